Source: an optimization exercise on an open RTL-to-GDS flow (aim: small area, a short achievable clock period and few clock cycles per item). Production flows keep margins and buffers that such runs may drop. The RTL was checked by simulation tests, not by an equivalence proof against the original design. Runs are listed by start time; runs that overlapped did not see each other's results, and the first one shown may already differ from the original design. Not every run is shown, and edits may drop behaviour that the tests do not exercise.

### flow/run.sh
#!/bin/bash
# synth_recipe.tcl (not shown) runs the flow's synth.tcl, then flattens the netlist and writes it again
# the make line also repeats each setting of config.mk as NAME=value (left out here)
make -C /OpenROAD-flow-scripts/flow DESIGN_CONFIG=/design/flow/config.mk WORK_HOME=/design/flow/orfs CLKGATE_MAP_FILE= SYNTH_SCRIPT=/design/flow/synth_recipe.tcl finish
### flow/config.mk
export PLATFORM = sky130hd
export DESIGN_NAME = pa_inc
export DESIGN_NICKNAME = pa_inc
export VERILOG_FILES = /design/flow/design.v
export SDC_FILE = /design/flow/constraint.sdc
export NUM_CORES = 4
export LEC_CHECK = 0
export CAP_MARGIN = 20
export CORE_MARGIN = 2
export CORE_UTILIZATION = 30
export SLEW_MARGIN = 20
### flow/constraint.sdc
create_clock -name core_clock -period 25.0 [get_ports {clk}]
set_input_delay 5.0000 -clock core_clock [delete_from_list [all_inputs] [get_ports {clk}]]
set_output_delay 5.0000 -clock core_clock [all_outputs]
set_load 0.01 [all_outputs]
### flow/design.v
module fp64_round (
    input  wire               sign,
    input  wire signed [13:0] e,
    input  wire [54:0]        sig,
    output reg  [63:0]        y
);
    reg [13:0]  sh;
    reg [118:0] wide;
    reg [54:0]  m;
    reg [10:0]  ef;
    reg         rnd;
    reg [62:0]  mag;
    always @* begin
        if (e >= 14'sd1) begin
            m  = sig;
            ef = e[10:0];
            sh = 14'd0;
            wide = 119'd0;
        end else begin
            sh = 14'd1 - e;
            if (sh > 14'd63) sh = 14'd63;
            wide = {sig, 64'd0} >> sh[5:0];
            m  = {wide[118:65], wide[64] | (|wide[63:0])};
            ef = 11'd0;
        end
        rnd = m[1] & (m[0] | m[2]);
        mag = {ef, m[53:2]} + {62'd0, rnd};
        if (e > 14'sd2046)
            y = {sign, 11'h7FF, 52'd0};
        else
            y = {sign, mag};
    end
endmodule
module fp64_mul (
    input  wire [63:0] a,
    input  wire [63:0] b,
    output reg  [63:0] y
);
    localparam [63:0] QNAN = 64'h7FF8000000000000;
    wire        s  = a[63] ^ b[63];
    wire [10:0] ea = a[62:52];
    wire [10:0] eb = b[62:52];
    wire [51:0] fa = a[51:0];
    wire [51:0] fb = b[51:0];
    wire a_nan  = (ea == 11'h7FF) && (fa != 0);
    wire b_nan  = (eb == 11'h7FF) && (fb != 0);
    wire a_inf  = (ea == 11'h7FF) && (fa == 0);
    wire b_inf  = (eb == 11'h7FF) && (fb == 0);
    wire a_zero = (a[62:0] == 0);
    wire b_zero = (b[62:0] == 0);
    wire [52:0]  ma = {ea != 0, fa};
    wire [52:0]  mb = {eb != 0, fb};
    wire [105:0] p  = ma * mb;
    reg  [6:0]         t;      
    reg  [105:0]       n;
    reg  signed [13:0] e;
    reg  [54:0]        sig;
    wire [63:0]        r;
    integer i;
    always @* begin
        t = 7'd0;
        for (i = 0; i < 106; i = i + 1)
            if (p[i]) t = i[6:0];
        n   = p << (7'd105 - t);
        e   = $signed({7'd0, t}) + $signed({3'd0, (ea == 0) ? 11'd1 : ea})
            + $signed({3'd0, (eb == 0) ? 11'd1 : eb}) - 14'sd1127;
        sig = {n[105:52], |n[51:0]};
    end
    fp64_round u_round (.sign(s), .e(e), .sig(sig), .y(r));
    always @* begin
        if (a_nan || b_nan || (a_inf && b_zero) || (b_inf && a_zero))
            y = QNAN;
        else if (a_inf || b_inf)
            y = {s, 11'h7FF, 52'd0};
        else if (a_zero || b_zero)
            y = {s, 63'd0};
        else
            y = r;
    end
endmodule
module fp64_div (
    input  wire        clk,
    input  wire        rst,
    input  wire        start,
    input  wire [63:0] a,
    input  wire [63:0] b,
    output reg         busy,
    output reg         done,
    output reg  [63:0] y
);
    localparam [63:0] QNAN = 64'h7FF8000000000000;
    wire        s  = a[63] ^ b[63];
    wire [10:0] ea = a[62:52];
    wire [10:0] eb = b[62:52];
    wire [51:0] fa = a[51:0];
    wire [51:0] fb = b[51:0];
    wire a_nan  = (ea == 11'h7FF) && (fa != 0);
    wire b_nan  = (eb == 11'h7FF) && (fb != 0);
    wire a_inf  = (ea == 11'h7FF) && (fa == 0);
    wire b_inf  = (eb == 11'h7FF) && (fb == 0);
    wire a_zero = (a[62:0] == 0);
    wire b_zero = (b[62:0] == 0);
    wire [52:0] xa = {ea != 0, fa};
    wire [52:0] xb = {eb != 0, fb};
    reg [52:0] ma, mb;
    reg [5:0]  la, lb;
    reg signed [13:0] e0;
    integer i;
    always @* begin
        la = 6'd0;
        lb = 6'd0;
        for (i = 0; i < 53; i = i + 1) begin
            if (xa[i]) la = 6'd52 - i[5:0];
            if (xb[i]) lb = 6'd52 - i[5:0];
        end
        ma = xa << la;
        mb = xb << lb;
        e0 = $signed({3'd0, (ea == 0) ? 11'd1 : ea}) - $signed({8'd0, la})
           - $signed({3'd0, (eb == 0) ? 11'd1 : eb}) + $signed({8'd0, lb}) + 14'sd1023;
    end
    reg               sign_r;
    reg signed [13:0] e_r;
    reg [53:0]        rem;      
    reg [52:0]        dvs;
    reg [54:0]        q;
    reg [5:0]         cnt;
    wire               top   = q[54];
    wire signed [13:0] e_fin = top ? e_r : e_r - 14'sd1;
    wire [54:0]        sig   = top ? {q[54:1], q[0] | (rem != 0)}
                                   : {q[53:0], rem != 0};
    wire [63:0]        r;
    fp64_round u_round (.sign(sign_r), .e(e_fin), .sig(sig), .y(r));
    always @(posedge clk) begin
        if (rst) begin
            busy <= 1'b0;
            done <= 1'b0;
            y    <= 64'd0;
        end else begin
            done <= 1'b0;
            if (!busy) begin
                if (start) begin
                    if (a_nan || b_nan || (a_inf && b_inf) || (a_zero && b_zero)) begin
                        y    <= QNAN;
                        done <= 1'b1;
                    end else if (a_inf || b_zero) begin
                        y    <= {s, 11'h7FF, 52'd0};
                        done <= 1'b1;
                    end else if (a_zero || b_inf) begin
                        y    <= {s, 63'd0};
                        done <= 1'b1;
                    end else begin
                        sign_r <= s;
                        e_r    <= e0;
                        rem    <= {1'b0, ma};
                        dvs    <= mb;
                        q      <= 55'd0;
                        cnt    <= 6'd0;
                        busy   <= 1'b1;
                    end
                end
            end else begin
                if (cnt == 6'd55) begin
                    y    <= r;
                    done <= 1'b1;
                    busy <= 1'b0;
                end else begin
                    if ({1'b0, rem} >= {2'b00, dvs}) begin
                        q   <= {q[53:0], 1'b1};
                        rem <= {rem[52:0] - dvs[52:0], 1'b0};
                    end else begin
                        q   <= {q[53:0], 1'b0};
                        rem <= {rem[52:0], 1'b0};
                    end
                    cnt <= cnt + 6'd1;
                end
            end
        end
    end
endmodule
module pa_inc (
    input  wire        clk,
    input  wire        rst,
    input  wire        in_valid,
    output wire        in_ready,
    input  wire [63:0] in_f,
    input  wire [63:0] in_fs,
    output reg         out_valid,
    output reg  [63:0] out_inc
);
    localparam [63:0] TWO_PI = 64'h401921FB54442D18;
    localparam [1:0]  S_IDLE = 2'd0, S_MUL = 2'd1, S_DIV = 2'd2, S_WAIT = 2'd3;
    reg [1:0]  state;
    reg [63:0] f_r;
    reg [63:0] fs_r;
    reg [63:0] prod_r;
    wire [63:0] prod;
    fp64_mul u_mul (.a(TWO_PI), .b(f_r), .y(prod));
    wire        div_busy;
    wire        div_done;
    wire [63:0] quot;
    fp64_div u_div (
        .clk(clk), .rst(rst),
        .start(state == S_DIV), .a(prod_r), .b(fs_r),
        .busy(div_busy), .done(div_done), .y(quot));
    assign in_ready = (state == S_IDLE);
    always @(posedge clk) begin
        if (rst) begin
            state     <= S_IDLE;
            out_valid <= 1'b0;
            out_inc   <= 64'd0;
        end else begin
            out_valid <= 1'b0;
            case (state)
                S_IDLE: if (in_valid) begin
                    f_r   <= in_f;
                    fs_r  <= in_fs;
                    state <= S_MUL;
                end
                S_MUL: begin
                    prod_r <= prod;
                    state  <= S_DIV;
                end
                S_DIV: state <= S_WAIT;
                default: if (div_done) begin
                    out_valid <= 1'b1;
                    out_inc   <= quot;
                    state     <= S_IDLE;
                end
            endcase
        end
    end
endmodule
==> results of run 1 <==
## final cells by class
class                      instances  area, um^2  share of cell area [%]
antenna                           26        65.1                  0.0612
tap                             4305        5390                    5.07
clock buffer                      79        1740                    1.64
inverter                        1699        6380                    6.01
clock inverter                    34         355                   0.334
timing repair buffer             434        3790                    3.57
multi-input combinational       8476       74600                    70.2
sequential                       508       13900                    13.1
## cell usage after synthesis (74+ instances only)
cell,n
sky130_fd_sc_hd__edfxtp_1,375
sky130_fd_sc_hd__buf_2,97
sky130_fd_sc_hd__nor2_1,714
sky130_fd_sc_hd__nor3_1,276
sky130_fd_sc_hd__nand4_1,105
sky130_fd_sc_hd__nand2_1,824
sky130_fd_sc_hd__a21oi_1,612
sky130_fd_sc_hd__a31oi_1,111
sky130_fd_sc_hd__fa_1,967
sky130_fd_sc_hd__nand3_1,259
sky130_fd_sc_hd__nor4_1,112
sky130_fd_sc_hd__mux2_2,77
sky130_fd_sc_hd__a21o_1,152
sky130_fd_sc_hd__ha_1,884
sky130_fd_sc_hd__xor2_1,105
sky130_fd_sc_hd__and3_1,80
sky130_fd_sc_hd__a211oi_1,205
sky130_fd_sc_hd__dfxtp_1,133
sky130_fd_sc_hd__inv_1,1687
sky130_fd_sc_hd__mux2i_1,648
sky130_fd_sc_hd__mux4_2,74
sky130_fd_sc_hd__a22oi_1,119
sky130_fd_sc_hd__o22ai_1,123
sky130_fd_sc_hd__clkbuf_1,366
sky130_fd_sc_hd__and2_1,144
sky130_fd_sc_hd__xnor2_1,178
sky130_fd_sc_hd__o211ai_1,107
sky130_fd_sc_hd__o21ai_0,367
## registers in the layout (all words and copies together) (netlist names)
register / flops
state: 2
out_valid: 1
u_div.busy: 1
prod_r: 64
f_r: 64
out_inc: 64
u_div.sign_r: 1
u_div.done: 1
u_div.dvs: 53
fs_r: 64
u_div.y: 64
u_div.q: 55
u_div.cnt: 6
u_div.e_r: 14
u_div.rem: 54
## worst max-delay path, delay by kind of cell, from the launching register on
kind | cells | cell delay (ns)
flip-flops | 1 | 0.94
AO/OA/AOI/OAI | 24 | 6.24
XOR/XNOR | 2 | 0.71
AND/OR/NAND/NOR | 16 | 4.77
adder cells (fa/ha/maj) | 14 | 6.00
buffers and inverters | 10 | 2.34
## how the worst max path moves through the flow
stage	depth (start not counted)	endpoint	start
after floorplan	69	prod_r[55]$_SDFFCE_PP1P_	f_r[56]$_DFFE_PP_
after global placement	63	prod_r[42]$_SDFFCE_PP0P_	f_r[7]$_DFFE_PP_
after detailed placement	66	prod_r[42]$_SDFFCE_PP0P_	f_r[7]$_DFFE_PP_
after CTS	66	prod_r[42]$_SDFFCE_PP0P_	f_r[7]$_DFFE_PP_
after global routing	66	prod_r[60]$_SDFFCE_PP1P_	f_r[7]$_DFFE_PP_
final	66	prod_r[45]$_SDFFCE_PP0P_	f_r[7]$_DFFE_PP_
## routing by layer
metal  track usage [%]  vias to the layer above  share of wire [%]
li1                  -                    39800                  -
met1              36.1                    45200                 42
met2              39.7                     5188                 42
met3              6.53                     1055                 10
met4              12.2                       16                5.5
met5                 0                        -              0.022
## cell usage in the layout, fill, tap and decap left out, types with 178 or more instances in the layout
| cell | count |
|---|---|
| sky130_fd_sc_hd__mux2i_1 | 646 |
| sky130_fd_sc_hd__o21ai_0 | 365 |
| sky130_fd_sc_hd__ha_1 | 883 |
| sky130_fd_sc_hd__nor2_1 | 703 |
| sky130_fd_sc_hd__nand3_1 | 256 |
| sky130_fd_sc_hd__nor3_1 | 267 |
| sky130_fd_sc_hd__xnor2_1 | 178 |
| sky130_fd_sc_hd__a21oi_1 | 608 |
| sky130_fd_sc_hd__inv_1 | 1686 |
| sky130_fd_sc_hd__buf_4 | 234 |
| sky130_fd_sc_hd__clkdlybuf4s50_1 | 195 |
| sky130_fd_sc_hd__a211oi_1 | 203 |
| sky130_fd_sc_hd__nand2_1 | 819 |
| sky130_fd_sc_hd__fa_1 | 967 |
| sky130_fd_sc_hd__edfxtp_1 | 375 |
## cell families after synthesis
family,count (synthesis),synth area share (%)
adder cells (fa/ha/maj),1851,31.4
XOR/XNOR,283,2.56
other,1,0.00387
multiplexers,802,9.35
flip-flops,508,14.4
AO/OA/AOI/OAI,2681,19.1
buffers and inverters,2256,8.98
AND/OR/NAND/NOR,2857,14.2
## stage by stage
stage | util (%) | hold WS [ns] | area [um^2]
floorplan | - | 0.431 | 96800
global placement | 32.4 | 0.442 | 104000
detailed placement | 32.4 | 0.446 | 104000
CTS | 33.1 | 0.394 | 106000
global route | 33.1 | 0.435 | 106000
finish | 33.1 | 0.422 | 106000
==> summary.txt, run 1 <==
hold path endpoint=out_inc[34]$_SDFFE_PP0P_; die boundary height=roughly 570 um; Critical Path Max Stage Delay=between 0.9 and 1 ns; launch point of the worst hold path=u_div.y[34]$_SDFFE_PP0P_; Worst setup EP type=flop; setup repair bufs after CTS=0; number of cells on the worst hold path=2; arrival time worst endpoint=approximately 22 ns; first-pass GRT wire length=roughly 640 mm; global routing usage summed across all routing layers=26.6%; initial cell density of the core=30.1%; cell types with the largest area share after synthesis=sky130_fd_sc_hd__fa_1, sky130_fd_sc_hd__edfxtp_1, sky130_fd_sc_hd__ha_1, sky130_fd_sc_hd__mux2i_1, sky130_fd_sc_hd__inv_1; area of the die=0.327 mm^2; CTS H-Tree Depth=2; aggregate negative setup slack=0 ns; final non-filler cell total=about 16000; initial antenna violation count=34; final-stage net count=13200; Netlist Area Pre-Place=0.0968 mm^2; FMAX=46.6 MHz; worst slack at placement=4.02 ns; crit share post-route=between 80% and 90%; Tightest Hold Check Type=reg2reg; sum of routed wire length over all layers=445 mm; buffer cell driving the clock tree root=sky130_fd_sc_hd__clkbuf_16; cell mode on critical path=sky130_fd_sc_hd__fa_1; skew final=0.0920 ns; cell accounting for the most synthesized area=sky130_fd_sc_hd__fa_1; result of the run=no timing/DRC/antenna violations; minimum clock period after layout=21.47 ns; count of cells resized by post-cts repair=0; portion of the post-synthesis area used by sequential elements=14.4%; most common flop cell mapped by yosys=sky130_fd_sc_hd__edfxtp_1; critical-path maximum fanout=40; Final WS setup=3.53 ns; Worst EP required=approximately 25 ns; horizontal extent of the die=about 570 um; r2r setup slk=3.53 ns; number of endpoints with negative hold slack in the final report=0; share of synthesized registers carrying an async set or reset=0%; worst reg2reg startpoint=f_r[7]$_DFFE_PP_; gr ovfl total=0; Core Rows=about 210; number of setup violations in the final report=0; max-cap check violation count=0; cell count after synthesis=~11000; total CTS buffers=~60; critical path's slowest cell=sky130_fd_sc_hd__edfxtp_1; post-detailed-route via-to-cell ratio=5.86; syn_area_per_cell=~8.6 um^2; detailed-route via count=about 90000; Syn-to-layout area delta=9.75%; maximum number of pins on one net before global-route repair=97; unique cell type count in the Yosys netlist=131; Worst-Margin Slew=~1.3 ns; unrepaired setup endpoints after global routing=false; sinks on the clock net=just over 500; post-placement cell count=15400; core area=approximately 0.32 mm^2; Hold-fix buffers, CTS=0; cells on worst reg2reg path=between 60 and 70; fin. max-slew vios=0; DRC violations left=0; Buffers on Ports=196; later-pin clock latency in the skew report=0.81 ns; final HPWL from detailed placement=362 mm; Yosys reg bits=508; number of enable-type register cells in the synthesized netlist=roughly 380; vias in the first global route=about 89000; antenna-violating nets left=0; detailed-route wire length per cell=28.6 um; Worst Setup Path Type=reg2reg; R2R Path End=prod_r[45]$_SDFFCE_PP0P_; Fill cells=34000; clock-pin slew of the registers on the worst-case setup and hold paths=~0.070 ns; top-area cell type share of the netlist area=20.0%; fraction of final layout cells with drive strength greater than 1=between 6 and 7%; yosys synthesis warning count=4; worst slew margin relative to its limit=around 13%; iteration count of the initial detailed-routing pass=10; number of buffers on the longest clock path=3; first-iteration detailed-routing DRC count=between 10000 and 15000; count of pins on the block boundary=approximately 200; Worst setup SP type=flop; CTS tree=done; Final GP Congestion=between 1 and 1.5
Testbench counts, summed over its fixed seeds: cycles 192,008, items 3,200.
Power of run 1 is not shown: default switching activity piles up to over one toggle a cycle in this logic, so the estimate is an artifact.
==> run 2: changes to the inputs <==
==> flow/design.v (replaced) <==
module pa_inc (
    input  wire        clk,
    input  wire        rst,
    input  wire        in_valid,
    output wire        in_ready,
    input  wire [63:0] in_f,
    input  wire [63:0] in_fs,
    output wire        out_valid,
    output wire [63:0] out_inc
);
    localparam [52:0] MK   = 53'h1921FB54442D18;
    localparam [52:0] TOPC = 53'h145F306DC9C883;
    localparam [3:0] S_IDLE  = 4'd0,
                     S_DONE  = 4'd1,
                     S_MUL   = 4'd2,
                     S_NORM  = 4'd3,
                     S_PCPA  = 4'd4,
                     S_PFIX  = 4'd5,
                     S_DIV   = 4'd6,
                     S_FIN   = 4'd7,
                     S_RND   = 4'd8,
                     S_PSLOW = 4'd9,
                     S_PRND  = 4'd10,
                     S_PPOST = 4'd11;
    function [56:0] tab;    
        input [3:0] n;
        case (n)
            4'd0: tab = 57'h000000000000000;
            4'd1: tab = 57'h01921FB54442D18;
            4'd2: tab = 57'h03243F6A8885A30;
            4'd3: tab = 57'h04B65F1FCCC8748;
            4'd4: tab = 57'h06487ED5110B460;
            4'd5: tab = 57'h07DA9E8A554E178;
            4'd6: tab = 57'h096CBE3F9990E90;
            4'd7: tab = 57'h0AFEDDF4DDD3BA8;
            4'd8: tab = 57'h0C90FDAA22168C0;
            4'd9: tab = 57'h0E231D5F66595D8;
            4'd10: tab = 57'h0FB53D14AA9C2F0;
            4'd11: tab = 57'h11475CC9EEDF008;
            4'd12: tab = 57'h12D97C7F3321D20;
            4'd13: tab = 57'h146B9C347764A38;
            4'd14: tab = 57'h15FDBBE9BBA7750;
            4'd15: tab = 57'h178FDB9EFFEA468;
        endcase
    endfunction
    reg [3:0]         st;
    reg [3:0]         cnt;
    reg [55:0]        Q;       
    reg [55:0]        QM;      
    reg [52:0]        D;       
    reg [57:0]        WS, WC;  
    reg signed [12:0] E;       
    reg signed [12:0] ES;      
    reg               sgn;
    reg               G, S;    
    reg               top_r;   
    reg               pslow;   
    wire idle_like = (st == S_IDLE) | (st == S_DONE);
    assign in_ready  = idle_like;
    assign out_valid = (st == S_DONE);
    assign out_inc   = {sgn, E[10:0], Q[51:0]};
    wire f_man0 = ~|Q[51:0];
    wire f_zero = f_man0 & ~Q[52];
    wire f_max  = (E == 13'sd2047);
    wire f_nan  = f_max & ~f_man0;
    wire f_inf  = f_max & f_man0;
    wire s_man0 = ~|D[51:0];
    wire s_zero = s_man0 & ~D[52];
    wire s_max  = (ES == 13'sd2047);
    wire s_nan  = s_max & ~s_man0;
    wire s_inf  = s_max & s_man0;
    wire sp_nan  = f_nan | s_nan | (f_inf & s_inf) | (f_zero & s_zero);
    wire special = f_nan | s_nan | f_inf | f_zero | s_zero;
    wire sp_inf  = ~sp_nan & (f_inf | s_zero);
    wire need_norm = ~Q[52] | ~D[52];
    wire mul_m = (st == S_MUL);
    wire first = (cnt == 4'd0);
    wire last  = (cnt == 4'd3);
    wire top_now = (Q[52:0] >= TOPC);
    wire signed [12:0] ep_c = E + 13'sd2 + {12'd0, top_now};
    wire pslow_now = (ep_c < 13'sd1) | (ep_c > 13'sd2045) | s_inf;
    wire [3:0] n1 = first ? 4'd0 : Q[11:8];
    wire [3:0] n2 = first ? 4'd0 : Q[15:12];
    wire [3:0] n3 = first ? Q[3:0] : Q[19:16];
    wire [3:0] n4 = first ? Q[7:4] : Q[23:20];
    wire [56:0] T1 = tab(n1);
    wire [56:0] T2 = tab(n2);
    wire [56:0] T3 = tab(n3);
    wire [56:0] T4 = tab(n4);
    wire [76:0] x0 = {15'd0, WS, 4'd0};
    wire [76:0] y0 = {15'd0, WC, 4'd0};
    function [1:0] qsel;    
        input [3:0] a, b;
        reg [3:0] p, g;
        reg c3, e3;
        begin
            p  = a ^ b;
            g  = a & b;
            c3 = g[2] | (p[2] & g[1]) | (p[2] & p[1] & g[0]);
            e3 = p[3] ^ c3;
            qsel = {~e3, e3 & ~&p};
        end
    endfunction
    function [1:0] qnext;
        input [4:0] x, y, z;
        reg [3:0] s, c;
        begin
            s = x[4:1] ^ y[4:1] ^ z[4:1];
            c = (x[3:0] & y[3:0]) | (x[3:0] & z[3:0]) | (y[3:0] & z[3:0]);
            qnext = qsel(s, c);
        end
    endfunction
    wire [61:0] dv1 = {4'd0, D, 5'd0};
    wire [61:0] dv2 = {5'd0, D, 4'd0};
    wire [61:0] dv3 = {6'd0, D, 3'd0};
    wire [61:0] dv4 = {7'd0, D, 2'd0};
    wire [1:0] q1 = qsel(x0[60:57], y0[60:57]);
    wire [1:0] q2p = qnext(x0[59:55], y0[59:55], ~dv1[59:55]);
    wire [1:0] q20 = qnext(x0[59:55], y0[59:55], 5'd0);
    wire [1:0] q2n = qnext(x0[59:55], y0[59:55], dv1[59:55]);
    wire [1:0] q2 = q1[1] ? q2p : q1[0] ? q2n : q20;
    wire [61:0] zd1 = q1[1] ? ~dv1 : q1[0] ? dv1 : 62'd0;
    wire [76:0] z1 = mul_m ? {12'd0, T1, 8'd0} : {15'd0, zd1};
    wire [76:0] x1 = x0 ^ y0 ^ z1;
    wire [75:0] m1 = (x0[75:0] & y0[75:0]) | (x0[75:0] & z1[75:0]) | (y0[75:0] & z1[75:0]);
    wire [76:0] y1 = {m1[75:20], m1[19] & ~mul_m, m1[18:0], ~mul_m & q1[1]};
    wire [1:0] q3p = qnext(x1[58:54], y1[58:54], ~dv2[58:54]);
    wire [1:0] q30 = qnext(x1[58:54], y1[58:54], 5'd0);
    wire [1:0] q3n = qnext(x1[58:54], y1[58:54], dv2[58:54]);
    wire [1:0] q3 = q2[1] ? q3p : q2[0] ? q3n : q30;
    wire [61:0] zd2 = q2[1] ? ~dv2 : q2[0] ? dv2 : 62'd0;
    wire [76:0] z2 = mul_m ? {8'd0, T2, 12'd0} : {15'd0, zd2};
    wire [76:0] x2 = x1 ^ y1 ^ z2;
    wire [75:0] m2 = (x1[75:0] & y1[75:0]) | (x1[75:0] & z2[75:0]) | (y1[75:0] & z2[75:0]);
    wire [76:0] y2 = {m2[75:20], m2[19] & ~mul_m, m2[18:0], ~mul_m & q2[1]};
    wire [1:0] q4p = qnext(x2[57:53], y2[57:53], ~dv3[57:53]);
    wire [1:0] q40 = qnext(x2[57:53], y2[57:53], 5'd0);
    wire [1:0] q4n = qnext(x2[57:53], y2[57:53], dv3[57:53]);
    wire [1:0] q4 = q3[1] ? q4p : q3[0] ? q4n : q40;
    wire [61:0] zd3 = q3[1] ? ~dv3 : q3[0] ? dv3 : 62'd0;
    wire [76:0] z3 = mul_m ? {4'd0, T3, 16'd0} : {15'd0, zd3};
    wire [76:0] x3 = x2 ^ y2 ^ z3;
    wire [75:0] m3 = (x2[75:0] & y2[75:0]) | (x2[75:0] & z3[75:0]) | (y2[75:0] & z3[75:0]);
    wire [76:0] y3 = {m3[75:20], m3[19] & ~mul_m, m3[18:0], ~mul_m & q3[1]};
    wire [61:0] zd4 = q4[1] ? ~dv4 : q4[0] ? dv4 : 62'd0;
    wire [18:0] l1 = {3'd0, WS[15:0]};
    wire [18:0] l2 = {3'd0, WC[15:0]};
    wire [18:0] l3 = {3'd0, T1[11:0], 4'd0};
    wire [18:0] l4 = {3'd0, T2[7:0], 8'd0};
    wire [18:0] l5 = {3'd0, T3[3:0], 12'd0};
    wire [18:0] ls1 = l1 ^ l2 ^ l3;
    wire [18:0] lc1 = {(l1[17:0] & l2[17:0]) | (l1[17:0] & l3[17:0]) | (l2[17:0] & l3[17:0]), 1'b0};
    wire [18:0] ls2 = ls1 ^ lc1 ^ l4;
    wire [18:0] lc2 = {(ls1[17:0] & lc1[17:0]) | (ls1[17:0] & l4[17:0]) | (lc1[17:0] & l4[17:0]), 1'b0};
    wire [18:0] ls3 = ls2 ^ lc2 ^ l5;
    wire [18:0] lc3 = {(ls2[17:0] & lc2[17:0]) | (ls2[17:0] & l5[17:0]) | (lc2[17:0] & l5[17:0]), 1'b0};
    wire [18:0] dsum = ls3 + lc3;
    wire [76:0] z4 = mul_m ? {T4[56:3], dsum[18:16], 20'd0} : {15'd0, zd4};
    wire [76:0] x4 = x3 ^ y3 ^ z4;
    wire [75:0] m4 = (x3[75:0] & y3[75:0]) | (x3[75:0] & z4[75:0]) | (y3[75:0] & z4[75:0]);
    wire [76:0] y4 = {m4[75:20], m4[19] & ~mul_m, m4[18:0], ~mul_m & q4[1]};
    wire [3:0] qp = {q1[1], q2[1], q3[1], q4[1]};
    wire [3:0] qn = {q1[0], q2[0], q3[0], q4[0]};
    wire [3:0] qvt = qp - qn;           
    wire [3:0] qvm = qp + ~qn;          
    wire v_pos = q1[1] | (~q1[0] & (q2[1] | (~q2[0] & (q3[1] | (~q3[0] & q4[1])))));
    wire v_z   = ~(|q1 | |q2 | |q3 | |q4);
    wire [55:0] q_next  = {((v_pos | v_z) ? Q[51:0] : QM[51:0]), qvt};
    wire [55:0] qm_next = {(v_pos ? Q[51:0] : QM[51:0]), qvm};
    wire a0 = WS[0] ^ WC[0];
    wire a1 = WS[1] ^ WC[1] ^ (WS[0] & WC[0]);
    wire rnd_f  = top_r ? (a0 & (G | S | a1)) : (G & (S | a0));
    wire rnd_p  = G & (S | WS[0]);
    wire cpa_ci = (st == S_PCPA) ? (~pslow & rnd_f) : (st == S_PRND) ? rnd_p : 1'b0;
    wire [57:0] wsum = WS + WC + {57'd0, cpa_ci};
    wire [57:0] xprod = {wsum[57:1], wsum[0] & ~(top_r & ~pslow)};
    wire rnd_m = (st == S_RND);
    wire neg   = wsum[57];
    wire [57:0] d4 = {3'd0, D, 2'd0};
    wire z0    = ((WS ^ WC) == {(WS[56:0] | WC[56:0]), 1'b0});
    wire zd    = ((wsum ^ d4) == {(wsum[56:0] | d4[56:0]), 1'b0});
    wire rnz   = neg ? ~zd : ~z0;
    wire [55:0] Qf = neg ? QM : Q;
    wire e_le0 = (E < 13'sd1);
    wire sel55 = rnd_m ? e_le0  : Qf[55];
    wire sel54 = rnd_m ? ~e_le0 : (~Qf[55] & Qf[54]);
    wire [54:0] V = sel55 ? {Qf[55:3], Qf[2], (|Qf[1:0]) | rnz}
                  : sel54 ? {Qf[54:2], Qf[1], Qf[0] | rnz}
                  :         {Qf[53:1], Qf[0], rnz};
    wire signed [12:0] Eq = E + (sel55 ? 13'sd1 : sel54 ? 13'sd0 : -13'sd1);
    wire [52:0] mant = Q[54:2];
    wire        rndq = Q[1] & (Q[0] | mant[0]);
    wire [53:0] mi   = {1'b0, mant} + {53'd0, rndq};
    wire        cq   = mi[53];
    wire        ovf  = (E > 13'sd2046) | ((E == 13'sd2046) & cq);
    wire signed [12:0] Efin = ovf ? 13'sd2047
                            : (mi[52] | cq) ? E + {12'd0, cq} : 13'sd0;
    wire [52:0] mfin = ovf ? 53'd0 : mi[52:0];
    wire [10:0] ef = in_f[62:52];
    wire [10:0] es = in_fs[62:52];
    always @(posedge clk)
        QM <= qm_next;
    always @(posedge clk)
        WC <= (mul_m & ~(first & (special | need_norm))) ? {1'b0, y4[76:20]}
            : (st == S_DIV) ? y4[57:0] : 58'd0;
    always @(posedge clk) begin
        begin
            case (st)
                S_IDLE, S_DONE: begin
                    st <= S_IDLE;
                    if (in_valid) begin
                        Q   <= {3'd0, |ef, in_f[51:0]};
                        D   <= {|es, in_fs[51:0]};
                        E   <= {2'd0, ef[10:1], ef[0] | ~|ef};
                        ES  <= {2'd0, es[10:1], es[0] | ~|es};
                        sgn <= in_f[63] ^ in_fs[63];
                        WS  <= 58'd0;
                        S   <= 1'b0;
                        cnt <= 4'd0;
                        st  <= S_MUL;
                    end
                end
                S_MUL: begin
                    if (first && special) begin
                        Q[52:0] <= {1'b0, sp_nan, 51'd0};
                        E       <= (sp_nan | sp_inf) ? 13'sd2047 : 13'sd0;
                        st      <= S_DONE;
                    end else if (first && need_norm) begin
                        st <= S_NORM;
                    end else begin
                        WS  <= {1'b0, x4[76:20]};
                        if (!first)
                            Q <= {16'd0, Q[55:16]};
                        cnt <= cnt + 4'd1;
                        if (first) begin
                            top_r <= top_now;
                            pslow <= pslow_now;
                            E     <= E + 13'sd2;
                        end
                        if (last) begin
                            G   <= dsum[15];
                            S   <= S | (|dsum[14:0]);
                            st  <= S_PCPA;
                        end else begin
                            S <= S | (|dsum[15:0]);
                        end
                    end
                end
                S_NORM: begin
                    if (!Q[52]) begin
                        Q <= {Q[54:0], 1'b0};
                        E <= E - 13'sd1;
                    end
                    if (!D[52]) begin
                        D  <= {D[51:0], 1'b0};
                        ES <= ES - 13'sd1;
                    end
                    if (Q[52] && D[52])
                        st <= S_MUL;
                end
                S_PCPA: begin
                    WS  <= xprod;
                    cnt <= 4'd0;
                    if (pslow) begin
                        st <= S_PSLOW;
                    end else begin
                        E  <= E - ES + 13'sd1023;
                        st <= xprod[54] ? S_PFIX : S_DIV;
                    end
                end
                S_PFIX: begin
                    WS <= {1'b0, WS[57:1]};
                    E  <= E + 13'sd1;
                    st <= S_DIV;
                end
                S_PSLOW: begin
                    if (WS[53] || E < 13'sd1) begin
                        WS <= {1'b0, WS[57:1]};
                        G  <= WS[0];
                        S  <= S | G;
                        E  <= E + 13'sd1;
                    end else begin
                        st <= S_PRND;
                    end
                end
                S_PRND: begin
                    WS <= wsum;
                    st <= S_PPOST;
                end
                S_PPOST: begin
                    if (WS[53]) begin
                        WS <= {1'b0, WS[57:1]};
                        E  <= E + 13'sd1;
                    end else if (E > 13'sd2046) begin
                        Q[52:0] <= {1'b0, s_inf, 51'd0};
                        E       <= 13'sd2047;
                        st      <= S_DONE;
                    end else if (s_inf) begin
                        Q[52:0] <= 53'd0;
                        E       <= 13'sd0;
                        st      <= S_DONE;
                    end else if (!WS[52]) begin
                        WS <= {WS[56:0], 1'b0};
                        E  <= E - 13'sd1;
                    end else begin
                        E   <= E - ES + 13'sd1023;
                        st  <= S_DIV;
                    end
                end
                S_DIV: begin
                    WS  <= x4[57:0];
                    Q   <= q_next;
                    cnt <= cnt + 4'd1;
                    if (cnt == 4'd13)
                        st <= S_FIN;
                end
                S_FIN: begin
                    Q  <= {1'b0, V};
                    E  <= Eq;
                    WS <= 58'd0;
                    st <= S_RND;
                end
                S_RND: begin
                    if (E < -13'sd52) begin
                        Q[52:0] <= 53'd0;
                        E       <= 13'sd0;
                        st      <= S_DONE;
                    end else if (e_le0) begin
                        Q <= {1'b0, V};
                        E <= Eq;
                    end else begin
                        Q[52:0] <= mfin;
                        E       <= Efin;
                        st      <= S_DONE;
                    end
                end
                default: st <= S_IDLE;
            endcase
        end
        if (rst)
            st <= S_IDLE;
    end
endmodule
==> run 2 against run 1 <==
Die area decreased by 53%. Maximum frequency increased by 92%. Sequential share of layout area increased by 3.8 points. Clock skew decreased by 0.064 ns. First-iteration DRC count decreased by 33%.
==> summary.txt, run 2 <==
Tightest Hold Check Type=reg2reg (unchanged); final-stage net count=6248 (was 13200); initial antenna violation count=16 (was 34); top-area cell type share of the netlist area=13.5% (was 20.0%); arrival time worst endpoint=11.56 ns (was 21.92 ns); total CTS buffers=46 (was 61); minimum clock period after layout=11.16 ns (was 21.47 ns); crit share post-route=44.7% (was 85.9%); max-cap check violation count=0 (unchanged); critical-path maximum fanout=42 (was 40); sum of routed wire length over all layers=252 mm (was 445 mm); most common cell in the synthesized netlist=sky130_fd_sc_hd__inv_1 (unchanged); worst slew margin relative to its limit=13.2% (was 12.6%); DRC violations left=0 (unchanged); unrepaired setup endpoints after global routing=false (unchanged); Worst-Margin Slew=1.29 ns (was 1.31 ns); later-pin clock latency in the skew report=0.67 ns (was 0.81 ns); Worst setup EP type=flop (unchanged); number of setup violations in the final report=0 (unchanged); Netlist Area Pre-Place=0.0448 mm^2 (was 0.0968 mm^2); antenna-violating nets left=0 (unchanged); fraction of final layout cells with drive strength greater than 1=6.77% (was 6.43%); Buffers & Inverters on Critical Path=9 (was 10); most frequent standard cell in the layout excluding fill and tap cells=sky130_fd_sc_hd__inv_1 (unchanged); Worst EP required=25.40 ns (was 25.44 ns); iteration count of the initial detailed-routing pass=9 (was 10); Fill cells=15500 (was 34000); aggregate negative setup slack=0 ns (unchanged); result of the run=no timing/DRC/antenna violations (unchanged); sinks on the clock net=320 (was 508); most common flop cell mapped by yosys=sky130_fd_sc_hd__edfxtp_1 (unchanged); detailed-route via count=46500 (was 91200); cell mode on critical path=sky130_fd_sc_hd__buf_4 (was sky130_fd_sc_hd__fa_1); count of pins on the block boundary=197 (unchanged); post-detailed-route via-to-cell ratio=6.23 (was 5.86); cell types with the largest area share after synthesis=sky130_fd_sc_hd__edfxtp_1, sky130_fd_sc_hd__fa_1, sky130_fd_sc_hd__ha_1, sky130_fd_sc_hd__dfxtp_1, sky130_fd_sc_hd__o21ai_0 (was sky130_fd_sc_hd__fa_1, sky130_fd_sc_hd__edfxtp_1, sky130_fd_sc_hd__ha_1, sky130_fd_sc_hd__mux2i_1, sky130_fd_sc_hd__inv_1); cell accounting for the most synthesized area=sky130_fd_sc_hd__edfxtp_1 (was sky130_fd_sc_hd__fa_1); setup repair bufs after CTS=0 (unchanged); global routing usage summed across all routing layers=32.0% (was 26.6%); Syn-to-layout area delta=11.4% (was 9.75%); detailed-route wire length per cell=33.7 um (was 28.6 um); CTS H-Tree Depth=2 (unchanged); syn_area_per_cell=7.99 um^2 (was 8.61 um^2); cell count after synthesis=5612 (was 11200); final HPWL from detailed placement=195 mm (was 362 mm); core area=0.148 mm^2 (was 0.321 mm^2); Final GP Congestion=1.06 (was 1.05); area of the die=0.153 mm^2 (was 0.327 mm^2); clock-pin slew of the registers on the worst-case setup and hold paths=0.06 ns (was 0.07 ns); yosys synthesis warning count=1 (was 4); delay-heaviest family, CP=buffers and inverters (was compound AO/OA/AOI/OAI gates); first-iteration detailed-routing DRC count=7935 (was 11900); horizontal extent of the die=391 um (was 572 um); vias in the first global route=43400 (was 89100); ranking of synthesized cells by instance count=sky130_fd_sc_hd__inv_1, sky130_fd_sc_hd__nand2_1, sky130_fd_sc_hd__nor2_1 (was sky130_fd_sc_hd__inv_1, sky130_fd_sc_hd__fa_1, sky130_fd_sc_hd__ha_1); dpl cell area=0.0483 mm^2 (was 0.104 mm^2); first-pass GRT wire length=349 mm (was 640 mm); critical path's slowest cell=sky130_fd_sc_hd__edfxtp_1 (unchanged); maximum number of pins on one net before global-route repair=99 (was 97); count of cells resized by post-cts repair=0 (unchanged); share of synthesized registers carrying an async set or reset=0% (unchanged); top flop regs=WC (58), WS (58); fin. max-slew vios=0 (unchanged); number of endpoints with negative hold slack in the final report=0 (unchanged); skew final=0.0277 ns (was 0.0920 ns); CTS tree=done (unchanged); FMAX=89.6 MHz (was 46.6 MHz); Worst Setup Path Type=reg2reg (unchanged); Worst setup SP type=flop (unchanged); unique cell type count in the Yosys netlist=93 (was 131); initial cell density of the core=30.3% (was 30.1%); Buffers on Ports=196 (unchanged); Core Rows=141 (was 208); gr ovfl total=0 (unchanged); buffer cell driving the clock tree root=sky130_fd_sc_hd__clkbuf_16 (unchanged); cell area after layout=0.0499 mm^2 (was 0.106 mm^2); portion of the post-synthesis area used by sequential elements=18.8% (was 14.4%); number of buffers on the longest clock path=3 (unchanged); Yosys reg bits=320 (was 508); number of enable-type register cells in the synthesized netlist=202 (was 375); Hold-fix buffers, CTS=0 (unchanged); most frequent cells in the layout=sky130_fd_sc_hd__inv_1, sky130_fd_sc_hd__nand2_1, sky130_fd_sc_hd__nor2_1 (was sky130_fd_sc_hd__inv_1, sky130_fd_sc_hd__fa_1, sky130_fd_sc_hd__ha_1); die boundary height=391 um (was 572 um); Critical Path Max Stage Delay=0.84 ns (was 0.94 ns)
[run 2: cell types whose count changed after synthesis, moves of 193 or more]
| cell | before | now |
|---|---|---|
| sky130_fd_sc_hd__a21oi_1 | 612 | 399 |
| sky130_fd_sc_hd__mux2i_1 | 648 | 94 |
| sky130_fd_sc_hd__inv_1 | 1687 | 538 |
| sky130_fd_sc_hd__nand2_1 | 824 | 510 |
| sky130_fd_sc_hd__nor3_1 | 276 | 83 |
| sky130_fd_sc_hd__fa_1 | 967 | 290 |
| sky130_fd_sc_hd__nor2_1 | 714 | 482 |
| sky130_fd_sc_hd__ha_1 | 884 | 341 |
[run 2: metal layers]
layer | routed length, um | GRT usage, % | share of wire (%) | vias up
met5 | 78 | 0 | 0.031 | -
met4 | 16700 | 17.3 | 6.6 | 12
met3 | 31500 | 8.35 | 13 | 677
met2 | 102000 | 45.3 | 40 | 3501
met1 | 101000 | 43.9 | 40 | 22800
li1 | - | - | - | 19600
[run 2: logic make-up after synthesis]
logic type | after synthesis | synth area share [%]
adder cells (fa/ha/maj) | 632 | 22.5
multiplexers | 177 | 4.19
XOR/XNOR | 327 | 6.41
flip-flops | 320 | 18.8
AO/OA/AOI/OAI | 1661 | 24.3
AND/OR/NAND/NOR | 1442 | 14.3
buffers and inverters | 1053 | 9.54
[run 2: path summary, 6_finish.rpt]
check	startpoint	endpoint	slack, ns	cells after the start
min reg2reg	QM[15]$_DFF_P_	QM[19]$_DFF_P_	0.47	2
max reg2reg	WS[53]$_DFFE_PP_	Q[21]$_DFFE_PP_	13.84	33
min	QM[15]$_DFF_P_	QM[19]$_DFF_P_	0.47	2
max	WS[53]$_DFFE_PP_	Q[21]$_DFFE_PP_	13.84	33
[run 2: worst min-delay path, delay by kind of cell, from the launching register on]
family	cells	cell delay, ns
flip-flops	1	0.33
AO/OA/AOI/OAI	1	0.07
AND/OR/NAND/NOR	1	0.05
[run 2: stage by stage]
step | worst slack, ns | cells | hold WS [ns] | util [%]
6_report | 13.84 | 7460 | 0.466 | 33.7
5_1_grt | 13.11 | 7454 | 0.509 | 33.7
4_1_cts | 13.89 | 7454 | 0.459 | 33.7
3_5_place_dp | 13.99 | 7368 | 0.450 | 32.6
3_3_place_gp | 14.22 | 7368 | 0.440 | 32.6
2_1_floorplan | 15.33 | 5612 | 0.425 | -
[run 2: final cells by class]
| class | count | area [um^2] | area share [%] |
|---|---|---|---|
| diodes | 6 | 15.0 | 0.0301 |
| clock buffers | 57 | 1220 | 2.45 |
| clock inverters | 29 | 402 | 0.805 |
| inverters | 552 | 2080 | 4.17 |
| multi-input cells | 4239 | 32400 | 64.9 |
| flip-flops and latches | 320 | 8430 | 16.9 |
| well taps | 1930 | 2410 | 4.84 |
| repair buffers | 327 | 2960 | 5.93 |
Testbench counts for the RTL of run 2, summed over its fixed seeds: cycles 70,408, items 3,200.
Power of run 2 is left out for the same reason.
==> run 3: changes to the inputs <==
--- a/flow/design.v
+++ b/flow/design.v
@@ -17,3 +17,3 @@
                      S_PCPA  = 4'd4,
-                     S_PFIX  = 4'd5,
+                     S_PFIX  = 4'd5,  
                      S_DIV   = 4'd6,
@@ -57,2 +57,3 @@
     reg               pslow;   
+    reg [3:0]         dp, dn;  
     wire idle_like = (st == S_IDLE) | (st == S_DONE);
@@ -61,5 +62,6 @@
     assign out_inc   = {sgn, E[10:0], Q[51:0]};
+    wire load = idle_like & in_valid;
     wire f_man0 = ~|Q[51:0];
     wire f_zero = f_man0 & ~Q[52];
-    wire f_max  = (E == 13'sd2047);
+    wire f_max  = (E == 13'sd2049);
     wire f_nan  = f_max & ~f_man0;
@@ -76,6 +78,9 @@
     wire mul_m = (st == S_MUL);
+    wire div_m = (st == S_DIV);
     wire first = (cnt == 4'd0);
+    wire chk   = (cnt[3:1] == 3'd0);    
     wire last  = (cnt == 4'd3);
+    wire mul_go = mul_m & ~(chk & (special | need_norm));
     wire top_now = (Q[52:0] >= TOPC);
-    wire signed [12:0] ep_c = E + 13'sd2 + {12'd0, top_now};
+    wire signed [12:0] ep_c = E + {12'd0, top_now};
     wire pslow_now = (ep_c < 13'sd1) | (ep_c > 13'sd2045) | s_inf;
@@ -144,3 +149,2 @@
     wire [76:0] y3 = {m3[75:20], m3[19] & ~mul_m, m3[18:0], ~mul_m & q3[1]};
-    wire [61:0] zd4 = q4[1] ? ~dv4 : q4[0] ? dv4 : 62'd0;
     wire [18:0] l1 = {3'd0, WS[15:0]};
@@ -157,2 +161,3 @@
     wire [18:0] dsum = ls3 + lc3;
+    wire [61:0] zd4 = q4[1] ? ~dv4 : q4[0] ? dv4 : 62'd0;
     wire [76:0] z4 = mul_m ? {T4[56:3], dsum[18:16], 20'd0} : {15'd0, zd4};
@@ -161,17 +166,20 @@
     wire [76:0] y4 = {m4[75:20], m4[19] & ~mul_m, m4[18:0], ~mul_m & q4[1]};
-    wire [3:0] qp = {q1[1], q2[1], q3[1], q4[1]};
-    wire [3:0] qn = {q1[0], q2[0], q3[0], q4[0]};
-    wire [3:0] qvt = qp - qn;           
-    wire [3:0] qvm = qp + ~qn;          
-    wire v_pos = q1[1] | (~q1[0] & (q2[1] | (~q2[0] & (q3[1] | (~q3[0] & q4[1])))));
-    wire v_z   = ~(|q1 | |q2 | |q3 | |q4);
+    wire [1:0] acc_lo = dsum[17:16] + WS[17:16] + WC[17:16] + T1[13:12] + T2[9:8] + T3[5:4];
+    wire g_now = dsum[15];
+    wire s_now = S | (|dsum[14:0]);
+    wire rnd_nt = g_now & (s_now | acc_lo[0]);
+    wire rnd_tp = acc_lo[0] & (g_now | s_now | acc_lo[1]);
+    wire prnd   = last & ~pslow;                   
+    wire rnd_f  = top_r ? rnd_tp : rnd_nt;
+    wire ws0_m  = (prnd & top_r) ? (x4[20] & rnd_tp) : x4[20];
+    wire [3:0] qvt = dp - dn;           
+    wire [3:0] qvm = dp + ~dn;          
+    wire v_pos = dp[3] | (~dn[3] & (dp[2] | (~dn[2] & (dp[1] | (~dn[1] & dp[0])))));
+    wire v_z   = ~(|dp | |dn);
     wire [55:0] q_next  = {((v_pos | v_z) ? Q[51:0] : QM[51:0]), qvt};
     wire [55:0] qm_next = {(v_pos ? Q[51:0] : QM[51:0]), qvm};
-    wire a0 = WS[0] ^ WC[0];
-    wire a1 = WS[1] ^ WC[1] ^ (WS[0] & WC[0]);
-    wire rnd_f  = top_r ? (a0 & (G | S | a1)) : (G & (S | a0));
     wire rnd_p  = G & (S | WS[0]);
-    wire cpa_ci = (st == S_PCPA) ? (~pslow & rnd_f) : (st == S_PRND) ? rnd_p : 1'b0;
+    wire cpa_ci = (st == S_PRND) & rnd_p;
     wire [57:0] wsum = WS + WC + {57'd0, cpa_ci};
-    wire [57:0] xprod = {wsum[57:1], wsum[0] & ~(top_r & ~pslow)};
+    wire fin_m = (st == S_FIN);
     wire rnd_m = (st == S_RND);
@@ -181,4 +189,4 @@
     wire zd    = ((wsum ^ d4) == {(wsum[56:0] | d4[56:0]), 1'b0});
-    wire rnz   = neg ? ~zd : ~z0;
-    wire [55:0] Qf = neg ? QM : Q;
+    wire rnz   = fin_m & (neg ? ~zd : ~z0);
+    wire [55:0] Qf = ~fin_m ? Q : neg ? qm_next : q_next;
     wire e_le0 = (E < 13'sd1);
@@ -200,141 +208,141 @@
     wire [10:0] es = in_fs[62:52];
-    always @(posedge clk)
+    wire [56:0] T0l = tab(in_f[3:0]);
+    wire [56:0] T1l = tab(in_f[7:4]);
+    always @(posedge clk) begin
+        WC <= load   ? {5'd0, T0l[56:4]}
+            : mul_go ? {1'b0, y4[76:21], prnd ? rnd_f : y4[20]}
+            : div_m  ? y4[57:0] : 58'd0;
         QM <= qm_next;
-    always @(posedge clk)
-        WC <= (mul_m & ~(first & (special | need_norm))) ? {1'b0, y4[76:20]}
-            : (st == S_DIV) ? y4[57:0] : 58'd0;
+        dp <= {q1[1], q2[1], q3[1], q4[1]};
+        dn <= {q1[0], q2[0], q3[0], q4[0]};
+    end
     always @(posedge clk) begin
-        begin
-            case (st)
-                S_IDLE, S_DONE: begin
-                    st <= S_IDLE;
-                    if (in_valid) begin
-                        Q   <= {3'd0, |ef, in_f[51:0]};
-                        D   <= {|es, in_fs[51:0]};
-                        E   <= {2'd0, ef[10:1], ef[0] | ~|ef};
-                        ES  <= {2'd0, es[10:1], es[0] | ~|es};
-                        sgn <= in_f[63] ^ in_fs[63];
-                        WS  <= 58'd0;
-                        S   <= 1'b0;
-                        cnt <= 4'd0;
-                        st  <= S_MUL;
+        case (st)
+            S_IDLE, S_DONE: begin
+                st <= S_IDLE;
+                if (in_valid) begin
+                    Q   <= {3'd0, |ef, in_f[51:0]};
+                    D   <= {|es, in_fs[51:0]};
+                    E   <= {2'd0, ef} + ((ef == 11'd0) ? 13'sd3 : 13'sd2);
+                    ES  <= {2'd0, es[10:1], es[0] | ~|es};
+                    sgn <= in_f[63] ^ in_fs[63];
+                    WS  <= {1'b0, T1l};
+                    S   <= in_f[0];
+                    cnt <= 4'd1;
+                    st  <= S_MUL;
+                end
+            end
+            S_MUL: begin
+                if (chk && special) begin
+                    Q[52:0] <= {1'b0, sp_nan, 51'd0};
+                    E       <= (sp_nan | sp_inf) ? 13'sd2047 : 13'sd0;
+                    st      <= S_DONE;
+                end else if (chk && need_norm) begin
+                    WS  <= 58'd0;
+                    S   <= 1'b0;
+                    cnt <= 4'd0;
+                    st  <= S_NORM;
+                end else begin
+                    WS  <= {1'b0, x4[76:21], ws0_m};
+                    if (!first)
+                        Q <= {16'd0, Q[55:16]};
+                    cnt <= cnt + 4'd1;
+                    if (chk) begin
+                        top_r <= top_now;
+                        pslow <= pslow_now;
                     end
-                end
-                S_MUL: begin
-                    if (first && special) begin
-                        Q[52:0] <= {1'b0, sp_nan, 51'd0};
-                        E       <= (sp_nan | sp_inf) ? 13'sd2047 : 13'sd0;
-                        st      <= S_DONE;
-                    end else if (first && need_norm) begin
-                        st <= S_NORM;
-                    end else begin
-                        WS  <= {1'b0, x4[76:20]};
-                        if (!first)
-                            Q <= {16'd0, Q[55:16]};
-                        cnt <= cnt + 4'd1;
-                        if (first) begin
-                            top_r <= top_now;
-                            pslow <= pslow_now;
-                            E     <= E + 13'sd2;
-                        end
-                        if (last) begin
-                            G   <= dsum[15];
-                            S   <= S | (|dsum[14:0]);
-                            st  <= S_PCPA;
+                    if (last) begin
+                        G   <= g_now;
+                        S   <= s_now;
+                        cnt <= 4'd0;
+                        if (pslow) begin
+                            st <= S_PCPA;
                         end else begin
-                            S <= S | (|dsum[15:0]);
+                            E  <= E - ES + 13'sd1023;
+                            st <= S_DIV;
                         end
-                    end
-                end
-                S_NORM: begin
-                    if (!Q[52]) begin
-                        Q <= {Q[54:0], 1'b0};
-                        E <= E - 13'sd1;
-                    end
-                    if (!D[52]) begin
-                        D  <= {D[51:0], 1'b0};
-                        ES <= ES - 13'sd1;
-                    end
-                    if (Q[52] && D[52])
-                        st <= S_MUL;
-                end
-                S_PCPA: begin
-                    WS  <= xprod;
-                    cnt <= 4'd0;
-                    if (pslow) begin
-                        st <= S_PSLOW;
                     end else begin
-                        E  <= E - ES + 13'sd1023;
-                        st <= xprod[54] ? S_PFIX : S_DIV;
+                        S <= S | (|dsum[15:0]);
                     end
                 end
-                S_PFIX: begin
+            end
+            S_NORM: begin
+                if (!Q[52]) begin
+                    Q <= {Q[54:0], 1'b0};
+                    E <= E - 13'sd1;
+                end
+                if (!D[52]) begin
+                    D  <= {D[51:0], 1'b0};
+                    ES <= ES - 13'sd1;
+                end
+                if (Q[52] && D[52])
+                    st <= S_MUL;
+            end
+            S_PCPA: begin
+                WS <= wsum;
+                st <= S_PSLOW;
+            end
+            S_PSLOW: begin
+                if (WS[53] || E < 13'sd1) begin
                     WS <= {1'b0, WS[57:1]};
+                    G  <= WS[0];
+                    S  <= S | G;
                     E  <= E + 13'sd1;
-                    st <= S_DIV;
+                end else begin
+                    st <= S_PRND;
                 end
-                S_PSLOW: begin
-                    if (WS[53] || E < 13'sd1) begin
-                        WS <= {1'b0, WS[57:1]};
-                        G  <= WS[0];
-                        S  <= S | G;
-                        E  <= E + 13'sd1;
-                    end else begin
-                        st <= S_PRND;
-                    end
-                end
-                S_PRND: begin
-                    WS <= wsum;
-                    st <= S_PPOST;
-                end
-                S_PPOST: begin
-                    if (WS[53]) begin
-                        WS <= {1'b0, WS[57:1]};
-                        E  <= E + 13'sd1;
-                    end else if (E > 13'sd2046) begin
-                        Q[52:0] <= {1'b0, s_inf, 51'd0};
-                        E       <= 13'sd2047;
-                        st      <= S_DONE;
-                    end else if (s_inf) begin
-                        Q[52:0] <= 53'd0;
-                        E       <= 13'sd0;
-                        st      <= S_DONE;
-                    end else if (!WS[52]) begin
-                        WS <= {WS[56:0], 1'b0};
-                        E  <= E - 13'sd1;
-                    end else begin
-                        E   <= E - ES + 13'sd1023;
-                        st  <= S_DIV;
-                    end
-                end
-                S_DIV: begin
-                    WS  <= x4[57:0];
-                    Q   <= q_next;
-                    cnt <= cnt + 4'd1;
-                    if (cnt == 4'd13)
-                        st <= S_FIN;
-                end
-                S_FIN: begin
-                    Q  <= {1'b0, V};
-                    E  <= Eq;
-                    WS <= 58'd0;
-                    st <= S_RND;
-                end
-                S_RND: begin
-                    if (E < -13'sd52) begin
-                        Q[52:0] <= 53'd0;
-                        E       <= 13'sd0;
-                        st      <= S_DONE;
-                    end else if (e_le0) begin
-                        Q <= {1'b0, V};
-                        E <= Eq;
-                    end else begin
-                        Q[52:0] <= mfin;
-                        E       <= Efin;
-                        st      <= S_DONE;
-                    end
+            end
+            S_PRND: begin
+                WS <= wsum;
+                st <= S_PPOST;
+            end
+            S_PPOST: begin
+                if (WS[53]) begin
+                    WS <= {1'b0, WS[57:1]};
+                    E  <= E + 13'sd1;
+                end else if (E > 13'sd2046) begin
+                    Q[52:0] <= {1'b0, s_inf, 51'd0};
+                    E       <= 13'sd2047;
+                    st      <= S_DONE;
+                end else if (s_inf) begin
+                    Q[52:0] <= 53'd0;
+                    E       <= 13'sd0;
+                    st      <= S_DONE;
+                end else if (!WS[52]) begin
+                    WS <= {WS[56:0], 1'b0};
+                    E  <= E - 13'sd1;
+                end else begin
+                    E   <= E - ES + 13'sd1023;
+                    st  <= S_DIV;
+                end
+            end
+            S_DIV: begin
+                WS  <= x4[57:0];
+                Q   <= q_next;
+                cnt <= cnt + 4'd1;
+                if (cnt == 4'd13)
+                    st <= S_FIN;
+            end
+            S_FIN: begin
+                Q  <= {1'b0, V};
+                E  <= Eq;
+                WS <= 58'd0;
+                st <= S_RND;
+            end
+            S_RND: begin
+                if (E < -13'sd52) begin
+                    Q[52:0] <= 53'd0;
+                    E       <= 13'sd0;
+                    st      <= S_DONE;
+                end else if (e_le0) begin
+                    Q <= {1'b0, V};
+                    E <= Eq;
+                end else begin
+                    Q[52:0] <= mfin;
+                    E       <= Efin;
+                    st      <= S_DONE;
                 end
-                default: st <= S_IDLE;
-            endcase
-        end
+            end
+            default: st <= S_IDLE;
+        endcase
         if (rst)
==> flow/flow/run.sh (new file) <==
#!/bin/bash
set -euo pipefail
bash standard.sh SETUP_SLACK_MARGIN=18 finish > standard_flow.log 2>&1
==> flow/standard.sh (new file) <==
#!/bin/bash
# synth_recipe.tcl (not shown) runs the flow's synth.tcl, then flattens the netlist and writes it again
# the make line also repeats each setting of config.mk as NAME=value (left out here)
make -C /OpenROAD-flow-scripts/flow DESIGN_CONFIG=/design/flow/config.mk WORK_HOME=/design/flow/orfs CLKGATE_MAP_FILE= SYNTH_SCRIPT=/design/flow/synth_recipe.tcl "${@:-finish}"
--- a/flow/config.mk
+++ b/flow/config.mk
@@ -9,3 +9,3 @@
 export CORE_MARGIN = 2
-export CORE_UTILIZATION = 30
+export CORE_UTILIZATION = 45
 export SLEW_MARGIN = 20
removed: flow/run.sh
==> run 3 against run 2 <==
Flip-flop and latch count increased by 4. Non-clock buffer count increased by 243. Critical endpoint is now WS[48]$_DFFE_PP_. Final area increased by 12%.
==> summary.txt, run 3 <==
result of the run=no timing/DRC/antenna violations (unchanged); clock-pin slew of the registers on the worst-case setup and hold paths=0.07 ns (was 0.06 ns); launch point of the worst hold path=QM[34]$_DFF_P_ (was QM[15]$_DFF_P_); core area=0.103 mm^2 (was 0.148 mm^2); top-area cell type share of the netlist area=12.9% (was 13.5%); Worst setup endpoint=WS[48]$_DFFE_PP_ (was Q[21]$_DFFE_PP_); most frequent standard cell in the layout excluding fill and tap cells=sky130_fd_sc_hd__nand2_1 (was sky130_fd_sc_hd__inv_1); minimum clock period after layout=7.55 ns (was 11.16 ns); critical-path maximum fanout=5 (was 42); initial antenna violation count=21 (was 16); Tightest Hold Check Type=reg2reg (unchanged); cells on worst reg2reg path=35 (was 33); Buffers on Ports=196 (unchanged); skew final=0.0341 ns (was 0.0277 ns); iteration count of the initial detailed-routing pass=11 (was 9); cell types with the largest area share after synthesis=sky130_fd_sc_hd__edfxtp_1, sky130_fd_sc_hd__fa_1, sky130_fd_sc_hd__ha_1, sky130_fd_sc_hd__o21ai_0, sky130_fd_sc_hd__a21oi_1 (was sky130_fd_sc_hd__edfxtp_1, sky130_fd_sc_hd__fa_1, sky130_fd_sc_hd__ha_1, sky130_fd_sc_hd__dfxtp_1, sky130_fd_sc_hd__o21ai_0); most common flop cell mapped by yosys=sky130_fd_sc_hd__edfxtp_1 (unchanged); unrepaired setup endpoints after global routing=true (was false); Final GP Congestion=1.11 (was 1.06); Hold-fix buffers, CTS=0 (unchanged); launching instance or port of the critical path=WS[54]$_DFFE_PP_ (was WS[53]$_DFFE_PP_); number of endpoints with negative hold slack in the final report=0 (unchanged); CTS H-Tree Depth=2 (unchanged); unique cell type count in the Yosys netlist=92 (was 93); worst reg2reg startpoint=WS[54]$_DFFE_PP_ (was WS[53]$_DFFE_PP_); detailed-route via count=51600 (was 46500); Worst setup SP type=flop (unchanged); total CTS buffers=47 (was 46); yosys synthesis warning count=1 (unchanged); gr ovfl total=0 (unchanged); top flop regs=WC (58), WS (58), Q (56) (was WC (58), WS (58)); cell mode on critical path=sky130_fd_sc_hd__fa_2 (was sky130_fd_sc_hd__buf_4); most common cell in the synthesized netlist=sky130_fd_sc_hd__nand2_1 (was sky130_fd_sc_hd__inv_1); count of pins on the block boundary=197 (unchanged); number of buffers on the longest clock path=3 (unchanged); XOR/XNOR share of the synthesized area=6.29% (was 6.41%); post-detailed-route via-to-cell ratio=6.83 (was 6.23); crit share post-route=30.2% (was 44.7%); multiplexer fraction of the synthesized cell area=4.01% (was 4.19%); compound-cell area share of the yosys netlist=24.9% (was 24.3%); area of the die=0.107 mm^2 (was 0.153 mm^2); cell count after synthesis=6030 (was 5612); cell accounting for the most synthesized area=sky130_fd_sc_hd__edfxtp_1 (unchanged); syn_area_per_cell=7.77 um^2 (was 7.99 um^2); area share of and/or/nand/nor cells after synthesis=15.1% (was 14.3%); final-stage net count=6896 (was 6248); Yosys reg bits=324 (was 320); share of synthesized registers carrying an async set or reset=0% (unchanged); adder-cell share of the synthesized area=22.0% (was 22.5%); Sequential cell area=0.00852 mm^2 (was 0.00843 mm^2); global routing usage summed across all routing layers=49.3% (was 32.0%); FMAX=132 MHz (was 89.6 MHz); number of setup violations in the final report=0 (unchanged); r2r setup slk=17.45 ns (was 13.84 ns); detailed-route wire length per cell=36.2 um (was 33.7 um); vias in the first global route=47100 (was 43400); first-iteration detailed-routing DRC count=8145 (was 7935); max-cap check violation count=0 (unchanged); first-pass GRT wire length=371 mm (was 349 mm); number of enable-type register cells in the synthesized netlist=202 (unchanged); aggregate negative setup slack=0 ns (unchanged); maximum number of pins on one net before global-route repair=112 (was 99); die boundary height=327 um (was 391 um); fin. max-slew vios=0 (unchanged); critical path's slowest cell=sky130_fd_sc_hd__a222oi_1 (was sky130_fd_sc_hd__edfxtp_1); Critical Path Max Stage Delay=0.64 ns (was 0.84 ns); fraction of final layout cells with drive strength greater than 1=15.2% (was 6.77%); arrival time worst endpoint=7.90 ns (was 11.56 ns); buffer cell driving the clock tree root=sky130_fd_sc_hd__clkbuf_16 (unchanged); DRC violations left=0 (unchanged); Syn-to-layout area delta=19.3% (was 11.4%); Worst Setup Path Type=reg2reg (unchanged); portion of the post-synthesis area used by sequential elements=18.2% (was 18.8%); Worst-Margin Slew=1.42 ns (was 1.29 ns); Netlist Area Pre-Place=0.0469 mm^2 (was 0.0448 mm^2); initial cell density of the core=45.4% (was 30.3%); antenna-violating nets left=0 (unchanged); most frequent cells in the layout=sky130_fd_sc_hd__nand2_1, sky130_fd_sc_hd__inv_1, sky130_fd_sc_hd__a21oi_1 (was sky130_fd_sc_hd__inv_1, sky130_fd_sc_hd__nand2_1, sky130_fd_sc_hd__nor2_1); Worst EP required=25.35 ns (was 25.40 ns); Worst setup EP type=flop (unchanged); horizontal extent of the die=327 um (was 391 um); ranking of synthesized cells by instance count=sky130_fd_sc_hd__nand2_1, sky130_fd_sc_hd__inv_1, sky130_fd_sc_hd__o21ai_0 (was sky130_fd_sc_hd__inv_1, sky130_fd_sc_hd__nand2_1, sky130_fd_sc_hd__nor2_1); worst slew margin relative to its limit=4.23% (was 13.2%); final HPWL from detailed placement=199 mm (was 195 mm); Core Rows=118 (was 141); later-pin clock latency in the skew report=0.67 ns (about the same); sinks on the clock net=324 (was 320); CTS tree=done (unchanged); sum of routed wire length over all layers=274 mm (was 252 mm); R2R Path End=WS[48]$_DFFE_PP_ (was Q[21]$_DFFE_PP_); Fill cells=9900 (was 15500); main combinational cell family by area after synthesis=compound AO/OA/AOI/OAI gates (unchanged); area of the multi-input gates=0.0359 mm^2 (was 0.0324 mm^2)
[run 3: changes by cell type after synthesis, moves of 28 or more]
cell / previous run / this run
sky130_fd_sc_hd__o21ai_0: 416 / 523
sky130_fd_sc_hd__xor2_1: 117 / 158
sky130_fd_sc_hd__o21ai_1: 1 / 30
sky130_fd_sc_hd__o31ai_1: 89 / 61
sky130_fd_sc_hd__buf_2: 26 / 67
sky130_fd_sc_hd__nand2_1: 510 / 609
sky130_fd_sc_hd__a221oi_1: 101 / 45
sky130_fd_sc_hd__nand2b_1: 11 / 40
sky130_fd_sc_hd__a21oi_1: 399 / 497
sky130_fd_sc_hd__xnor2_1: 209 / 174
[run 3: through the flow]
step | instances | area (um^2) | setup slack (ns) | util, % | hold WS [ns]
final | 7550 | 55900 | 17.45 | 54.1 | 0.504
after global routing | 7537 | 55900 | 17.25 | 54.1 | 0.510
after CTS | 7453 | 54300 | 17.64 | 52.5 | 0.499
after detailed placement | 7210 | 49600 | 14.45 | 48.0 | 0.478
after global placement | 7210 | 49600 | 14.67 | 48.0 | 0.466
after floorplan | 6030 | 47000 | 17.78 | - | 0.445
[run 3: how the worst min path moves through the flow]
stage | endpoint | slack [ns] | depth (start not counted)
3_5_place_dp | QM[7]$_DFF_P_ | 0.48 | 2
6_report | QM[38]$_DFF_P_ | 0.50 | 1
2_1_floorplan | QM[51]$_DFF_P_ | 0.45 | 2
3_3_place_gp | QM[7]$_DFF_P_ | 0.47 | 2
4_1_cts | QM[7]$_DFF_P_ | 0.50 | 2
5_1_grt | QM[20]$_DFF_P_ | 0.51 | 1
[run 3: final cells by class]
type / instances / area share [%]
tap: 1380 / 3.09
antenna: 16 / 0.0716
timing repair buffer: 570 / 10.6
clock inverter: 24 / 0.351
timing repair inverter: 2 / 0.0246
clock buffer: 64 / 2.46
inverter: 565 / 3.95
sequential: 324 / 15.2
multi-input combinational: 4605 / 64.2
[run 3: timing repair]
action / in CTS / in global routing
gates cloned: 23 / 4
gates resized for setup: 411 / 213
setup endpoints to repair: 250 / 136
pin swaps: 145 / 128
setup buffers: 132 / 76
[run 3: routing by layer]
metal | vias to the layer above | part of all wire [%] | global-route usage [%]
li1 | 21400 | - | -
met1 | 24400 | 35 | 58.7
met2 | 4445 | 41 | 71.4
met3 | 1257 | 13 | 15.7
met4 | 12 | 11 | 43.2
met5 | - | 0.029 | 0
[run 3: critical path, delay by kind of cell, from the launching register on]
kind	cells	cell delay (ns)
compound gates	10	1.93
xor+xnor	1	0.27
fa+ha+maj	6	2.28
buf+inv	11	1.27
flops	1	0.45
mux	4	0.79
simple gates	3	0.20
[run 3: logic make-up after synthesis]
family / Yosys count
AND/OR/NAND/NOR: 1592
buffers and inverters: 1104
flip-flops: 324
XOR/XNOR: 334
adder cells (fa/ha/maj): 650
multiplexers: 179
AO/OA/AOI/OAI: 1847
Testbench counts for the RTL of run 3, summed over its fixed seeds: cycles 64,008, items 3,200.
Power of run 3 is left out for the same reason.
==> run 4: changes to the inputs <==
--- a/flow/design.v
+++ b/flow/design.v
@@ -58,2 +58,3 @@
     reg [3:0]         dp, dn;  
+    reg               fsub;    
     wire idle_like = (st == S_IDLE) | (st == S_DONE);
@@ -64,3 +65,3 @@
     wire f_man0 = ~|Q[51:0];
-    wire f_zero = f_man0 & ~Q[52];
+    wire f_zero = ~|Q[53:0];
     wire f_max  = (E == 13'sd2049);
@@ -76,3 +77,3 @@
     wire sp_inf  = ~sp_nan & (f_inf | s_zero);
-    wire need_norm = ~Q[52] | ~D[52];
+    wire need_norm = ~D[52];
     wire mul_m = (st == S_MUL);
@@ -85,3 +86,3 @@
     wire signed [12:0] ep_c = E + {12'd0, top_now};
-    wire pslow_now = (ep_c < 13'sd1) | (ep_c > 13'sd2045) | s_inf;
+    wire pslow_now = (ep_c < 13'sd1) | (ep_c > 13'sd2045) | s_inf | fsub;
     wire [3:0] n1 = first ? 4'd0 : Q[11:8];
@@ -94,4 +95,6 @@
     wire [56:0] T4 = tab(n4);
-    wire [76:0] x0 = {15'd0, WS, 4'd0};
-    wire [76:0] y0 = {15'd0, WC, 4'd0};
+    wire [61:0] x0 = mul_m ? {20'd0, WS[57:16]} : {WS, 4'd0};
+    wire [61:0] y0 = mul_m ? {20'd0, WC[57:16]} : {WC, 4'd0};
+    wire [61:0] xw = {WS, 4'd0};
+    wire [61:0] yw = {WC, 4'd0};
     function [1:0] qsel;    
@@ -121,12 +124,12 @@
     wire [61:0] dv4 = {7'd0, D, 2'd0};
-    wire [1:0] q1 = qsel(x0[60:57], y0[60:57]);
-    wire [1:0] q2p = qnext(x0[59:55], y0[59:55], ~dv1[59:55]);
-    wire [1:0] q20 = qnext(x0[59:55], y0[59:55], 5'd0);
-    wire [1:0] q2n = qnext(x0[59:55], y0[59:55], dv1[59:55]);
+    wire [1:0] q1 = qsel(xw[60:57], yw[60:57]);
+    wire [1:0] q2p = qnext(xw[59:55], yw[59:55], ~dv1[59:55]);
+    wire [1:0] q20 = qnext(xw[59:55], yw[59:55], 5'd0);
+    wire [1:0] q2n = qnext(xw[59:55], yw[59:55], dv1[59:55]);
     wire [1:0] q2 = q1[1] ? q2p : q1[0] ? q2n : q20;
     wire [61:0] zd1 = q1[1] ? ~dv1 : q1[0] ? dv1 : 62'd0;
-    wire [76:0] z1 = mul_m ? {12'd0, T1, 8'd0} : {15'd0, zd1};
-    wire [76:0] x1 = x0 ^ y0 ^ z1;
-    wire [75:0] m1 = (x0[75:0] & y0[75:0]) | (x0[75:0] & z1[75:0]) | (y0[75:0] & z1[75:0]);
-    wire [76:0] y1 = {m1[75:20], m1[19] & ~mul_m, m1[18:0], ~mul_m & q1[1]};
+    wire [61:0] z1 = mul_m ? {17'd0, T1[56:12]} : zd1;
+    wire [61:0] x1 = x0 ^ y0 ^ z1;
+    wire [60:0] m1 = (x0[60:0] & y0[60:0]) | (x0[60:0] & z1[60:0]) | (y0[60:0] & z1[60:0]);
+    wire [61:0] y1 = {m1, ~mul_m & q1[1]};
     wire [1:0] q3p = qnext(x1[58:54], y1[58:54], ~dv2[58:54]);
@@ -136,6 +139,6 @@
     wire [61:0] zd2 = q2[1] ? ~dv2 : q2[0] ? dv2 : 62'd0;
-    wire [76:0] z2 = mul_m ? {8'd0, T2, 12'd0} : {15'd0, zd2};
-    wire [76:0] x2 = x1 ^ y1 ^ z2;
-    wire [75:0] m2 = (x1[75:0] & y1[75:0]) | (x1[75:0] & z2[75:0]) | (y1[75:0] & z2[75:0]);
-    wire [76:0] y2 = {m2[75:20], m2[19] & ~mul_m, m2[18:0], ~mul_m & q2[1]};
+    wire [61:0] z2 = mul_m ? {13'd0, T2[56:8]} : zd2;
+    wire [61:0] x2 = x1 ^ y1 ^ z2;
+    wire [60:0] m2 = (x1[60:0] & y1[60:0]) | (x1[60:0] & z2[60:0]) | (y1[60:0] & z2[60:0]);
+    wire [61:0] y2 = {m2, ~mul_m & q2[1]};
     wire [1:0] q4p = qnext(x2[57:53], y2[57:53], ~dv3[57:53]);
@@ -145,6 +148,6 @@
     wire [61:0] zd3 = q3[1] ? ~dv3 : q3[0] ? dv3 : 62'd0;
-    wire [76:0] z3 = mul_m ? {4'd0, T3, 16'd0} : {15'd0, zd3};
-    wire [76:0] x3 = x2 ^ y2 ^ z3;
-    wire [75:0] m3 = (x2[75:0] & y2[75:0]) | (x2[75:0] & z3[75:0]) | (y2[75:0] & z3[75:0]);
-    wire [76:0] y3 = {m3[75:20], m3[19] & ~mul_m, m3[18:0], ~mul_m & q3[1]};
+    wire [61:0] z3 = mul_m ? {9'd0, T3[56:4]} : zd3;
+    wire [61:0] x3 = x2 ^ y2 ^ z3;
+    wire [60:0] m3 = (x2[60:0] & y2[60:0]) | (x2[60:0] & z3[60:0]) | (y2[60:0] & z3[60:0]);
+    wire [61:0] y3 = {m3, ~mul_m & q3[1]};
     wire [18:0] l1 = {3'd0, WS[15:0]};
@@ -162,6 +165,6 @@
     wire [61:0] zd4 = q4[1] ? ~dv4 : q4[0] ? dv4 : 62'd0;
-    wire [76:0] z4 = mul_m ? {T4[56:3], dsum[18:16], 20'd0} : {15'd0, zd4};
-    wire [76:0] x4 = x3 ^ y3 ^ z4;
-    wire [75:0] m4 = (x3[75:0] & y3[75:0]) | (x3[75:0] & z4[75:0]) | (y3[75:0] & z4[75:0]);
-    wire [76:0] y4 = {m4[75:20], m4[19] & ~mul_m, m4[18:0], ~mul_m & q4[1]};
+    wire [61:0] z4 = mul_m ? {5'd0, T4[56:3], dsum[18:16]} : zd4;
+    wire [61:0] x4 = x3 ^ y3 ^ z4;
+    wire [60:0] m4 = (x3[60:0] & y3[60:0]) | (x3[60:0] & z4[60:0]) | (y3[60:0] & z4[60:0]);
+    wire [61:0] y4 = {m4, ~mul_m & q4[1]};
     wire [1:0] acc_lo = dsum[17:16] + WS[17:16] + WC[17:16] + T1[13:12] + T2[9:8] + T3[5:4];
@@ -173,3 +176,3 @@
     wire rnd_f  = top_r ? rnd_tp : rnd_nt;
-    wire ws0_m  = (prnd & top_r) ? (x4[20] & rnd_tp) : x4[20];
+    wire ws0_m  = (prnd & top_r) ? (x4[0] & rnd_tp) : x4[0];
     wire [3:0] qvt = dp - dn;           
@@ -208,8 +211,27 @@
     wire [10:0] es = in_fs[62:52];
-    wire [56:0] T0l = tab(in_f[3:0]);
-    wire [56:0] T1l = tab(in_f[7:4]);
+    wire fsub_in = (ef == 11'd0);
+    wire [3:0] nl0 = fsub_in ? {in_f[1:0], 2'd0} : in_f[3:0];
+    wire [3:0] nl1 = fsub_in ? in_f[5:2] : in_f[7:4];
+    wire [56:0] T0l = tab(nl0);
+    wire [56:0] T1l = tab(nl1);
+    reg [57:0] ws_misc;
+    always @* begin
+        ws_misc = WS;
+        case (st)
+            S_IDLE, S_DONE: if (in_valid) ws_misc = {1'b0, T1l};
+            S_MUL:   if (chk && need_norm && !special) ws_misc = 58'd0;
+            S_PCPA,
+            S_PRND:  ws_misc = wsum;
+            S_PSLOW: if ((|WS[57:53]) || E < 13'sd1) ws_misc = {1'b0, WS[57:1]};
+            S_PPOST: if (WS[53]) ws_misc = {1'b0, WS[57:1]};
+                     else if (!WS[52] && !(E > 13'sd2046) && !s_inf) ws_misc = {WS[56:0], 1'b0};
+            S_FIN:   ws_misc = 58'd0;
+            default: ;
+        endcase
+    end
     always @(posedge clk) begin
-        WC <= load   ? {5'd0, T0l[56:4]}
-            : mul_go ? {1'b0, y4[76:21], prnd ? rnd_f : y4[20]}
-            : div_m  ? y4[57:0] : 58'd0;
+        WS <= (div_m | mul_go) ? {x4[57:1], div_m ? x4[0] : ws0_m} : ws_misc;
+        WC <= div_m  ? y4[57:0]
+            : mul_go ? {y4[57:1], prnd ? rnd_f : y4[0]}
+            : load   ? {5'd0, T0l[56:4]} : 58'd0;
         QM <= qm_next;
@@ -223,9 +245,9 @@
                 if (in_valid) begin
-                    Q   <= {3'd0, |ef, in_f[51:0]};
+                    Q   <= fsub_in ? {2'd0, in_f[51:0], 2'd0} : {3'd0, 1'b1, in_f[51:0]};
+                    fsub <= fsub_in;
                     D   <= {|es, in_fs[51:0]};
-                    E   <= {2'd0, ef} + ((ef == 11'd0) ? 13'sd3 : 13'sd2);
+                    E   <= fsub_in ? 13'sd1 : {2'd0, ef} + 13'sd2;
                     ES  <= {2'd0, es[10:1], es[0] | ~|es};
                     sgn <= in_f[63] ^ in_fs[63];
-                    WS  <= {1'b0, T1l};
-                    S   <= in_f[0];
+                    S   <= nl0[0];
                     cnt <= 4'd1;
@@ -240,3 +262,2 @@
                 end else if (chk && need_norm) begin
-                    WS  <= 58'd0;
                     S   <= 1'b0;
@@ -245,3 +266,2 @@
                 end else begin
-                    WS  <= {1'b0, x4[76:21], ws0_m};
                     if (!first)
@@ -269,6 +289,2 @@
             S_NORM: begin
-                if (!Q[52]) begin
-                    Q <= {Q[54:0], 1'b0};
-                    E <= E - 13'sd1;
-                end
                 if (!D[52]) begin
@@ -276,4 +292,3 @@
                     ES <= ES - 13'sd1;
-                end
-                if (Q[52] && D[52])
+                end else
                     st <= S_MUL;
@@ -281,3 +296,2 @@
             S_PCPA: begin
-                WS <= wsum;
                 st <= S_PSLOW;
@@ -285,4 +299,3 @@
             S_PSLOW: begin
-                if (WS[53] || E < 13'sd1) begin
-                    WS <= {1'b0, WS[57:1]};
+                if ((|WS[57:53]) || E < 13'sd1) begin
                     G  <= WS[0];
@@ -295,3 +308,2 @@
             S_PRND: begin
-                WS <= wsum;
                 st <= S_PPOST;
@@ -300,3 +312,2 @@
                 if (WS[53]) begin
-                    WS <= {1'b0, WS[57:1]};
                     E  <= E + 13'sd1;
@@ -311,3 +322,2 @@
                 end else if (!WS[52]) begin
-                    WS <= {WS[56:0], 1'b0};
                     E  <= E - 13'sd1;
@@ -319,3 +329,2 @@
             S_DIV: begin
-                WS  <= x4[57:0];
                 Q   <= q_next;
@@ -328,3 +337,2 @@
                 E  <= Eq;
-                WS <= 58'd0;
                 st <= S_RND;
==> flow/flow/run.sh (replaced) <==
#!/bin/bash
set -euo pipefail
bash standard.sh SETUP_SLACK_MARGIN=18.5 finish > standard_flow.log 2>&1
--- a/flow/config.mk
+++ b/flow/config.mk
@@ -11 +11,2 @@
 export SLEW_MARGIN = 20
+export TNS_END_PERCENT = 10
==> run 4 against run 3 <==
Critical endpoint is now WS[43]$_DFFE_PP_. Critical path type unchanged. Setup slack gained 0.25 ns. Final area grew 1.4%. Final cell count grew 1.6%. First-iteration DRC count grew 10%.
==> summary.txt, run 4 <==
result of the run=no timing/DRC/antenna violations (unchanged); initial antenna violation count=32 (was 21); fin. max-slew vios=0 (unchanged); Worst EP required=25.47 ns (was 25.35 ns); first-iteration detailed-routing DRC count=8967 (was 8145); Netlist Area Pre-Place=0.0471 mm^2 (was 0.0469 mm^2); global routing usage summed across all routing layers=51.5% (was 49.3%); minimum clock period after layout=7.30 ns (was 7.55 ns); number of buffers on the longest clock path=3 (unchanged); yosys synthesis warning count=1 (unchanged); R2R Path End=WS[43]$_DFFE_PP_ (was WS[48]$_DFFE_PP_); Worst setup EP type=flop (unchanged); r2r setup slk=17.70 ns (was 17.45 ns); cells on worst reg2reg path=31 (was 35); number of enable-type register cells in the synthesized netlist=203 (was 202); share of synthesized registers carrying an async set or reset=0% (unchanged); launch point of the worst hold path=QM[37]$_DFF_P_ (was QM[34]$_DFF_P_); buffer cell driving the clock tree root=sky130_fd_sc_hd__clkbuf_16 (unchanged); unrepaired setup endpoints after global routing=true (unchanged); horizontal extent of the die=328 um (was 327 um); worst reg2reg startpoint=WS[54]$_DFFE_PP_ (unchanged); worst slew margin relative to its limit=11.4% (was 4.23%); syn_area_per_cell=7.72 um^2 (was 7.77 um^2); die boundary height=328 um (was 327 um); most common cell in the synthesized netlist=sky130_fd_sc_hd__nand2_1 (unchanged); vias in the first global route=48100 (was 47100); critical path's slowest cell=sky130_fd_sc_hd__fa_2 (was sky130_fd_sc_hd__a222oi_1); Critical Path Max Stage Delay=0.53 ns (was 0.64 ns); cell types with the largest area share after synthesis=sky130_fd_sc_hd__edfxtp_1, sky130_fd_sc_hd__fa_1, sky130_fd_sc_hd__ha_1, sky130_fd_sc_hd__nand2_1, sky130_fd_sc_hd__dfxtp_1 (was sky130_fd_sc_hd__edfxtp_1, sky130_fd_sc_hd__fa_1, sky130_fd_sc_hd__ha_1, sky130_fd_sc_hd__o21ai_0, sky130_fd_sc_hd__a21oi_1); CTS tree=done (unchanged); number of setup violations in the final report=0 (unchanged); critical-path maximum fanout=7 (was 5); Sequential cell area=0.00856 mm^2 (was 0.00852 mm^2); Yosys reg bits=325 (was 324); final non-filler cell total=7672 (was 7550); count of pins on the block boundary=197 (unchanged); number of endpoints with negative hold slack in the final report=0 (unchanged); detailed-route via count=53000 (was 51600); clock-pin slew of the registers on the worst-case setup and hold paths=0.06 ns (was 0.07 ns); Tightest Hold Check Type=reg2reg (unchanged); Worst Setup Path Type=reg2reg (unchanged); maximum number of pins on one net before global-route repair=147 (was 112); Final GP Congestion=1.17 (was 1.11); number of cells on the worst hold path=2 (was 1); Fill cells=9915 (was 9900); Syn-to-layout area delta=20.5% (was 19.3%); skew final=0.0444 ns (was 0.0341 ns); cell count after synthesis=6104 (was 6030); Worst-Margin Slew=1.31 ns (was 1.42 ns); post-placement cell count=7277 (was 7210); DRC violations left=0 (unchanged); final-stage net count=6971 (was 6896); most frequent standard cell in the layout excluding fill and tap cells=sky130_fd_sc_hd__nand2_1 (unchanged); top-area cell type share of the netlist area=12.9% (about the same); top flop regs=WC (58), WS (58), Q (56) (unchanged); FMAX=137 MHz (was 132 MHz); total CTS buffers=48 (was 47); gr ovfl total=0 (unchanged); most common flop cell mapped by yosys=sky130_fd_sc_hd__edfxtp_1 (unchanged); initial cell density of the core=45.4% (about the same); arrival time worst endpoint=7.77 ns (was 7.90 ns); later-pin clock latency in the skew report=0.71 ns (was 0.67 ns); antenna-violating nets left=0 (unchanged); fraction of final layout cells with drive strength greater than 1=15.3% (was 15.2%); detailed-route wire length per cell=37.0 um (was 36.2 um); hold path endpoint=QM[41]$_DFF_P_ (was QM[38]$_DFF_P_); most frequent cells in the layout=sky130_fd_sc_hd__nand2_1, sky130_fd_sc_hd__nor2_1, sky130_fd_sc_hd__inv_1 (was sky130_fd_sc_hd__nand2_1, sky130_fd_sc_hd__inv_1, sky130_fd_sc_hd__a21oi_1); aggregate negative setup slack=0 ns (unchanged); iteration count of the initial detailed-routing pass=10 (was 11); portion of the post-synthesis area used by sequential elements=18.1% (was 18.2%); Core Rows=118 (unchanged); Buffers on Ports=196 (unchanged); final HPWL from detailed placement=208 mm (was 199 mm); unique cell type count in the Yosys netlist=104 (was 92); ranking of synthesized cells by instance count=sky130_fd_sc_hd__nand2_1, sky130_fd_sc_hd__nor2_1, sky130_fd_sc_hd__inv_1 (was sky130_fd_sc_hd__nand2_1, sky130_fd_sc_hd__inv_1, sky130_fd_sc_hd__o21ai_0); sinks on the clock net=325 (was 324); first-pass GRT wire length=387 mm (was 371 mm); cell accounting for the most synthesized area=sky130_fd_sc_hd__edfxtp_1 (unchanged); Worst setup SP type=flop (unchanged); area of the multi-input gates=0.0367 mm^2 (was 0.0359 mm^2); crit share post-route=29.2% (was 30.2%); core area=0.104 mm^2 (was 0.103 mm^2); post-detailed-route via-to-cell ratio=6.91 (was 6.83); CTS H-Tree Depth=2 (unchanged); sum of routed wire length over all layers=284 mm (was 274 mm); area of the die=0.107 mm^2 (about the same); worst hold margin=0.459 ns (was 0.504 ns); Hold-fix buffers, CTS=0 (unchanged); max-cap check violation count=0 (unchanged)
==> run 4: cell count changes in the layout (fill, tap and decap cells not counted), sizes merged, moves of 27 or more <==
cell   previous run  this run
and2             32        65
nor2            474       521
a21o             62        89
inv             553       479
o21ai           555       429
mux2             68        12
xnor2           175       220
mux2i           111       185
a21oi           497       465
o31ai            61        89
buf             361       400
xor2            158       117
nand2           611       756
==> run 4: layout make-up <==
type                       count  share of cell area, %
multi-input combinational   4750                   64.7
sequential                   325                   15.1
timing repair buffer         601                   10.4
inverter                     495                   3.51
tap                         1380                   3.04
clock buffer                  68                   2.54
clock inverter                21                  0.527
antenna                       30                  0.132
timing repair inverter         2                 0.0441
==> run 4: cells by family (layout without fill, tap and decap cells) <==
family,count (synthesis),in the layout,synth area share (%)
compound gates,1739,1740,23.8
xor+xnor,340,340,6.43
fa+ha+maj,617,617,20.8
buf+inv,1030,1187,8.99
flops,325,325,18.1
mux,198,198,4.27
other cells,0,30,0
simple gates,1855,1855,17.6
==> run 4: what timing repair did <==
| action | 4_1_cts | 5_1_grt |
|---|---|---|
| setup endpoints to repair | 414 | 383 |
| gates cloned | 17 | 5 |
| setup buffers | 135 | 118 |
| gates resized for setup | 415 | 239 |
| pin swaps | 125 | 136 |
| endpoints found under the hold margin | 0 | 0 |
==> run 4: worst max path at each step <==
stage	start	end	slack (ns)	cells after the start
6_report	WS[54]$_DFFE_PP_	WS[43]$_DFFE_PP_	17.70	31
5_1_grt	D[52]$_DFFE_PP_	WS[45]$_DFFE_PP_	17.56	31
4_1_cts	WS[54]$_DFFE_PP_	WS[18]$_DFFE_PP_	17.89	30
3_5_place_dp	WS[53]$_DFFE_PP_	WS[44]$_DFFE_PP_	15.51	27
3_3_place_gp	WS[53]$_DFFE_PP_	WS[44]$_DFFE_PP_	15.62	27
2_1_floorplan	in_f[52]	WS[31]$_DFFE_PP_	17.75	13
==> run 4: critical path: cells and delay by family, from the launching register on <==
family / cells / cell delay (ns)
XOR/XNOR: 3 / 0.63
multiplexers: 1 / 0.07
adder cells (fa/ha/maj): 5 / 2.07
AND/OR/NAND/NOR: 4 / 0.72
flip-flops: 1 / 0.44
AO/OA/AOI/OAI: 7 / 1.75
buffers and inverters: 11 / 1.38
==> run 4: through the flow <==
stage	worst slack, ns	cell area, um^2	utilization, %
6_report	17.70	56700	54.8
5_1_grt	17.56	56700	54.7
4_1_cts	17.89	54500	52.6
3_5_place_dp	15.51	49800	48.0
3_3_place_gp	15.62	49700	48.0
2_1_floorplan	17.75	47200	-
==> run 4: metal layers <==
layer  vias to the layer above  wire (um)  GRT usage, %
met2                      4687     116000          73.4
met1                     25200      96900          60.0
met3                      1341      38300          19.0
met5                         -        288         0.311
li1                      21800          -             -
met4                        16      32200          46.7
Testbench counts for the RTL of run 4, summed over its fixed seeds: cycles 64,008, items 3,200.
Power of run 4 is left out for the same reason.
==> run 5: changes to the inputs <==
--- a/flow/design.v
+++ b/flow/design.v
@@ -58,3 +58,2 @@
     reg [3:0]         dp, dn;  
-    reg               fsub;    
     wire idle_like = (st == S_IDLE) | (st == S_DONE);
@@ -65,3 +64,3 @@
     wire f_man0 = ~|Q[51:0];
-    wire f_zero = ~|Q[53:0];
+    wire f_zero = f_man0 & ~Q[52];
     wire f_max  = (E == 13'sd2049);
@@ -77,3 +76,3 @@
     wire sp_inf  = ~sp_nan & (f_inf | s_zero);
-    wire need_norm = ~D[52];
+    wire need_norm = ~Q[52] | ~D[52];
     wire mul_m = (st == S_MUL);
@@ -86,3 +85,3 @@
     wire signed [12:0] ep_c = E + {12'd0, top_now};
-    wire pslow_now = (ep_c < 13'sd1) | (ep_c > 13'sd2045) | s_inf | fsub;
+    wire pslow_now = (ep_c < 13'sd1) | (ep_c > 13'sd2045) | s_inf;
     wire [3:0] n1 = first ? 4'd0 : Q[11:8];
@@ -200,18 +199,29 @@
                   :         {Qf[53:1], Qf[0], rnz};
-    wire signed [12:0] Eq = E + (sel55 ? 13'sd1 : sel54 ? 13'sd0 : -13'sd1);
-    wire [52:0] mant = Q[54:2];
-    wire        rndq = Q[1] & (Q[0] | mant[0]);
+    wire [52:0] mant = V[54:2];
+    wire        rndq = V[1] & (V[0] | mant[0]);
     wire [53:0] mi   = {1'b0, mant} + {53'd0, rndq};
     wire        cq   = mi[53];
-    wire        ovf  = (E > 13'sd2046) | ((E == 13'sd2046) & cq);
+    reg signed [12:0] dE;
+    always @* begin
+        case (st)
+            S_NORM:  dE = -13'sd1;
+            S_PPOST: dE = WS[53] ? 13'sd1 : -13'sd1;
+            S_FIN,
+            S_RND:   dE = sel55 ? 13'sd1 : sel54 ? 13'sd0 : -13'sd1;
+            default: dE = 13'sd1;     
+        endcase
+    end
+    wire signed [12:0] Estep  = E + dE;
+    wire signed [12:0] Estep1 = E + dE + 13'sd1;
+    wire        ovf  = cq ? (Estep1 > 13'sd2046) : (Estep > 13'sd2046);
     wire signed [12:0] Efin = ovf ? 13'sd2047
-                            : (mi[52] | cq) ? E + {12'd0, cq} : 13'sd0;
+                            : (mi[52] | cq) ? (cq ? Estep1 : Estep) : 13'sd0;
     wire [52:0] mfin = ovf ? 53'd0 : mi[52:0];
+    wire fin_zero = fin_m & (Estep < -13'sd52);
+    wire fin_den  = ~fin_zero & (fin_m ? (Estep < 13'sd1) : e_le0);
+    wire signed [12:0] Ediv = E - ES + 13'sd1023;
     wire [10:0] ef = in_f[62:52];
     wire [10:0] es = in_fs[62:52];
-    wire fsub_in = (ef == 11'd0);
-    wire [3:0] nl0 = fsub_in ? {in_f[1:0], 2'd0} : in_f[3:0];
-    wire [3:0] nl1 = fsub_in ? in_f[5:2] : in_f[7:4];
-    wire [56:0] T0l = tab(nl0);
-    wire [56:0] T1l = tab(nl1);
+    wire [56:0] T0l = tab(in_f[3:0]);
+    wire [56:0] T1l = tab(in_f[7:4]);
     reg [57:0] ws_misc;
@@ -224,6 +234,7 @@
             S_PRND:  ws_misc = wsum;
-            S_PSLOW: if ((|WS[57:53]) || E < 13'sd1) ws_misc = {1'b0, WS[57:1]};
+            S_PSLOW: if (WS[53] || E < 13'sd1) ws_misc = {1'b0, WS[57:1]};
             S_PPOST: if (WS[53]) ws_misc = {1'b0, WS[57:1]};
                      else if (!WS[52] && !(E > 13'sd2046) && !s_inf) ws_misc = {WS[56:0], 1'b0};
-            S_FIN:   ws_misc = 58'd0;
+            S_FIN,
+            S_RND:   ws_misc = 58'd0;
             default: ;
@@ -245,9 +256,8 @@
                 if (in_valid) begin
-                    Q   <= fsub_in ? {2'd0, in_f[51:0], 2'd0} : {3'd0, 1'b1, in_f[51:0]};
-                    fsub <= fsub_in;
+                    Q   <= {3'd0, |ef, in_f[51:0]};
                     D   <= {|es, in_fs[51:0]};
-                    E   <= fsub_in ? 13'sd1 : {2'd0, ef} + 13'sd2;
+                    E   <= {2'd0, ef} + ((ef == 11'd0) ? 13'sd3 : 13'sd2);
                     ES  <= {2'd0, es[10:1], es[0] | ~|es};
                     sgn <= in_f[63] ^ in_fs[63];
-                    S   <= nl0[0];
+                    S   <= in_f[0];
                     cnt <= 4'd1;
@@ -280,3 +290,3 @@
                         end else begin
-                            E  <= E - ES + 13'sd1023;
+                            E  <= Ediv;
                             st <= S_DIV;
@@ -289,2 +299,6 @@
             S_NORM: begin
+                if (!Q[52]) begin
+                    Q <= {Q[54:0], 1'b0};
+                    E <= Estep;
+                end
                 if (!D[52]) begin
@@ -292,3 +306,4 @@
                     ES <= ES - 13'sd1;
-                end else
+                end
+                if (Q[52] && D[52])
                     st <= S_MUL;
@@ -299,6 +314,6 @@
             S_PSLOW: begin
-                if ((|WS[57:53]) || E < 13'sd1) begin
+                if (WS[53] || E < 13'sd1) begin
                     G  <= WS[0];
                     S  <= S | G;
-                    E  <= E + 13'sd1;
+                    E  <= Estep;
                 end else begin
@@ -312,3 +327,3 @@
                 if (WS[53]) begin
-                    E  <= E + 13'sd1;
+                    E  <= Estep;
                 end else if (E > 13'sd2046) begin
@@ -322,5 +337,5 @@
                 end else if (!WS[52]) begin
-                    E  <= E - 13'sd1;
+                    E  <= Estep;
                 end else begin
-                    E   <= E - ES + 13'sd1023;
+                    E   <= Ediv;
                     st  <= S_DIV;
@@ -334,20 +349,6 @@
             end
-            S_FIN: begin
-                Q  <= {1'b0, V};
-                E  <= Eq;
-                st <= S_RND;
-            end
-            S_RND: begin
-                if (E < -13'sd52) begin
-                    Q[52:0] <= 53'd0;
-                    E       <= 13'sd0;
-                    st      <= S_DONE;
-                end else if (e_le0) begin
-                    Q <= {1'b0, V};
-                    E <= Eq;
-                end else begin
-                    Q[52:0] <= mfin;
-                    E       <= Efin;
-                    st      <= S_DONE;
-                end
+            S_FIN, S_RND: begin
+                Q  <= fin_zero ? 56'd0 : fin_den ? {1'b0, V} : {3'd0, mfin};
+                E  <= fin_zero ? 13'sd0 : fin_den ? Estep : Efin;
+                st <= fin_den ? S_RND : S_DONE;
             end
==> run 5 against run 4 <==
Core utilization down 0.22 points. Non-clock buffer count down 8. Final cell count up 0.31%. Clock-buffer cell count down 8. Critical path type is now in2reg. Register-to-register slack worse by 0.34 ns. Maximum frequency down 5.2%. Critical endpoint is now WS[7]$_DFFE_PP_. Die area down 0.85%. Final area down 0.83%. Global-route usage up 0.98 points. Still clean. Sequential share of layout area up 0.053 points.
==> summary.txt, run 5 <==
most frequent cells in the layout=sky130_fd_sc_hd__nand2_1, sky130_fd_sc_hd__nor2_1, sky130_fd_sc_hd__a21oi_1 (was sky130_fd_sc_hd__nand2_1, sky130_fd_sc_hd__nor2_1, sky130_fd_sc_hd__inv_1); final-stage net count=7002 (was 6971); detailed-route via count=53700 (was 53000); number of enable-type register cells in the synthesized netlist=202 (was 203); top flop regs=WC (58), WS (58), Q (56) (unchanged); number of buffers on the longest clock path=3 (unchanged); vias in the first global route=49300 (was 48100); Tightest Hold Check Type=reg2reg (unchanged); critical-path maximum fanout=30 (was 7); number of endpoints with negative hold slack in the final report=0 (unchanged); Worst setup EP type=flop (unchanged); minimum clock period after layout=7.70 ns (was 7.30 ns); share of synthesized registers carrying an async set or reset=0% (unchanged); ranking of synthesized cells by instance count=sky130_fd_sc_hd__nand2_1, sky130_fd_sc_hd__nor2_1, sky130_fd_sc_hd__a21oi_1 (was sky130_fd_sc_hd__nand2_1, sky130_fd_sc_hd__nor2_1, sky130_fd_sc_hd__inv_1); most common cell in the synthesized netlist=sky130_fd_sc_hd__nand2_1 (unchanged); max-cap check violation count=0 (unchanged); initial cell density of the core=45.2% (was 45.4%); unrepaired setup endpoints after global routing=true (unchanged); count of pins on the block boundary=197 (unchanged); Core Rows=118 (unchanged); first-iteration detailed-routing DRC count=9221 (was 8967); skew final=0.0361 ns (was 0.0444 ns); detailed-route wire length per cell=38.1 um (was 37.0 um); CTS H-Tree Depth=2 (unchanged); syn_area_per_cell=7.59 um^2 (was 7.72 um^2); initial antenna violation count=26 (was 32); Netlist Area Pre-Place=0.0467 mm^2 (was 0.0471 mm^2); buffer cell driving the clock tree root=sky130_fd_sc_hd__clkbuf_16 (unchanged); layer with the highest usage after global routing=met2 (unchanged); global routing usage summed across all routing layers=52.5% (was 51.5%); later-pin clock latency in the skew report=0.70 ns (was 0.71 ns); cell count after synthesis=6153 (was 6104); Sequential cell area=0.00852 mm^2 (was 0.00856 mm^2); sum of routed wire length over all layers=293 mm (was 284 mm); antenna-violating nets left=0 (unchanged); portion of the post-synthesis area used by sequential elements=18.2% (was 18.1%); fraction of final layout cells with drive strength greater than 1=14.7% (was 15.3%); iteration count of the initial detailed-routing pass=10 (unchanged); die boundary height=326 um (was 328 um); maximum number of pins on one net before global-route repair=178 (was 147); most frequent standard cell in the layout excluding fill and tap cells=sky130_fd_sc_hd__nand2_1 (unchanged); cell accounting for the most synthesized area=sky130_fd_sc_hd__edfxtp_1 (unchanged); gr ovfl total=0 (unchanged); Hold-fix buffers, CTS=0 (unchanged); aggregate negative setup slack=0 ns (unchanged); total CTS buffers=47 (was 48); Buffers on Ports=196 (unchanged); horizontal extent of the die=326 um (was 328 um); core area=0.103 mm^2 (was 0.104 mm^2); Worst EP required=25.49 ns (was 25.47 ns); DRC violations left=0 (unchanged); Worst Setup Path Type=in2reg (was reg2reg); grt met3 use=17.1% (was 19.0%); sinks on the clock net=324 (was 325); arrival time worst endpoint=8.19 ns (was 7.77 ns); number of setup violations in the final report=0 (unchanged); top-area cell type share of the netlist area=13.0% (was 12.9%); Worst-Margin Slew=1.39 ns (was 1.31 ns); result of the run=no timing/DRC/antenna violations (unchanged); Syn-to-layout area delta=20.5% (about the same); cell types with the largest area share after synthesis=sky130_fd_sc_hd__edfxtp_1, sky130_fd_sc_hd__fa_1, sky130_fd_sc_hd__ha_1, sky130_fd_sc_hd__a21oi_1, sky130_fd_sc_hd__nand2_1 (was sky130_fd_sc_hd__edfxtp_1, sky130_fd_sc_hd__fa_1, sky130_fd_sc_hd__ha_1, sky130_fd_sc_hd__nand2_1, sky130_fd_sc_hd__dfxtp_1); yosys synthesis warning count=1 (unchanged); Final GP Congestion=1.15 (was 1.17); r2r setup slk=17.36 ns (was 17.70 ns); area of the multi-input gates=0.0365 mm^2 (was 0.0367 mm^2); most common flop cell mapped by yosys=sky130_fd_sc_hd__edfxtp_1 (unchanged); met1 global-route usage=60.1% (was 60.0%); Fill cells=9761 (was 9915); clock-pin slew of the registers on the worst-case setup and hold paths=0.06 ns (about the same); first-pass GRT wire length=394 mm (was 387 mm); crit share post-route=30.8% (was 29.2%); Yosys reg bits=324 (was 325); FMAX=130 MHz (was 137 MHz); final HPWL from detailed placement=214 mm (was 208 mm); unique cell type count in the Yosys netlist=107 (was 104); post-detailed-route via-to-cell ratio=6.97 (was 6.91); worst slew margin relative to its limit=7.44% (was 11.4%); GR met2 Demand/Resource=77.6% (was 73.4%); CTS tree=done (unchanged); area of the die=0.106 mm^2 (was 0.107 mm^2); Worst setup SP type=input pin (was flop); fin. max-slew vios=0 (unchanged)
-- run 5: cell types whose count changed after synthesis, sizes merged, moves of 23 or more --
cell    delta
a21oi    +102
buf       -24
o22ai     -23
xnor2     -30
nor2      +81
clkbuf    +30
nand2     -55
mux2i    -101
o21ai     +54
-- run 5: worst paths after layout --
path	depth (start not counted)	start	end
min reg2reg	2	QM[23]$_DFF_P_	QM[27]$_DFF_P_
max	10	in_f[7]	WS[7]$_DFFE_PP_
max reg2reg	28	st[1]$_SDFFE_PP0P_	Q[0]$_DFFE_PP_
min	2	QM[23]$_DFF_P_	QM[27]$_DFF_P_
-- run 5: logic make-up after synthesis --
family	count (synthesis)	share of synthesized area [%]
multiplexers	97	2.24
adder cells (fa/ha/maj)	613	20.8
flip-flops	324	18.2
XOR/XNOR	320	6.03
AND/OR/NAND/NOR	1883	18.0
AO/OA/AOI/OAI	1882	25.5
buffers and inverters	1034	9.13
-- run 5: repair_timing --
| item | CTS | global route |
|---|---|---|
| setup buffers | 122 | 115 |
| gates cloned | 17 | 10 |
| endpoints found under the setup margin | 415 | 427 |
| pin swaps | 94 | 140 |
| gates resized for setup | 315 | 264 |
-- run 5: layout make-up --
| cell class | instances | share of cell area, % |
|---|---|---|
| Timing Repair Buffer | 593 | 10.6 |
| Antenna cell | 20 | 0.0889 |
| Multi-Input combinational cell | 4799 | 64.8 |
| Clock buffer | 60 | 2.27 |
| Sequential cell | 324 | 15.1 |
| Clock inverter | 27 | 0.654 |
| Inverter | 493 | 3.37 |
| Tap cell | 1380 | 3.07 |
-- run 5: layer usage --
layer  wire (um)  up-vias
met3       38800     1436
met5         290        -
met2      121000     4806
li1            -    21900
met4       35200       12
met1       98000    25500
-- run 5: critical path, cell delays in order --
cell and delay [ns]:
sky130_fd_sc_hd__buf_2 0.57, sky130_fd_sc_hd__buf_4 0.46, sky130_fd_sc_hd__nor2b_1 0.54, sky130_fd_sc_hd__nor2b_1 0.27
sky130_fd_sc_hd__nor2_1 0.07, sky130_fd_sc_hd__nor2_1 0.84, sky130_fd_sc_hd__a21oi_1 0.07, sky130_fd_sc_hd__o21ai_0 0.12
sky130_fd_sc_hd__a21oi_1 0.05, sky130_fd_sc_hd__o21ai_0 0.18
-- run 5: metrics by stage --
step | cell area, um^2 | cells | setup WS [ns] | hold WS (ns) | util [%]
6_report | 56300 | 7696 | 17.30 | 0.469 | 54.5
3_3_place_gp | 49400 | 7324 | 14.78 | 0.446 | 47.9
3_5_place_dp | 49400 | 7324 | 14.61 | 0.455 | 47.9
2_1_floorplan | 46900 | 6153 | 17.65 | 0.428 | -
5_1_grt | 56200 | 7678 | 17.30 | 0.482 | 54.5
4_1_cts | 53800 | 7550 | 17.54 | 0.466 | 52.1
Testbench counts for the RTL of run 5, summed over its fixed seeds: cycles 60,808, items 3,200.
Power of run 5 is left out for the same reason.

re-timing with driven ports:
In the flow no input, the clock included, has a driving cell. The finished layouts below were timed again as built, in two steps. Step 1 (the two cells are an assumption about what drives the block):
set clk [get_ports {clk}]
set_driving_cell -lib_cell sky130_fd_sc_hd__clkbuf_16 $clk
set_driving_cell -lib_cell sky130_fd_sc_hd__buf_2 [delete_from_list [all_inputs] $clk]
Step 2 also shifts input and output timing later by t, the mid clock arrival at the registers, as if the neighbouring blocks saw the same clock. Slacks: ideal / step 1 / step 2; pairs: ideal / step 1.
run | t (ns) | slack for setup (ns) | worst data-port slew with drivers (ns)
run 1 | 0.868 | 3.527 / 3.527 / 3.527 | 0.15
run 2 | 0.744 | 13.837 / 13.837 / 13.837 | 0.13
run 3 | 0.732 | 17.451 / 17.451 / 16.969 | 0.11
run 4 | 0.776 | 17.699 / 17.699 / 17.039 | 0.07
run 5 | 0.761 | 17.303 / 17.357 / 16.596 | 0.09
After both steps setup and hold are still met in every run listed. For run 5, which loses most, drivers alone change the setup slack by +0.054 ns; drivers and shift together by -0.707 ns.
